From an optimization exercise on the open Yosys and OpenROAD flow, aimed at small area; shortcuts taken in it are not production practice. At most, simulation tests tie the RTL to the original design; equivalence was not proved. The runs stand in the order in which they began. Some may have run side by side, so a run need not build on the results above it, and the first need not be the original design. Not every run is shown, and edits may drop behaviour that the tests do not exercise. For runs 2 to 5 and 8 to 10, only the layout was checked, not whether the RTL still works. No driver is modelled on the clock port, so clocking that relies on it looks cheaper here than on a real chip. No activity file was given, so power comes from the tool's default toggle rates.

`flow/design.v`:
```
module kbd_periph #(
    parameter integer NUM_ROWS      = 16,
    parameter integer NUM_COLS      = 8,
    parameter integer SETTLE_CYCLES = 4,
    parameter integer STROBE_CYCLES = 80,
    parameter integer PULSE_CYCLES  = 80,
    parameter [3:0]   CLKPS_RESET   = 4'd0
) (
    input  wire                clk,
    input  wire                rst_n,
    input  wire [3:0]          bus_addr,
    input  wire [7:0]          bus_wdata,
    input  wire                bus_wr,
    input  wire                bus_rd,
    output reg  [7:0]          bus_rdata,
    output wire                tick_irq,
    output wire [3:0]          row_addr,
    output wire                row_en,
    output wire [NUM_ROWS-1:0] row_n,
    output wire                row_oe,
    input  wire [7:0]          col_in,
    output wire                col_pu,
    output wire [7:0]          data_out,
    output wire                strobe_o,
    output wire                tx_oe,
    output wire                caps_led_o,
    output wire                scr_clr_o,
    output wire                sys_rst_o,
    output wire                aux_oe
);
    localparam [3:0] A_CLKPR    = 4'h0;
    localparam [3:0] A_OCRA     = 4'h1;
    localparam [3:0] A_TCFG_A   = 4'h2;
    localparam [3:0] A_TCFG_B   = 4'h3;
    localparam [3:0] A_IMSK     = 4'h4;
    localparam [3:0] A_TICK     = 4'h5;
    localparam [3:0] A_STATUS   = 4'h6;
    localparam [3:0] A_ROW_SCAN = 4'h7;
    localparam [3:0] A_COL_DATA = 4'h8;
    localparam [3:0] A_TX_DATA  = 4'h9;
    localparam [3:0] A_LED      = 4'hA;
    localparam [3:0] A_PULSE    = 4'hB;
    localparam [3:0] A_PINCFG   = 4'hC;
    wire wr = bus_wr & rst_n;
    wire rd = bus_rd & ~bus_wr & rst_n;
    wire wr_clkpr  = wr && (bus_addr == A_CLKPR);
    wire wr_ocra   = wr && (bus_addr == A_OCRA);
    wire wr_tcfg_a = wr && (bus_addr == A_TCFG_A);
    wire wr_tcfg_b = wr && (bus_addr == A_TCFG_B);
    wire commit    = wr && (bus_addr == A_IMSK);
    wire poll      = rd && (bus_addr == A_TICK);
    wire wr_scan   = wr && (bus_addr == A_ROW_SCAN);
    wire wr_tx     = wr && (bus_addr == A_TX_DATA);
    wire wr_led    = wr && (bus_addr == A_LED);
    wire wr_pulse  = wr && (bus_addr == A_PULSE);
    wire wr_pincfg = wr && (bus_addr == A_PINCFG);
    reg [3:0] clkps;
    reg       clk_lock;
    reg [2:0] clk_win;
    wire enable_pat = (bus_wdata == 8'h80);
    wire change_pat = (bus_wdata[7] == 1'b0) && (bus_wdata[6:4] == 3'b000);
    always @(posedge clk) begin
        if (!rst_n) begin
            clkps    <= CLKPS_RESET;
            clk_lock <= 1'b0;
            clk_win  <= 3'd0;
        end else if (wr_clkpr && !clk_lock && clk_win == 3'd0 && enable_pat) begin
            clk_win <= 3'd4;
        end else if (wr_clkpr && !clk_lock && clk_win != 3'd0 && change_pat) begin
            if (bus_wdata[3:0] <= 4'd8) begin
                clkps    <= bus_wdata[3:0];
                clk_lock <= 1'b1;
            end
            clk_win <= 3'd0;
        end else if (clk_win != 3'd0) begin
            clk_win <= clk_win - 3'd1;
        end
    end
    reg  [7:0] div_cnt;
    reg  [7:0] div_mask;
    always @(*) begin
        case (clkps)
            4'd0:    div_mask = 8'h00;
            4'd1:    div_mask = 8'h01;
            4'd2:    div_mask = 8'h03;
            4'd3:    div_mask = 8'h07;
            4'd4:    div_mask = 8'h0F;
            4'd5:    div_mask = 8'h1F;
            4'd6:    div_mask = 8'h3F;
            4'd7:    div_mask = 8'h7F;
            default: div_mask = 8'hFF;
        endcase
    end
    wire tclk_en = ((div_cnt & div_mask) == div_mask);
    always @(posedge clk) begin
        if (!rst_n)
            div_cnt <= 8'd0;
        else
            div_cnt <= div_cnt + 8'd1;
    end
    reg [7:0] stg_ocra, stg_a;
    reg [3:0] stg_b;
    reg [7:0] ocra, tcfg_a;
    reg [3:0] tcfg_b, tcfg_imsk;
    reg [2:0] xfer_cs, xfer_wgm;
    reg [7:0] xfer_ocra;
    reg       req_tgl, cfg_busy, cfg_pend;
    reg       ack_s1, ack_s2, ack_s3;
    reg       ack_tgl;                        
    wire       ack = ack_s2 ^ ack_s3;
    wire       launch = (commit && !cfg_busy) || (cfg_busy && ack && (cfg_pend || commit));
    wire [2:0] cur_cs   = commit ? stg_b[2:0] : tcfg_b[2:0];
    wire [2:0] cur_wgm  = commit ? {stg_b[3], stg_a[1:0]} : {tcfg_b[3], tcfg_a[1:0]};
    wire [7:0] cur_ocra = commit ? stg_ocra : ocra;
    always @(posedge clk) begin
        if (!rst_n) begin
            stg_ocra  <= 8'd0;
            stg_a     <= 8'd0;
            stg_b     <= 4'd0;
            ocra      <= 8'd0;
            tcfg_a    <= 8'd0;
            tcfg_b    <= 4'd0;
            tcfg_imsk <= 4'd0;
        end else begin
            if (wr_ocra)   stg_ocra <= bus_wdata;
            if (wr_tcfg_a) stg_a    <= bus_wdata;
            if (wr_tcfg_b) stg_b    <= bus_wdata[3:0];
            if (commit) begin
                ocra      <= stg_ocra;
                tcfg_a    <= stg_a;
                tcfg_b    <= stg_b;
                tcfg_imsk <= bus_wdata[3:0];
            end
        end
    end
    always @(posedge clk) begin
        if (!rst_n) begin
            ack_s1    <= 1'b0;
            ack_s2    <= 1'b0;
            ack_s3    <= 1'b0;
            xfer_cs   <= 3'd0;
            xfer_wgm  <= 3'd0;
            xfer_ocra <= 8'd0;
            req_tgl   <= 1'b0;
            cfg_busy  <= 1'b0;
            cfg_pend  <= 1'b0;
        end else begin
            ack_s1 <= ack_tgl;
            ack_s2 <= ack_s1;
            ack_s3 <= ack_s2;
            if (launch) begin
                xfer_cs   <= cur_cs;
                xfer_wgm  <= cur_wgm;
                xfer_ocra <= cur_ocra;
                req_tgl   <= ~req_tgl;
                cfg_busy  <= 1'b1;
                cfg_pend  <= 1'b0;
            end else if (cfg_busy && ack) begin
                cfg_busy <= 1'b0;
            end else if (cfg_busy && commit) begin
                cfg_pend <= 1'b1;
            end
        end
    end
    reg [2:0] t_cs, t_wgm;
    reg [7:0] t_ocra;
    reg [9:0] psc;
    reg [7:0] tcnt;
    reg       tick_tgl;
    reg       req_s1, req_s2, req_s3;
    wire load = req_s2 ^ req_s3;
    reg  [9:0] psc_last;                      
    always @(*) begin
        case (t_cs)
            3'd1:    psc_last = 10'd0;
            3'd2:    psc_last = 10'd7;
            3'd3:    psc_last = 10'd63;
            3'd4:    psc_last = 10'd255;
            default: psc_last = 10'd1023;
        endcase
    end
    wire running = (t_wgm == 3'b010) && (t_cs >= 3'd1) && (t_cs <= 3'd5);
    wire cnt_en  = running && (psc >= psc_last);
    always @(posedge clk) begin
        if (!rst_n) begin
            req_s1   <= 1'b0;
            req_s2   <= 1'b0;
            req_s3   <= 1'b0;
            t_cs     <= 3'd0;
            t_wgm    <= 3'd0;
            t_ocra   <= 8'd0;
            psc      <= 10'd0;
            tcnt     <= 8'd0;
            tick_tgl <= 1'b0;
            ack_tgl  <= 1'b0;
        end else if (tclk_en) begin
            req_s1 <= req_tgl;
            req_s2 <= req_s1;
            req_s3 <= req_s2;
            if (load) begin
                t_cs    <= xfer_cs;
                t_wgm   <= xfer_wgm;
                t_ocra  <= xfer_ocra;
                psc     <= 10'd0;
                tcnt    <= 8'd0;
                ack_tgl <= ~ack_tgl;
            end else begin
                if (!running || cnt_en)
                    psc <= 10'd0;
                else
                    psc <= psc + 10'd1;
                if (cnt_en) begin
                    if (tcnt == t_ocra) begin
                        tcnt     <= 8'd0;
                        tick_tgl <= ~tick_tgl;
                    end else begin
                        tcnt <= tcnt + 8'd1;
                    end
                end
            end
        end
    end
    reg tick_s1, tick_s2, tick_s3, tick_pend;
    wire tick_set = (tick_s2 ^ tick_s3) && tcfg_imsk[1];
    always @(posedge clk) begin
        if (!rst_n) begin
            tick_s1   <= 1'b0;
            tick_s2   <= 1'b0;
            tick_s3   <= 1'b0;
            tick_pend <= 1'b0;
        end else begin
            tick_s1   <= tick_tgl;
            tick_s2   <= tick_s1;
            tick_s3   <= tick_s2;
            tick_pend <= tick_set | (tick_pend & ~(poll | commit));
        end
    end
    assign tick_irq = tick_pend & tcfg_imsk[1];
    reg [3:0]          row_sel;
    reg                row_valid;
    reg [NUM_ROWS-1:0] row_oh_n;
    reg                scan_busy;
    reg [7:0]          scan_cnt;
    reg [7:0]          col_s1, col_s2;
    reg [7:0]          col_data;
    localparam [7:0] COL_MASK = (NUM_COLS >= 8) ? 8'hFF : ((8'd1 << NUM_COLS) - 8'd1);
    always @(posedge clk) begin
        if (!rst_n) begin
            col_s1 <= 8'd0;
            col_s2 <= 8'd0;
        end else begin
            col_s1 <= col_in;
            col_s2 <= col_s1;
        end
    end
    always @(posedge clk) begin
        if (!rst_n) begin
            row_sel   <= 4'd0;
            row_valid <= 1'b0;
            row_oh_n  <= {NUM_ROWS{1'b1}};
            scan_busy <= 1'b0;
            scan_cnt  <= 8'd0;
            col_data  <= 8'd0;
        end else if (scan_busy) begin
            if (scan_cnt != 8'd0) begin
                scan_cnt <= scan_cnt - 8'd1;
            end else begin
                col_data  <= ~col_s2 & COL_MASK;     
                scan_busy <= 1'b0;
            end
        end else if (wr_scan) begin
            if ({24'd0, bus_wdata} < NUM_ROWS) begin
                row_sel   <= bus_wdata[3:0];
                row_valid <= 1'b1;
                row_oh_n  <= ~({{(NUM_ROWS-1){1'b0}}, 1'b1} << bus_wdata[3:0]);
                scan_cnt  <= SETTLE_CYCLES[7:0];
                scan_busy <= 1'b1;
            end else begin
                col_data <= 8'd0;
            end
        end
    end
    localparam [1:0] TX_IDLE   = 2'd0;
    localparam [1:0] TX_SETUP  = 2'd1;
    localparam [1:0] TX_ACTIVE = 2'd2;
    localparam [1:0] TX_HOLD   = 2'd3;
    reg [1:0]  tx_state;
    reg [7:0]  tx_data;
    reg [15:0] tx_cnt;
    reg        strobe;
    always @(posedge clk) begin
        if (!rst_n) begin
            tx_state <= TX_IDLE;
            tx_data  <= 8'd0;
            tx_cnt   <= 16'd0;
            strobe   <= 1'b0;
        end else begin
            case (tx_state)
                TX_IDLE: begin
                    if (wr_tx) begin
                        tx_data  <= bus_wdata;
                        tx_state <= TX_SETUP;
                    end
                end
                TX_SETUP: begin
                    strobe   <= 1'b1;
                    tx_cnt   <= STROBE_CYCLES[15:0] - 16'd1;
                    tx_state <= TX_ACTIVE;
                end
                TX_ACTIVE: begin
                    if (tx_cnt == 16'd0) begin
                        strobe   <= 1'b0;
                        tx_state <= TX_HOLD;
                    end else begin
                        tx_cnt <= tx_cnt - 16'd1;
                    end
                end
                default: begin
                    tx_state <= TX_IDLE;
                end
            endcase
        end
    end
    wire tx_busy = (tx_state != TX_IDLE);
    reg        caps;
    reg        clr_act, rst_act;
    reg [15:0] clr_cnt, rst_cnt;
    reg [3:0]  pincfg;
    always @(posedge clk) begin
        if (!rst_n) begin
            caps   <= 1'b0;
            pincfg <= 4'd0;
        end else begin
            if (wr_led)    caps   <= bus_wdata[0];
            if (wr_pincfg) pincfg <= bus_wdata[3:0];
        end
    end
    always @(posedge clk) begin
        if (!rst_n) begin
            clr_act <= 1'b0;
            clr_cnt <= 16'd0;
        end else if (clr_act) begin
            if (clr_cnt == 16'd0)
                clr_act <= 1'b0;
            else
                clr_cnt <= clr_cnt - 16'd1;
        end else if (wr_pulse && bus_wdata[0]) begin
            clr_act <= 1'b1;
            clr_cnt <= PULSE_CYCLES[15:0] - 16'd1;
        end
    end
    always @(posedge clk) begin
        if (!rst_n) begin
            rst_act <= 1'b0;
            rst_cnt <= 16'd0;
        end else if (rst_act) begin
            if (rst_cnt == 16'd0)
                rst_act <= 1'b0;
            else
                rst_cnt <= rst_cnt - 16'd1;
        end else if (wr_pulse && bus_wdata[1]) begin
            rst_act <= 1'b1;
            rst_cnt <= PULSE_CYCLES[15:0] - 16'd1;
        end
    end
    always @(*) begin
        bus_rdata = 8'd0;
        if (rd) begin
            case (bus_addr)
                A_CLKPR:    bus_rdata = {clk_win != 3'd0, clk_lock, 2'b00, clkps};
                A_OCRA:     bus_rdata = ocra;
                A_TCFG_A:   bus_rdata = tcfg_a;
                A_TCFG_B:   bus_rdata = {4'd0, tcfg_b};
                A_IMSK:     bus_rdata = {4'd0, tcfg_imsk};
                A_TICK:     bus_rdata = {7'd0, tick_pend};
                A_STATUS:   bus_rdata = {2'b00, rst_act, clr_act, tx_busy, scan_busy, cfg_busy, tick_pend};
                A_ROW_SCAN: bus_rdata = {row_valid, 3'b000, row_sel};
                A_COL_DATA: bus_rdata = col_data;
                A_TX_DATA:  bus_rdata = tx_data;
                A_LED:      bus_rdata = {7'd0, caps};
                A_PULSE:    bus_rdata = {6'd0, rst_act, clr_act};
                A_PINCFG:   bus_rdata = {4'd0, pincfg};
                default:    bus_rdata = 8'd0;
            endcase
        end
    end
    assign row_addr   = row_sel;
    assign row_en     = row_valid;
    assign row_n      = row_oh_n;
    assign row_oe     = pincfg[0];
    assign col_pu     = pincfg[1];
    assign data_out   = tx_data;
    assign strobe_o   = strobe;
    assign tx_oe      = pincfg[2];
    assign caps_led_o = caps;
    assign scr_clr_o  = clr_act;
    assign sys_rst_o  = rst_act;
    assign aux_oe     = pincfg[3];
endmodule
```
`flow/run.sh`:
```
#!/bin/bash
# synth_recipe.tcl (not shown) runs the flow's synth.tcl, then flattens the netlist and writes it again
# the make line also repeats each setting of config.mk as NAME=value (left out here)
make -C /OpenROAD-flow-scripts/flow DESIGN_CONFIG=/design/flow/config.mk WORK_HOME=/design/flow/orfs CLKGATE_MAP_FILE= SYNTH_SCRIPT=/design/flow/synth_recipe.tcl finish
```
`flow/config.mk`:
```
export PLATFORM = sky130hd
export DESIGN_NAME = kbd_periph
export DESIGN_NICKNAME = kbd_periph
export VERILOG_FILES = /design/flow/design.v
export SDC_FILE = /design/flow/constraint.sdc
export NUM_CORES = 4
export LEC_CHECK = 0
export CAP_MARGIN = 20
export CORE_MARGIN = 2
export CORE_UTILIZATION = 40
export SLEW_MARGIN = 20
```
`flow/constraint.sdc`:
```
create_clock -name core_clock -period 10.0 [get_ports {clk}]
set_input_delay 2.0000 -clock core_clock [delete_from_list [all_inputs] [get_ports {clk}]]
set_output_delay 2.0000 -clock core_clock [all_outputs]
set_load 0.01 [all_outputs]
```
==> results of run 1 <==
[where the power goes]
| part | total (mW) | switching, mW | leakage [nW] | internal [mW] |
|---|---|---|---|---|
| registers | 1.04 | 0.0247 | 2.00 | 1.02 |
| logic | 0.254 | 0.159 | 2.35 | 0.0954 |
| clock network | 1.09 | 0.412 | 0.496 | 0.682 |
[metal layers]
layer  track usage  vias to the layer above  wire length [um]
li1              -                     4548                 -
met1         0.274                     4247             13500
met2         0.311                      211             12300
met3        0.0318                       35              1510
met4        0.0439                        0               481
met5             0                        -                 0
[registers in the layout, indices dropped and copies added, names as in the netlist, 10 cells and up, named ones only]
signal,count
clr_cnt,16
psc,10
row_oh_n,16
rst_cnt,16
tx_cnt,16
[cell usage after synthesis, types with 4 or more instances]
master	instances
a211oi_1	18
a21o_1	7
a21oi_1	77
a221oi_1	5
a22oi_1	4
a311oi_1	14
a31oi_1	5
a32oi_1	4
and2_1	35
and3_1	12
buf_1	6
buf_2	5
clkbuf_1	56
dfxtp_1	248
ha_1	21
inv_1	34
mux2_2	7
mux2i_1	32
nand2_1	152
nand2b_1	14
nand3_1	63
nand3b_1	6
nand4_1	20
nand4b_1	7
nor2_1	168
nor2b_1	12
nor3_1	17
nor3b_1	10
nor4_1	11
o211ai_1	10
o21ai_0	60
o21ai_1	7
o31ai_2	4
or2_2	4
or3_1	10
or4_1	7
xnor2_1	32
xor2_1	21
[cell type report]
cell class / count / area [um^2]
fillers: 2636 / 14000
multi-input cells: 924 / 5470
flip-flops and latches: 248 / 4960
clock buffers: 39 / 833
repair buffers: 79 / 763
well taps: 341 / 427
clock inverters: 12 / 170
inverters: 35 / 133
[cells by family (layout without fill, tap and decap cells)]
family                     count (synthesis)  after routing  share of synthesized area
AOI/OAI and AO/OA                        250            250                      0.150
xor gates and xnor gates                  53             53                     0.0429
adders and majority gates                 21             21                     0.0243
buffers and inverters                    103            165                     0.0370
DFF                                      248            248                      0.459
muxes                                     39             39                     0.0369
and+or+nand+nor                          561            561                      0.250
[critical path, cell delays in order]
cell,delay (ns)
clkdlybuf4s50_1,0.86
nor2_1,0.73
o21ai_1,0.44
nor2_1,0.39
clkdlybuf4s50_1,0.60
[stage by stage]
stage / total power [mW] / cells / hold slack, ns / area, um^2 / setup WS, ns
6_report: 2.39 / 1678 / 0.429 / 12800 / 2.96
3_5_place_dp: 1.32 / 1627 / 0.420 / 11800 / 2.98
5_1_grt: 2.49 / 1678 / 0.447 / 12800 / 2.77
2_1_floorplan: 1.25 / 1275 / 0.412 / 10800 / 4.61
4_1_cts: 2.41 / 1678 / 0.435 / 12800 / 2.98
3_3_place_gp: 1.31 / 1627 / 0.414 / 11800 / 3.01
[path summary, 6_finish.rpt]
kind | startpoint | to | slack [ns] | cells past startpoint
setup reg to reg | t_cs[0] | psc[5] | 7.12 | 9
hold reg to reg | col_s1[6] | col_s2[6] | 0.43 | 1
hold / removal | col_s1[6] | col_s2[6] | 0.43 | 1
setup / recovery | bus_addr[0] | bus_rdata[4] | 2.96 | 5
==> impl_metrics.toml, run 1 <==
[routing]
wl_per_cell_um = 16.6
vias = 9041
initialDrtViolationCount = 608
dr.pass1.iters = 5
routed_wl_um = 27800
drc_errors = 0
ant_nets = 0
viasPerCell = 5.39

[global_route]
grt_max_degree = 66
grt_usage = 0.193
grt_overflow = 0
antenna_found_initial = 0
grt_pass1_vias = 8425
grt_pass1_wl_um = 44900

[sta]
rsz0062_at_grt = "false"
worstMarginPinSlew_ns = 1.11
skew_ns = 0.0118
slew_headroom = 0.258
slew_violations = 0
fmax_ghz = 0.142
setup_violations = 0
min_period_ns = 7.04
hold_viol_final = 0
tns_ns = 0
period_share = 0.704

[die]
die_width_um = 169
initial_core_util = 0.405
num_rows = 60
io_pins = 70
dieArea_um2 = 28400
die_h_um = 169
coreArea_um2 = 26700

[cells_and_area]
final_core_utilization = 0.477
nNetsFinal = 1361
layout_commonest_cell = "dfxtp_1"
drive_above_1_share = 0.0651
layout_common_cells = "dfxtp_1, nor2_1, nand2_1"
antenna_cells = 0
area_delta_synth_final_pct = 17.9

[logic_synthesis]
synth_cell_types = 71
yosysWarnings = 1
syn_inst = 1275
yosys_register_bits = 248
synthesis.nets = 1320
syn_avg_cell_area_um2 = 8.49
netlist_area_um2 = 10800
synth_flop_cell = "dfxtp_1"
async_flop_share = 0
synth_top_area_frac = 0.459
synth_edf_count = 0
synth_area_leaders = "dfxtp_1, nor2_1, nand2_1, a21oi_1, mux2i_1"
ys_seq_area_frac = 0.459
yosys.area.top_type = "dfxtp_1"

[placed_design]
gp_congestion = 0.890
dpl.hpwl_um = 19100
port-buffer-count = 69

[critical_path]
crit_type = "primary input to output pin"
critPathLaunchType = "primary input"
crit_path_end_kind = "output pin"
path_max_fanout = 22
cp.arrival_ns = 5.04
required_ns = 8.00

[run]
cap_violations = 0

[pwr]
power.density_nw_per_um2 = 187
leakage_nw = 4.85
vdd_drop_max_v = 0.000111

[outcome]
outcome = "complete, no violations"

[cts]
cts_root_buf = "clkbuf_16"
post-cts-setup-buffers = 0
hold_buffers = 0
ctsHtreeMaxLevel = 1
clkTransAtPathRegs_ns = 0.06
insertion_delay_ns = 0.54
cts_made_buffers = 28
cts.sinks = 248
cts_buffer_depth = 3
cts_repair_resize_count = 0
cts_tree = "built"

[hold_path]
hold_path_class = "register to register"
==> run 2, diff against run 1 <==
==> flow/design.v (replaced) <==
module kbd_periph #(
    parameter integer NUM_ROWS      = 16,
    parameter integer NUM_COLS      = 8,
    parameter integer SETTLE_CYCLES = 4,
    parameter integer STROBE_CYCLES = 80,
    parameter integer PULSE_CYCLES  = 80,
    parameter [3:0]   CLKPS_RESET   = 4'd0
) (
    input  wire                clk,
    input  wire                rst_n,
    input  wire [3:0]          bus_addr,
    input  wire [7:0]          bus_wdata,
    input  wire                bus_wr,
    input  wire                bus_rd,
    output reg  [7:0]          bus_rdata,
    output wire                tick_irq,
    output wire [3:0]          row_addr,
    output wire                row_en,
    output wire [NUM_ROWS-1:0] row_n,
    output wire                row_oe,
    input  wire [7:0]          col_in,
    output wire                col_pu,
    output wire [7:0]          data_out,
    output wire                strobe_o,
    output wire                tx_oe,
    output wire                caps_led_o,
    output wire                scr_clr_o,
    output wire                sys_rst_o,
    output wire                aux_oe
);
    localparam [3:0] A_CLKPR    = 4'h0;
    localparam [3:0] A_OCRA     = 4'h1;
    localparam [3:0] A_TCFG_A   = 4'h2;
    localparam [3:0] A_TCFG_B   = 4'h3;
    localparam [3:0] A_IMSK     = 4'h4;
    localparam [3:0] A_TICK     = 4'h5;
    localparam [3:0] A_STATUS   = 4'h6;
    localparam [3:0] A_ROW_SCAN = 4'h7;
    localparam [3:0] A_COL_DATA = 4'h8;
    localparam [3:0] A_TX_DATA  = 4'h9;
    localparam [3:0] A_LED      = 4'hA;
    localparam [3:0] A_PULSE    = 4'hB;
    localparam [3:0] A_PINCFG   = 4'hC;
    wire wr = bus_wr & rst_n;
    wire rd = bus_rd & ~bus_wr & rst_n;
    wire wr_clkpr  = wr && (bus_addr == A_CLKPR);
    wire wr_ocra   = wr && (bus_addr == A_OCRA);
    wire wr_tcfg_a = wr && (bus_addr == A_TCFG_A);
    wire wr_tcfg_b = wr && (bus_addr == A_TCFG_B);
    wire commit    = wr && (bus_addr == A_IMSK);
    wire poll      = rd && (bus_addr == A_TICK);
    wire wr_scan   = wr && (bus_addr == A_ROW_SCAN);
    wire wr_tx     = wr && (bus_addr == A_TX_DATA);
    wire wr_led    = wr && (bus_addr == A_LED);
    wire wr_pulse  = wr && (bus_addr == A_PULSE);
    wire wr_pincfg = wr && (bus_addr == A_PINCFG);
    wire [7:0] wdat = bus_wdata & {8{rst_n}};
    reg [3:0] clkps;
    reg       clk_lock;
    reg [2:0] clk_win;
    wire enable_pat = (bus_wdata == 8'h80);
    wire change_pat = (bus_wdata[7:4] == 4'b0000);
    always @(posedge clk) begin
        if (!rst_n) begin
            clkps    <= CLKPS_RESET;
            clk_lock <= 1'b0;
            clk_win  <= 3'd0;
        end else if (wr_clkpr && !clk_lock && clk_win == 3'd0 && enable_pat) begin
            clk_win <= 3'd4;
        end else if (wr_clkpr && !clk_lock && clk_win != 3'd0 && change_pat) begin
            if (bus_wdata[3:0] <= 4'd8) begin
                clkps    <= bus_wdata[3:0];
                clk_lock <= 1'b1;
            end
            clk_win <= 3'd0;
        end else if (clk_win != 3'd0) begin
            clk_win <= clk_win - 3'd1;
        end
    end
    reg  [7:0] div_cnt;
    wire [8:0] div_c;                         
    assign div_c[0] = 1'b1;
    genvar gi;
    generate
        for (gi = 0; gi < 8; gi = gi + 1) begin : g_divc
            assign div_c[gi+1] = div_c[gi] & div_cnt[gi];
        end
    endgenerate
    wire tclk_en = clkps[3] ? div_c[8] : div_c[clkps[2:0]];
    always @(posedge clk) begin
        if (!rst_n)
            div_cnt <= 8'd0;
        else
            div_cnt <= div_cnt ^ div_c[7:0];
    end
    reg [7:0] stg_ocra, stg_a;
    reg [3:0] stg_b;
    reg [7:0] ocra, tcfg_a;
    reg [3:0] tcfg_b, tcfg_imsk;
    always @(posedge clk) begin
        if (wr_ocra   | ~rst_n) stg_ocra <= wdat;
        if (wr_tcfg_a | ~rst_n) stg_a    <= wdat;
        if (wr_tcfg_b | ~rst_n) stg_b    <= wdat[3:0];
        if (commit    | ~rst_n) tcfg_imsk <= wdat[3:0];
        if (!rst_n) begin
            ocra   <= 8'd0;
            tcfg_a <= 8'd0;
            tcfg_b <= 4'd0;
        end else if (commit) begin
            ocra   <= stg_ocra;
            tcfg_a <= stg_a;
            tcfg_b <= stg_b;
        end
    end
    localparam [2:0] P_IDLE = 3'd0;
    localparam [2:0] P_R1F  = 3'd1;
    localparam [2:0] P_R1   = 3'd2;
    localparam [2:0] P_R2   = 3'd3;
    localparam [2:0] P_R3   = 3'd4;
    localparam [2:0] P_A1   = 3'd5;
    localparam [2:0] P_A2   = 3'd6;
    localparam [2:0] P_A3   = 3'd7;
    reg  [2:0] phase;
    reg        cfg_pend;
    wire       cfg_busy = (phase != P_IDLE);
    wire       ack      = (phase == P_A3);
    wire       load     = (phase == P_R3);
    wire       launch   = (commit && !cfg_busy) || (ack && (cfg_pend || commit));
    always @(posedge clk) begin
        if (!rst_n) begin
            phase    <= P_IDLE;
            cfg_pend <= 1'b0;
        end else begin
            if (launch)
                cfg_pend <= 1'b0;
            else if (cfg_busy && !ack && commit)
                cfg_pend <= 1'b1;
            case (phase)
                P_IDLE:  if (launch) phase <= P_R1F;
                P_R1F:   phase <= tclk_en ? P_R2 : P_R1;
                P_R1:    if (tclk_en) phase <= P_R2;
                P_R2:    if (tclk_en) phase <= P_R3;
                P_R3:    if (tclk_en) phase <= P_A1;
                P_A1:    phase <= P_A2;
                P_A2:    phase <= P_A3;
                default: phase <= launch ? P_R1F : P_IDLE;
            endcase
        end
    end
    reg  [2:0] xfer_mode;
    reg  [7:0] xfer_ocra;
    wire       cfg_run = (tcfg_b[3] == 1'b0) && (tcfg_a[1:0] == 2'b10) &&
                         (tcfg_b[2:0] != 3'd0) && (tcfg_b[2:0] <= 3'd5);
    always @(posedge clk) begin
        if (phase == P_R1F) begin
            xfer_mode <= cfg_run ? tcfg_b[2:0] : 3'd0;
            xfer_ocra <= ocra;
        end
    end
    reg [2:0] t_mode;
    reg [7:0] t_ocra;
    reg [9:0] psc;
    reg [7:0] tcnt;
    wire running = (t_mode != 3'd0);
    wire psc_tc  = (t_mode == 3'd1) ? 1'b1 :
                   (t_mode == 3'd2) ? (&psc[2:0]) :
                   (t_mode == 3'd3) ? (&psc[5:0]) :
                   (t_mode == 3'd4) ? (&psc[7:0]) : (&psc[9:0]);
    wire step    = tclk_en && !load && running;
    wire cnt_en  = step && psc_tc;
    wire match   = (tcnt == t_ocra);
    wire tick_ev = cnt_en && match;
    always @(posedge clk) begin
        if (!rst_n)
            t_mode <= 3'd0;
        else if (tclk_en && load)
            t_mode <= xfer_mode;
    end
    always @(posedge clk) begin
        if (tclk_en && load) begin
            t_ocra <= xfer_ocra;
            psc    <= 10'd0;
            tcnt   <= 8'd0;
        end else begin
            if (step)
                psc <= psc + 10'd1;
            if (cnt_en)
                tcnt <= match ? 8'd0 : tcnt + 8'd1;
        end
    end
    reg [2:0] tick_pipe;
    reg       tick_pend;
    wire tick_set = tick_pipe[2] && tcfg_imsk[1];
    always @(posedge clk) begin
        if (!rst_n) begin
            tick_pipe <= 3'd0;
            tick_pend <= 1'b0;
        end else begin
            tick_pipe <= {tick_pipe[1:0], tick_ev};
            tick_pend <= tick_set | (tick_pend & ~(poll | commit));
        end
    end
    assign tick_irq = tick_pend & tcfg_imsk[1];
    reg [3:0] row_sel;
    reg       row_valid;
    reg [2:0] scan_st;                        
    reg [7:0] col_smp;
    reg [7:0] col_data;
    wire scan_busy = (scan_st != 3'd0);
    always @(posedge clk) begin
        if (scan_st == 3'd3)
            col_smp <= col_in;
    end
    always @(posedge clk) begin
        if (!rst_n) begin
            row_sel   <= 4'd0;
            row_valid <= 1'b0;
            scan_st   <= 3'd0;
            col_data  <= 8'd0;
        end else if (scan_busy) begin
            scan_st <= scan_st - 3'd1;
            if (scan_st == 3'd1)
                col_data <= ~col_smp;
        end else if (wr_scan) begin
            if (bus_wdata[7:4] == 4'd0) begin
                row_sel   <= bus_wdata[3:0];
                row_valid <= 1'b1;
                scan_st   <= 3'd5;
            end else begin
                col_data <= 8'd0;
            end
        end
    end
    genvar ri;
    generate
        for (ri = 0; ri < NUM_ROWS; ri = ri + 1) begin : g_row
            assign row_n[ri] = ~(row_valid && (row_sel == ri));
        end
    endgenerate
    localparam [1:0] TX_IDLE   = 2'b00;
    localparam [1:0] TX_SETUP  = 2'b01;
    localparam [1:0] TX_ACTIVE = 2'b11;
    localparam [1:0] TX_HOLD   = 2'b10;
    localparam [6:0] LF_SEED = 7'd22;         
    reg [1:0] tx_state;
    reg [7:0] tx_data;
    reg [6:0] tx_lf;
    wire tx_busy  = (tx_state != TX_IDLE);
    wire tx_act   = (tx_state == TX_ACTIVE);
    wire tx_last  = ~(tx_lf[5] | tx_lf[4] | tx_lf[2] | tx_lf[0]);
    always @(posedge clk) begin
        if ((wr_tx && !tx_busy) || !rst_n)
            tx_data <= wdat;
        tx_lf <= tx_act ? {tx_lf[5:0], tx_lf[6] ^ tx_lf[5]} : LF_SEED;
    end
    always @(posedge clk) begin
        if (!rst_n) begin
            tx_state <= TX_IDLE;
        end else begin
            case (tx_state)
                TX_IDLE:   if (wr_tx) tx_state <= TX_SETUP;
                TX_SETUP:  tx_state <= TX_ACTIVE;
                TX_ACTIVE: if (tx_last) tx_state <= TX_HOLD;
                default:   tx_state <= TX_IDLE;
            endcase
        end
    end
    reg       caps;
    reg [3:0] pincfg;
    reg       clr_act, rst_act;
    reg [6:0] clr_lf, rst_lf;
    wire clr_last = ~(clr_lf[5] | clr_lf[4] | clr_lf[2] | clr_lf[0]);
    wire rst_last = ~(rst_lf[5] | rst_lf[4] | rst_lf[2] | rst_lf[0]);
    always @(posedge clk) begin
        if (wr_led    | ~rst_n) caps   <= wdat[0];
        if (wr_pincfg | ~rst_n) pincfg <= wdat[3:0];
        clr_lf <= clr_act ? {clr_lf[5:0], clr_lf[6] ^ clr_lf[5]} : LF_SEED;
        rst_lf <= rst_act ? {rst_lf[5:0], rst_lf[6] ^ rst_lf[5]} : LF_SEED;
    end
    always @(posedge clk) begin
        if (!rst_n) begin
            clr_act <= 1'b0;
            rst_act <= 1'b0;
        end else begin
            clr_act <= clr_act ? ~clr_last : (wr_pulse & bus_wdata[0]);
            rst_act <= rst_act ? ~rst_last : (wr_pulse & bus_wdata[1]);
        end
    end
    always @(*) begin
        bus_rdata = 8'd0;
        if (rd) begin
            case (bus_addr)
                A_CLKPR:    bus_rdata = {clk_win != 3'd0, clk_lock, 2'b00, clkps};
                A_OCRA:     bus_rdata = ocra;
                A_TCFG_A:   bus_rdata = tcfg_a;
                A_TCFG_B:   bus_rdata = {4'd0, tcfg_b};
                A_IMSK:     bus_rdata = {4'd0, tcfg_imsk};
                A_TICK:     bus_rdata = {7'd0, tick_pend};
                A_STATUS:   bus_rdata = {2'b00, rst_act, clr_act, tx_busy, scan_busy, cfg_busy, tick_pend};
                A_ROW_SCAN: bus_rdata = {row_valid, 3'b000, row_sel};
                A_COL_DATA: bus_rdata = col_data;
                A_TX_DATA:  bus_rdata = tx_data;
                A_LED:      bus_rdata = {7'd0, caps};
                A_PULSE:    bus_rdata = {6'd0, rst_act, clr_act};
                A_PINCFG:   bus_rdata = {4'd0, pincfg};
                default:    bus_rdata = 8'd0;
            endcase
        end
    end
    assign row_addr   = row_sel;
    assign row_en     = row_valid;
    assign row_oe     = pincfg[0];
    assign col_pu     = pincfg[1];
    assign data_out   = tx_data;
    assign strobe_o   = tx_act;
    assign tx_oe      = pincfg[2];
    assign caps_led_o = caps;
    assign scr_clr_o  = clr_act;
    assign sys_rst_o  = rst_act;
    assign aux_oe     = pincfg[3];
endmodule
==> run 2 against run 1 <==
Design area shrank 32%. Global-route usage grew 1.1 points. Area after synthesis shrank 34%. Critical endpoint is now bus_rdata[7]. Core utilization grew 1.1 points. Largest power group is now sequential cells. Still clean on timing, DRC and antenna. Final cell count shrank 41%.
==> impl_metrics.toml, run 2 <==
[outcome]
outcome = "complete, no violations"

[sta]
skew_ns = 0.0159
slew_violations = 0
rsz0062_at_grt = "false"
tns_ns = 0
setup_violations = 0
hold_viol_final = 0
min_period_ns = 6.90
fmax_ghz = 0.145
slew_headroom = 0.310
period_share = 0.690
worstMarginPinSlew_ns = 1.03
worst_slack_ns = 3.10

[hold_path]
hold_path_class = "register to register"

[global_route]
grt_usage = 0.204
grt_pass1_vias = 5460
grt_overflow = 0
antenna_found_initial = 0
grt_max_degree = 54
grt_pass1_wl_um = 30300

[critical_path]
cp_slowest_cell = "clkdlybuf4s50_1"
cp.arrival_ns = 4.90
crit_path_end_kind = "output pin"
worstPathCellList = "clkdlybuf4s50_1 > nor2b_1 > a222oi_1 > o21ai_0 > a222oi_1 > nor2_1 > clkdlybuf4s50_1"
crit_family = "buffers and inverters"
crit_type = "primary input to output pin"
slowest_delay_ns = 1.15
critPathLaunchType = "primary input"
required_ns = 8.00
path_max_fanout = 24
crit_buf_inv = 2

[cts]
clkTransAtPathRegs_ns = 0.06
insertion_delay_ns = 0.44
cts_buffer_depth = 2
cts_root_buf = "clkbuf_16"
cts_made_buffers = 17
ctsHtreeMaxLevel = 4
cts.sinks = 170
post-cts-setup-buffers = 0
cts_repair_resize_count = 0
cts_tree = "built"
hold_buffers = 0

[cells_and_area]
nNetsFinal = 788
top_register = "psc"
drive_above_1_share = 0.0747
area_delta_synth_final_pct = 20.6
antenna_cells = 0
num-fill-cells = 1671
layout_common_cells = "dfxtp_1, nand2_1, clkdlybuf4s50_1"
layout_commonest_cell = "dfxtp_1"
largest_reg_flops = 10

[die]
dieArea_um2 = 19100
num_rows = 49
die_h_um = 138
io_pins = 70
die_width_um = 138
coreArea_um2 = 17800
initial_core_util = 0.405

[placed_design]
port-buffer-count = 69
dpl.hpwl_um = 13900
gp_congestion = 0.885
place_ws_ns = 3.12

[logic_synthesis]
netlist_area_um2 = 7200
synth_cell_types = 61
yosysWarnings = 1
synth_comb_area_leader = "simple AND/OR/NAND/NOR gates"
synth_compound_area_frac = 0.125
yosysMostFrequentCell = "dfxtp_1"
synthMuxAreaShare = 0.0476
ys_seq_area_frac = 0.562
synth_edf_count = 64
synth-simple-area-share = 0.199
yosys.area.top_type = "dfxtp_1"
netlist_top_cells_count = "dfxtp_1, nand2_1, edfxtp_1"
syn_inst = 690
synth_flop_cell = "dfxtp_1"
syn_avg_cell_area_um2 = 10.4
synthesis.nets = 728
yosys_register_bits = 170
synth_area_leaders = "dfxtp_1, edfxtp_1, nand2_1, nor2_1, mux2i_1"
synth_top_area_frac = 0.295
async_flop_share = 0
synth_fa_ha_area_frac = 0.0243
synth_xor_area_frac = 0.0158

[run]
cap_violations = 0

[routing]
routed.top_layer = "met4"
m1WireLength_um = 9010
routed_wl_um = 19100
wl_per_cell_um = 19.2
dr.pass1.iters = 6
vias = 5498
drc_errors = 0
ant_nets = 0
initialDrtViolationCount = 531
wl_met3_um = 747
route.met2.wl_um = 8940
viasPerCell = 5.54

[pwr]
leakage_nw = 3.18
vdd_drop_max_v = 0.000122
power.density_nw_per_um2 = 197
==> run 2: where the power goes <==
part / internal (mW) / switching [mW]
registers: 0.780 / 0.0454
logic: 0.0888 / 0.135
clock network: 0.374 / 0.286
==> run 2: logic make-up (layout without fill, tap and decap cells) <==
logic type                 after synthesis  after routing
xor gates and xnor gates                13             13
and+or+nand+nor                        287            287
AOI/OAI and AO/OA                      131            131
DFF                                    170            170
muxes                                   28             28
adders and majority gates               14             14
buffers and inverters                   47            120
==> run 2: worst paths after layout <==
check              start           end  slack [ns]  cells past startpoint
max          bus_addr[0]  bus_rdata[7]        3.10                      7
min            rst_lf[1]     rst_lf[2]        0.41                      1
max reg2reg   div_cnt[0]       tcnt[4]        6.81                     11
min reg2reg    rst_lf[1]     rst_lf[2]        0.41                      1
==> run 2: per-layer routing <==
layer / GRT usage / vias to the layer above
met4: 0.0677 / 0
met1: 0.282 / 2702
met2: 0.320 / 118
met5: 0 / -
li1: - / 2654
met3: 0.0468 / 24
==> run 2: final cells by class <==
type / count / area [um^2] / area share
flip-flops and latches: 170 / 4040 / 0.466
multi-input cells: 473 / 2980 / 0.343
repair buffers: 74 / 728 / 0.0839
clock buffers: 18 / 429 / 0.0495
well taps: 229 / 287 / 0.0330
clock inverters: 14 / 158 / 0.0182
inverters: 14 / 52.6 / 0.00606
==> run 2: worst reg2reg max path, delay by kind of cell, from the launching register on <==
family | cells | cell delay, ns
flops | 1 | 0.33
compound gates | 1 | 0.41
mux | 1 | 0.50
fa+ha+maj | 5 | 1.02
simple gates | 4 | 0.84
==> run 2: metrics by stage <==
stage	hold slack, ns	cells	cell area, um^2	utilization	power (mW)
after floorplan	0.386	690	7200	-	0.980
after global placement	0.394	960	8090	0.455	1.05
after detailed placement	0.399	960	8090	0.455	1.06
after CTS	0.415	992	8680	0.488	1.72
after global routing	0.427	992	8680	0.488	1.79
final	0.410	992	8680	0.488	1.71
==> run 3, diff against run 2 <==
--- a/flow/config.mk
+++ b/flow/config.mk
@@ -7,5 +7,6 @@
 export LEC_CHECK = 0
 export CAP_MARGIN = 20
 export CORE_MARGIN = 2
-export CORE_UTILIZATION = 40
+export CORE_UTILIZATION = 60
+export CTS_BUF_LIST = sky130_fd_sc_hd__clkbuf_4 sky130_fd_sc_hd__clkbuf_8
 export SLEW_MARGIN = 20
==> run 3 against run 2 <==
Still clean on timing, DRC and antenna. Via count increased by 1.9%. Setup slack improved by 0.11 ns. Hold slack improved by 0.0037 ns. Clock power decreased by 26%. Wire length decreased by 8.5%. Die area decreased by 32%. Final cell count decreased by 8.3%. Critical path depth unchanged. Maximum frequency increased by 1.6%. Clock skew about the same. Highest routed layer unchanged.
==> impl_metrics.toml, run 3 <==
[outcome]
outcome = "complete, no violations"

[pwr]
vdd_drop_max_v = 0.000138
p_sw_uw = 446
comb_power_share = 0.144
switching_share = 0.291
leakage_nw = 3.10
p_clk_frac = 0.318
power.density_nw_per_um2 = 183
p_seq_frac = 0.538
p_int_mw = 1.09

[sta]
worst_slack_ns = 3.21
slew_headroom = 0.370
fmax_ghz = 0.147
rsz0062_at_grt = "false"
slew_violations = 0
worstMarginPinSlew_ns = 0.942
hold_viol_final = 0
setup_violations = 0
tns_ns = 0
min_period_ns = 6.79
period_share = 0.679
skew_ns = 0.0154

[placed_design]
gp_congestion = 0.943
place_ws_ns = 3.26
dpl.hpwl_um = 12600
place_inst = 878
postPlaceCellArea_um2 = 7980
port-buffer-count = 69

[cts]
post-cts-setup-buffers = 0
ctsHtreeMaxLevel = 4
insertion_delay_ns = 0.47
cts_tree = "built"
hold_buffers = 0
cts.sinks = 170
cts_root_buf = "clkbuf_8"
cts_repair_resize_count = 0
cts_buffer_depth = 2
clkTransAtPathRegs_ns = 0.08
cts_made_buffers = 17

[routing]
routed_wl_um = 17400
drc_errors = 0
wl_per_cell_um = 19.2
initialDrtViolationCount = 544
ant_nets = 0
viasPerCell = 6.16
vias = 5605
dr.pass1.iters = 6

[logic_synthesis]
yosys.area.top_type = "dfxtp_1"
yosysWarnings = 1
synth_flop_cell = "dfxtp_1"
synth_top_area_frac = 0.295
synth_cell_types = 61
netlist_area_um2 = 7200
yosysMostFrequentCell = "dfxtp_1"
ys_seq_area_frac = 0.562
synth_edf_count = 64
synthesis.nets = 728
async_flop_share = 0
syn_inst = 690
netlist_top_cells_count = "dfxtp_1, nand2_1, edfxtp_1"
synth_area_leaders = "dfxtp_1, edfxtp_1, nand2_1, nor2_1, mux2i_1"
syn_avg_cell_area_um2 = 10.4
yosys_register_bits = 170

[die]
coreArea_um2 = 11900
initial_core_util = 0.607
die_h_um = 114
dieArea_um2 = 12900
die_width_um = 114
io_pins = 70
num_rows = 40

[global_route]
grt_pass1_vias = 5080
antenna_found_initial = 0
grt_usage = 0.279
grt_max_degree = 54
grt_pass1_wl_um = 27300
grt_overflow = 0

[cells_and_area]
nNetsFinal = 788
drive_above_1_share = 0.0773
layout_commonest_cell = "dfxtp_1"
seq_area_um2 = 4040
fin_cells = 910
num-fill-cells = 916
multiInputGateArea_um2 = 2980
final_core_utilization = 0.707
layout_common_cells = "dfxtp_1, nand2_1, clkdlybuf4s50_1"
area_delta_synth_final_pct = 16.6
stdcell_area_um2 = 8390
antenna_cells = 0
largest_reg_flops = 10
top_register = "psc"

[hold_path]
hold_path_class = "register to register"
hold_path_depth = 1

[critical_path]
crit_type = "primary input to output pin"
path_max_fanout = 22
critPathLaunchType = "primary input"
required_ns = 8.00
reg2reg_depth = 11
crit_path_end_kind = "output pin"
regToRegSetupSlack_ns = 6.87
cp.arrival_ns = 4.79

[run]
cap_violations = 0
## run 3: logic make-up (layout without fill, tap and decap cells)
family          Yosys count  in the layout  share of synthesized area
fa+ha+maj                14             14                     0.0243
flops                   170            170                      0.562
compound gates          131            131                      0.125
buf+inv                  47            120                     0.0261
xor+xnor                 13             13                     0.0158
simple gates            287            287                      0.199
mux                      28             28                     0.0476
## run 3: final timing paths
kind               start            to
max          bus_addr[1]  bus_rdata[3]
max reg2reg   div_cnt[0]       tcnt[4]
min reg2reg    clr_lf[3]     clr_lf[4]
min            clr_lf[3]     clr_lf[4]
## run 3: area by class of cell
cell class | count | share of cell area
sequential | 170 | 0.482
multi-input combinational | 473 | 0.355
timing repair buffer | 74 | 0.0868
clock buffer | 19 | 0.0304
tap | 147 | 0.0219
clock inverter | 13 | 0.0180
inverter | 14 | 0.00626
## run 3: power groups by stage
stage	Combinational (mW)	Clock, mW	Sequential (mW)
6_report	0.221	0.488	0.824
5_1_grt	0.244	0.523	0.831
4_1_cts	0.220	0.497	0.823
3_5_place_dp	0.218	0	0.838
3_3_place_gp	0.207	0	0.835
2_1_floorplan	0.155	0	0.825
## run 3: through the flow
stage	total power, mW	hold WS, ns
floorplan	0.980	0.386
global placement	1.04	0.397
detailed placement	1.06	0.392
CTS	1.54	0.418
global route	1.60	0.429
finish	1.53	0.414
## run 3: worst max-delay path: stages
cell,delay (ns)
clkdlybuf4s50_1,1.09
mux4_2,0.59
nor2b_1,0.14
a31oi_1,0.18
o221a_2,0.23
nor2_1,0.05
clkdlybuf4s50_1,0.50
## run 3: routing by layer
layer | routed length (um) | track usage
met1 | 7560 | 0.374
met2 | 8280 | 0.442
met3 | 1080 | 0.0606
met4 | 511 | 0.117
met5 | 0 | 0
==> run 4, diff against run 3 <==
--- a/flow/config.mk
+++ b/flow/config.mk
@@ -8,5 +8,7 @@
 export CAP_MARGIN = 20
 export CORE_MARGIN = 2
 export CORE_UTILIZATION = 60
-export CTS_BUF_LIST = sky130_fd_sc_hd__clkbuf_4 sky130_fd_sc_hd__clkbuf_8
+export CTS_BUF_LIST = sky130_fd_sc_hd__clkbuf_8
+export CTS_CLUSTER_DIAMETER = 100
+export CTS_CLUSTER_SIZE = 30
 export SLEW_MARGIN = 20
==> run 4 against run 3 <==
Global-route usage hardly changed. Highest routed layer unchanged. Core utilization about the same. First-iteration DRC count rose by 0.92%. Clock power barely moved. Via count is 0.84% lower. Flip-flop and latch count did not move. Area after synthesis stayed put. Clock skew down 0.00074 ns. Still clean. Critical path type unchanged.
==> impl_metrics.toml, run 4 <==
[outcome]
outcome = "complete, no violations"

[sta]
slew_violations = 0
worstMarginPinSlew_ns = 0.937
fmax_ghz = 0.147
hold_viol_final = 0
setup_violations = 0
tns_ns = 0
slew_headroom = 0.370
period_share = 0.679
whs_ns = 0.414
rsz0062_at_grt = "false"
skew_ns = 0.0146
min_period_ns = 6.79

[global_route]
grt_pass1_wl_um = 27300
grt_overflow = 0
grt_max_degree = 54
grt_usage = 0.279
antenna_found_initial = 0
grt_pass1_vias = 5090

[cts]
post-cts-setup-buffers = 0
cts_root_buf = "clkbuf_8"
cts_repair_resize_count = 0
cts_made_buffers = 17
cts.sinks = 170
cts_buffer_depth = 2
clkTransAtPathRegs_ns = 0.08
hold_buffers = 0
insertion_delay_ns = 0.47
cts_tree = "built"
ctsHtreeMaxLevel = 4

[pwr]
power.density_nw_per_um2 = 182
power_mw = 1.53
vdd_drop_max_v = 0.000138
leakage_nw = 3.10

[logic_synthesis]
yosysWarnings = 1
synth_flop_cell = "dfxtp_1"
netlist_area_um2 = 7200
syn_inst = 690
ys_seq_area_frac = 0.562
synth_edf_count = 64
syn_avg_cell_area_um2 = 10.4
synth_cell_types = 61
async_flop_share = 0
netlist_top_cells_count = "dfxtp_1, nand2_1, edfxtp_1"
yosys.area.top_type = "dfxtp_1"
synth_area_leaders = "dfxtp_1, edfxtp_1, nand2_1, nor2_1, mux2i_1"
yosysMostFrequentCell = "dfxtp_1"
synth_top_area_frac = 0.295
synthesis.nets = 728
yosys_register_bits = 170

[critical_path]
path_common_cell = "clkdlybuf4s50_1"
path_max_fanout = 24
slowest_delay_ns = 0.90
crit_family = "buffers and inverters"
cp_slowest_cell = "clkdlybuf4s50_1"
cp.arrival_ns = 4.79
worstPathCellList = "clkdlybuf4s50_1 > nor2_1 > o21ai_1 > a31oi_1 > clkdlybuf4s50_1"
crit_type = "primary input to output pin"
required_ns = 8.00
regToRegSetupSlack_ns = 6.86
crit_buf_inv = 2
crit_path_end_kind = "output pin"
critPathLaunchType = "primary input"

[cells_and_area]
num-fill-cells = 915
top_register = "psc"
antenna_cells = 0
area_delta_synth_final_pct = 16.5
drive_above_1_share = 0.0760
largest_reg_flops = 10
layout_common_cells = "dfxtp_1, nand2_1, clkdlybuf4s50_1"
layout_commonest_cell = "dfxtp_1"
nNetsFinal = 788

[routing]
vias = 5558
ant_nets = 0
routed_wl_um = 17500
viasPerCell = 6.11
wl_per_cell_um = 19.2
dr.pass1.iters = 5
initialDrtViolationCount = 549
drc_errors = 0

[die]
io_pins = 70
die_h_um = 114
initial_core_util = 0.607
dieArea_um2 = 12900
coreArea_um2 = 11900
num_rows = 40
die_width_um = 114

[placed_design]
gp_congestion = 0.943
dpl.hpwl_um = 12600
port-buffer-count = 69

[run]
cap_violations = 0

[hold_path]
hold_path_class = "register to register"
[run 4: cell counts after synthesis]
No cell type changed its count.
[run 4: kinds of logic after synthesis]
logic type      synth area share
simple gates               0.199
flops                      0.562
compound gates             0.125
buf+inv                   0.0261
mux                       0.0476
fa+ha+maj                 0.0243
xor+xnor                  0.0158
[run 4: where the power goes]
group | total, mW | internal, mW | switching, mW
sequential | 0.824 | 0.779 | 0.0446
clock | 0.485 | 0.215 | 0.270
combinational | 0.221 | 0.0886 | 0.132
[run 4: path summary, 6_finish.rpt]
kind	startpoint	endpoint	cells after the start
max	bus_addr[0]	bus_rdata[1]	5
min	clr_lf[3]	clr_lf[4]	1
max reg2reg	div_cnt[0]	tcnt[4]	11
min reg2reg	clr_lf[3]	clr_lf[4]	1
[run 4: layout make-up]
cell class	count	area [um^2]	share of cell area
flip-flops and latches	170	4040	0.482
multi-input cells	473	2980	0.355
clock buffers	18	248	0.0295
well taps	147	184	0.0219
clock inverters	14	155	0.0185
inverters	14	52.6	0.00627
repair buffers	74	728	0.0868
[run 4: per-stage QoR]
stage	instances	utilization	instance area [um^2]	worst slack [ns]
6_report	910	0.707	8390	3.21
5_1_grt	910	0.707	8390	3.09
4_1_cts	910	0.707	8390	3.25
3_5_place_dp	878	0.673	7980	3.26
3_3_place_gp	878	0.673	7980	3.27
2_1_floorplan	690	-	7200	4.70
[run 4: metal layers]
layer	wire length, um	vias to the layer above	track usage
met1	7460	2623	0.374
met3	1170	43	0.0606
met5	0	-	0
li1	-	2655	-
met2	8370	237	0.442
met4	453	0	0.117
==> run 5, diff against run 4 <==
--- a/flow/config.mk
+++ b/flow/config.mk
@@ -8,7 +8,7 @@
 export CAP_MARGIN = 20
 export CORE_MARGIN = 2
 export CORE_UTILIZATION = 60
-export CTS_BUF_LIST = sky130_fd_sc_hd__clkbuf_8
-export CTS_CLUSTER_DIAMETER = 100
-export CTS_CLUSTER_SIZE = 30
+export CTS_BUF_LIST = sky130_fd_sc_hd__clkbuf_16
+export CTS_CLUSTER_DIAMETER = 150
+export CTS_CLUSTER_SIZE = 45
 export SLEW_MARGIN = 20
==> run 5 against run 4 <==
Largest power group unchanged. Still clean on timing, DRC and antenna. Critical path depth unchanged. Core utilization up 1.5 points. Via count down 0.56%. Global-route usage up 0.49 points.
==> impl_metrics.toml, run 5 <==
[outcome]
outcome = "complete, no violations"

[logic_synthesis]
yosysMostFrequentCell = "dfxtp_1"
synth_fa_ha_area_frac = 0.0243
yosys_register_bits = 170
synth_top_area_frac = 0.295
synth_xor_area_frac = 0.0158
async_flop_share = 0
ys_seq_area_frac = 0.562
synth_comb_area_leader = "simple AND/OR/NAND/NOR gates"
synth_compound_area_frac = 0.125
synthesis.nets = 728
syn_inst = 690
netlist_top_cells_count = "dfxtp_1, nand2_1, edfxtp_1"
synth_edf_count = 64
syn_avg_cell_area_um2 = 10.4
synth_flop_cell = "dfxtp_1"
synthMuxAreaShare = 0.0476
yosysWarnings = 1
synth_area_leaders = "dfxtp_1, edfxtp_1, nand2_1, nor2_1, mux2i_1"
netlist_area_um2 = 7200
synth-simple-area-share = 0.199
yosys.area.top_type = "dfxtp_1"
synth_cell_types = 61

[sta]
rsz0062_at_grt = "false"
setup_violations = 0
worstMarginPinSlew_ns = 0.951
worst_slack_ns = 3.18
fmax_ghz = 0.147
slew_headroom = 0.364
hold_viol_final = 0
skew_ns = 0.0104
tns_ns = 0
period_share = 0.682
min_period_ns = 6.82
whs_ns = 0.418
slew_violations = 0

[cells_and_area]
final_core_utilization = 0.722
nNetsFinal = 788
stdcell_area_um2 = 8570
layout_commonest_cell = "dfxtp_1"
multiInputGateArea_um2 = 2980
largest_reg_flops = 10
num-fill-cells = 885
top_register = "psc"
layout_common_cells = "dfxtp_1, nand2_1, clkdlybuf4s50_1"
antenna_cells = 0
seq_area_um2 = 4040
area_delta_synth_final_pct = 19.0
drive_above_1_share = 0.0747
fin_cells = 910

[pwr]
leakage_nw = 3.18
p_sw_uw = 475
vdd_drop_max_v = 0.000151
switching_share = 0.280
p_clk_frac = 0.383
comb_power_share = 0.131
p_seq_frac = 0.486
power.density_nw_per_um2 = 198
p_int_mw = 1.22
power_mw = 1.70

[critical_path]
crit_type = "primary input to output pin"
crit_path_end = "bus_rdata[1]"
required_ns = 8.00
regToRegSetupSlack_ns = 6.86
cp.arrival_ns = 4.82
crit_path_end_kind = "output pin"
reg2reg_depth = 11
path_max_fanout = 24
rr_endpoint = "tcnt[4]"
critPathLaunchType = "primary input"
crit_start = "bus_addr[0]"
r2r_start = "div_cnt[0]"

[cts]
insertion_delay_ns = 0.44
cts_made_buffers = 17
hold_buffers = 0
cts_root_buf = "clkbuf_16"
cts_buffer_depth = 2
clkTransAtPathRegs_ns = 0.06
cts.sinks = 170
post-cts-setup-buffers = 0
ctsHtreeMaxLevel = 4
cts_tree = "built"
cts_repair_resize_count = 0

[routing]
wl_per_cell_um = 19.7
drc_errors = 0
viasPerCell = 6.07
vias = 5527
ant_nets = 0
dr.pass1.iters = 5
routed_wl_um = 17900
initialDrtViolationCount = 579

[die]
die_h_um = 114
io_pins = 70
dieArea_um2 = 12900
coreArea_um2 = 11900
initial_core_util = 0.607
die_width_um = 114
num_rows = 40

[global_route]
antenna_found_initial = 0
grt_overflow = 0
grt_pass1_vias = 5150
grt_usage = 0.284
grt_max_degree = 54
grt_pass1_wl_um = 27700

[hold_path]
hold_path_depth = 1
hold_path_class = "register to register"

[placed_design]
postPlaceCellArea_um2 = 7980
place_inst = 878
place_ws_ns = 3.26
port-buffer-count = 69
dpl.hpwl_um = 12600
gp_congestion = 0.943

[run]
cap_violations = 0
==> run 5: changes by cell type in the layout (fill, tap and decap cells not counted), sizes merged <==
cell	delta
clkbuf	-1
clkinv	+1
==> run 5: worst max-delay path, stage by stage <==
cell and delay, ns:
clkdlybuf4s50_1 0.90, nor2_1 0.62, o21ai_1 0.35, a31oi_1 0.35, clkdlybuf4s50_1 0.60
==> run 5: logic make-up (layout without fill, tap and decap cells) <==
group / after synthesis / in the layout
XOR/XNOR: 13 / 13
AND/OR/NAND/NOR: 287 / 287
flip-flops: 170 / 170
adder cells (fa/ha/maj): 14 / 14
AO/OA/AOI/OAI: 131 / 131
multiplexers: 28 / 28
buffers and inverters: 47 / 120
==> run 5: per-layer routing <==
layer	global-route usage	wire, um	vias to the layer above
met3	0.0542	1010	50
met4	0.116	529	0
li1	-	-	2656
met5	0	0	-
met1	0.382	7830	2625
met2	0.456	8540	196
==> run 5: worst min-delay path by stage <==
stage / start / end
floorplan: clr_lf[1] / clr_lf[2]
global placement: rst_lf[3] / rst_lf[4]
detailed placement: clr_lf[3] / clr_lf[4]
CTS: rst_lf[3] / rst_lf[4]
global route: rst_lf[3] / rst_lf[4]
finish: rst_lf[3] / rst_lf[4]
==> run 5: area by class of cell <==
class,count,area share
clock buffer,17,0.0496
clock inverter,15,0.0185
inverter,14,0.00613
multi-input combinational,473,0.347
sequential,170,0.472
tap,147,0.0215
timing repair buffer,74,0.0850
==> run 5: power groups by stage <==
stage	Combinational, mW	Clock [mW]	Sequential [mW]
after CTS	0.222	0.654	0.824
after detailed placement	0.218	0	0.838
final	0.223	0.649	0.825
after global placement	0.207	0	0.835
after floorplan	0.155	0	0.825
after global routing	0.245	0.679	0.831
==> run 6, diff against run 5 <==
--- a/flow/design.v
+++ b/flow/design.v
@@ -162,31 +162,45 @@
     reg [9:0] psc;
     reg [7:0] tcnt;
     wire running = (t_mode != 3'd0);
-    wire psc_tc  = (t_mode == 3'd1) ? 1'b1 :
-                   (t_mode == 3'd2) ? (&psc[2:0]) :
-                   (t_mode == 3'd3) ? (&psc[5:0]) :
-                   (t_mode == 3'd4) ? (&psc[7:0]) : (&psc[9:0]);
     wire step    = tclk_en && !load && running;
-    wire cnt_en  = step && psc_tc;
+    wire [10:0] psc_c;
+    assign psc_c[0] = step;
+    generate
+        for (gi = 0; gi < 10; gi = gi + 1) begin : g_pscc
+            assign psc_c[gi+1] = psc_c[gi] & psc[gi];
+        end
+    endgenerate
+    reg cnt_en;
+    always @(*) begin
+        case (t_mode)
+            3'd1:    cnt_en = psc_c[0];
+            3'd2:    cnt_en = psc_c[3];
+            3'd3:    cnt_en = psc_c[6];
+            3'd4:    cnt_en = psc_c[8];
+            default: cnt_en = psc_c[10];
+        endcase
+    end
+    wire [8:0] tcnt_c;
+    assign tcnt_c[0] = cnt_en;
+    generate
+        for (gi = 0; gi < 8; gi = gi + 1) begin : g_tcntc
+            assign tcnt_c[gi+1] = tcnt_c[gi] & tcnt[gi];
+        end
+    endgenerate
     wire match   = (tcnt == t_ocra);
     wire tick_ev = cnt_en && match;
+    wire t_ld    = tclk_en && load;
     always @(posedge clk) begin
         if (!rst_n)
             t_mode <= 3'd0;
-        else if (tclk_en && load)
+        else if (t_ld)
             t_mode <= xfer_mode;
     end
     always @(posedge clk) begin
-        if (tclk_en && load) begin
+        if (t_ld)
             t_ocra <= xfer_ocra;
-            psc    <= 10'd0;
-            tcnt   <= 8'd0;
-        end else begin
-            if (step)
-                psc <= psc + 10'd1;
-            if (cnt_en)
-                tcnt <= match ? 8'd0 : tcnt + 8'd1;
-        end
+        psc  <= (psc ^ psc_c[9:0]) & {10{~t_ld}};
+        tcnt <= (tcnt ^ tcnt_c[7:0]) & {8{~(t_ld | tick_ev)}};
     end
     reg [2:0] tick_pipe;
     reg       tick_pend;
==> flow/flow/run.sh (new file) <==
#!/bin/bash
# The standard layout (standard.sh, unchanged synthesis and steps), with:
#  - port buffers made from the smallest buffer cell (buf_1);
#  - clock tree from clkbuf_8 only, without dummy balancing loads.
set -euo pipefail
export BUFFER_PORTS_ARGS="-buffer_cell sky130_fd_sc_hd__buf_1"
export CTS_ARGS="-sink_clustering_enable -repair_clock_nets -dont_use_dummy_load -buf_list sky130_fd_sc_hd__clkbuf_8"
bash standard.sh > standard.log 2>&1
==> flow/standard.sh (new file) <==
#!/bin/bash
# synth_recipe.tcl (not shown) runs the flow's synth.tcl, then flattens the netlist and writes it again
# the make line also repeats each setting of config.mk as NAME=value (left out here)
make -C /OpenROAD-flow-scripts/flow DESIGN_CONFIG=/design/flow/config.mk WORK_HOME=/design/flow/orfs CLKGATE_MAP_FILE= SYNTH_SCRIPT=/design/flow/synth_recipe.tcl "${@:-finish}"
==> flow/config.mk (replaced) <==
export PLATFORM = sky130hd
export DESIGN_NAME = kbd_periph
export DESIGN_NICKNAME = kbd_periph
export VERILOG_FILES = /design/flow/design.v
export SDC_FILE = /design/flow/constraint.sdc
export NUM_CORES = 4
export LEC_CHECK = 0
export ABC_AREA = 1
export CAP_MARGIN = 20
export CORE_MARGIN = 2
export CORE_UTILIZATION = 60
export SLEW_MARGIN = 20
removed: flow/run.sh
==> run 6 against run 5 <==
Hold slack got worse by 0.0042 ns. Total power shrank 19%. Critical path depth is 26 higher. Critical endpoint is now tcnt[7]. Setup slack better by 0.66 ns.
==> impl_metrics.toml, run 6 <==
[routing]
routed_wl_um = 14700
initialDrtViolationCount = 492
wl_per_cell_um = 15.2
drc_errors = 0
ant_nets = 0
dr.pass1.iters = 5
vias = 5254
viasPerCell = 5.44

[cells_and_area]
antenna_cells = 0
layout_commonest_cell = "inv_1"
multiInputGateArea_um2 = 2460
num-fill-cells = 953
drive_above_1_share = 0.0814
area_delta_synth_final_pct = 8.98
seq_area_um2 = 4040
top_register = "psc"
largest_reg_flops = 10
layout_common_cells = "inv_1, nand2_1, dfxtp_1"
nNetsFinal = 876

[pwr]
leakage_nw = 3.26
power.density_nw_per_um2 = 180
vdd_drop_max_v = 0.000170
power_mw = 1.38

[sta]
setup_violations = 0
fmax_ghz = 0.162
worst_slack_ns = 3.84
hold_viol_final = 0
min_period_ns = 6.16
skew_ns = 0.0159
slew_violations = 0
worstMarginPinSlew_ns = 0.847
slew_headroom = 0.435
rsz0062_at_grt = "false"
period_share = 0.616
tns_ns = 0

[critical_path]
path_common_cell = "ha_1"
required_ns = 10.31
regToRegSetupSlack_ns = 3.84
crit_type = "register to register"
cp.arrival_ns = 6.47
critPathLaunchType = "register"
crit_path_end_kind = "register"
slowest_delay_ns = 0.34
cp_slowest_cell = "or2_2"
path_max_fanout = 4

[logic_synthesis]
synth_area_leaders = "dfxtp_1, edfxtp_1, inv_1, nand2_1, ha_1"
async_flop_share = 0
netlist_top_cells_count = "inv_1, nand2_1, dfxtp_1"
yosysWarnings = 1
ys_seq_area_frac = 0.575
synth_cell_types = 48
syn_inst = 748
synthesis.nets = 799
synth_edf_count = 64
netlist_area_um2 = 7030
yosys_register_bits = 170
syn_avg_cell_area_um2 = 9.40
yosys.area.top_type = "dfxtp_1"
synth_top_area_frac = 0.302
synth_flop_cell = "dfxtp_1"
yosysMostFrequentCell = "inv_1"

[die]
die_h_um = 112
coreArea_um2 = 11400
die_width_um = 112
dieArea_um2 = 12600
io_pins = 70
initial_core_util = 0.616
num_rows = 39

[global_route]
grt_pass1_wl_um = 24300
grt_usage = 0.247
grt_overflow = 0
antenna_found_initial = 0
grt_pass1_vias = 4884
grt_max_degree = 49

[hold_path]
hold_path_class = "register to register"

[cts]
post-cts-setup-buffers = 0
cts_tree = "built"
clkTransAtPathRegs_ns = 0.07
ctsHtreeMaxLevel = 4
cts_root_buf = "clkbuf_8"
cts_repair_resize_count = 0
cts.sinks = 170
cts_made_buffers = 17
cts_buffer_depth = 2
hold_buffers = 0
insertion_delay_ns = 0.44

[placed_design]
port-buffer-count = 69
dpl.hpwl_um = 10800
place_ws_ns = 3.85
gp_congestion = 0.934

[run]
cap_violations = 0

[outcome]
outcome = "complete, no violations"
run 6: changes by cell type after synthesis, sizes merged, moves of 12 or more:
cell,previous run,this run
nand2b,12,0
o31ai,13,1
o21ai,25,59
nor4,14,2
nand3,31,63
mux2i,20,0
nand2,77,120
clkbuf,26,7
inv,14,120
ha,14,27
and2,30,0
run 6: layout make-up:
class                   instances  share of cell area
flip-flops and latches        170               0.528
multi-input cells             441               0.321
inverters                     122              0.0599
well taps                     143              0.0233
clock buffers                  17              0.0305
repair buffers                 73              0.0379
run 6: worst max-delay path: cells and delay by family, from the launching register on:
kind	cells	cell delay [ns]
flip-flops	1	0.33
AND/OR/NAND/NOR	5	0.87
adder cells (fa/ha/maj)	24	4.57
XOR/XNOR	1	0.15
AO/OA/AOI/OAI	1	0.13
run 6: worst paths after layout:
| path | to | cells past startpoint | start |
|---|---|---|---|
| max | tcnt[7] | 31 | div_cnt[0] |
| min | tick_pipe[1] | 2 | tick_pipe[0] |
| max reg2reg | tcnt[7] | 31 | div_cnt[0] |
| min reg2reg | tick_pipe[1] | 2 | tick_pipe[0] |
run 6: kinds of logic (layout without fill, tap and decap cells):
logic type                 after synthesis  in the layout  synth area share
buffers and inverters                  137            212            0.0754
AOI/OAI and AO/OA                      122            122             0.101
adders and majority gates               27             27            0.0480
and+or+nand+nor                        279            279             0.184
xor gates and xnor gates                13             13            0.0162
DFF                                    170            170             0.575
run 6: through the flow:
| stage | area, um^2 | instances | hold WS [ns] | utilization |
|---|---|---|---|---|
| 3_5_place_dp | 7430 | 949 | 0.401 | 0.651 |
| 3_3_place_gp | 7430 | 949 | 0.396 | 0.651 |
| 5_1_grt | 7670 | 966 | 0.431 | 0.671 |
| 4_1_cts | 7670 | 966 | 0.418 | 0.671 |
| 2_1_floorplan | 7030 | 748 | 0.390 | - |
| 6_report | 7670 | 966 | 0.414 | 0.671 |
run 6: layer usage:
metal	up-vias	part of all wire	GRT usage
met5	-	0	0
met2	178	0.47	0.386
met4	0	0.017	0.0683
met1	2451	0.45	0.344
met3	21	0.066	0.0664
li1	2604	-	-
run 6: report_power, final:
group          switching, mW  internal [mW]
Combinational          0.136         0.0730
Clock                  0.201          0.150
Sequential            0.0336          0.784
==> run 7, diff against run 6 <==
==> flow/flow/run.sh (replaced) <==
#!/bin/bash
# The standard layout (standard.sh's make command and ORFS steps), with:
#  - synthesis: synth_recipe.tcl with ABC's mapping script replaced
#    (flow/synth.tcl, flow/abc_map.script);
#  - port buffers made from the smallest buffer cell (buf_1);
#  - clock tree from clkbuf_8 only, without dummy balancing loads.
set -euo pipefail
here=$(pwd)
export ABC_MAP_SCRIPT=$here/flow/abc_map.script
export FLOW_SYNTH_TCL=$here/synth_recipe.tcl
export BUFFER_PORTS_ARGS="-buffer_cell sky130_fd_sc_hd__buf_1"
export CTS_ARGS="-sink_clustering_enable -repair_clock_nets -dont_use_dummy_load -buf_list sky130_fd_sc_hd__clkbuf_8"
sed "s#SYNTH_SCRIPT=[^ ]*#SYNTH_SCRIPT=$here/flow/synth.tcl#" standard.sh > flow_standard.sh
grep -q "SYNTH_SCRIPT=$here/flow/synth.tcl" flow_standard.sh
bash flow_standard.sh > standard.log 2>&1
==> flow/flow/abc_map.script (new file) <==
strash
&get -n
&deepsyn -T 30 -S 1
&dch -f
&nf -R 1000
&put
==> flow/flow/synth.tcl (new file) <==
# synth_recipe.tcl (the standard synthesis), sourced unchanged, except that
# ABC maps the combinational logic with flow/abc_map.script instead of
# ORFS's abc_area/abc_speed script. Registers are mapped before ABC runs,
# so they are the standard synthesis's registers.
proc abc {args} {
  set i [lsearch -exact $args -script]
  if {$i >= 0} {
    set args [lreplace $args $i [expr {$i + 1}] -script $::env(ABC_MAP_SCRIPT)]
  }
  yosys abc {*}$args
}
source $::env(FLOW_SYNTH_TCL)
==> run 7 against run 6 <==
Sequential share of layout area rose by 4.1 points. Combinational power fell by 32%. Critical path type unchanged. Highest routed layer unchanged. Global-route usage rose by 0.68 points. Clock power barely moved. Via count fell by 13%. Wire length fell by 7.0%. Sequential power fell by 0.9%. Die area fell by 8.7%. Largest power group unchanged. Clock-buffer cell count did not move.
==> impl_metrics.toml, run 7 <==
[outcome]
outcome = "complete, no violations"

[cts]
cts_made_buffers = 17
cts_tree = "built"
post-cts-setup-buffers = 0
cts_repair_resize_count = 0
clkTransAtPathRegs_ns = 0.09
cts_root_buf = "clkbuf_8"
hold_buffers = 0
cts.sinks = 170
insertion_delay_ns = 0.44
cts_buffer_depth = 2
ctsHtreeMaxLevel = 4

[pwr]
p_sw_uw = 324
leakage_nw = 2.62
p_clk_frac = 0.268
p_seq_frac = 0.622
vdd_drop_max_v = 0.000107
p_int_uw = 981
power.density_nw_per_um2 = 184
comb_power_share = 0.110
switching_share = 0.248

[routing]
ant_nets = 0
wl_per_cell_um = 17.8
initialDrtViolationCount = 541
dr.pass1.iters = 5
routed_wl_um = 13700
vias = 4550
viasPerCell = 5.92
drc_errors = 0

[cells_and_area]
stdcell_area_um2 = 7110
num-fill-cells = 798
final_core_utilization = 0.689
antenna_cells = 0
drive_above_1_share = 0.0396
top_register = "psc"
layout_common_cells = "dfxtp_1, buf_1, edfxtp_1"
nNetsFinal = 685
layout_commonest_cell = "dfxtp_1"
largest_reg_flops = 10
area_delta_synth_final_pct = 11.1

[critical_path]
crit_buf_inv = 1
cp.depth = 33
r2r_start = "div_cnt[0]"
critPathLaunchType = "register"
path_common_cell = "ha_1"
cp.arrival_ns = 7.33
reg2reg_depth = 33
required_ns = 10.34
regToRegSetupSlack_ns = 3.01
crit_family = "adder cells"
cp_slowest_cell = "mux4_2"
path_max_fanout = 3
slowest_delay_ns = 0.47
crit_type = "register to register"
rr_endpoint = "tcnt[7]"
crit_path_end_kind = "register"

[global_route]
grt_overflow = 0
antenna_found_initial = 0
grt_pass1_vias = 4384
grt_pass1_wl_um = 21900
grt_usage = 0.253
grt_max_degree = 39

[logic_synthesis]
async_flop_share = 0
synth_cell_types = 42
synth_edf_count = 64
synth_area_leaders = "dfxtp_1, edfxtp_1, ha_1, a22o_1, and2_0"
netlist_area_um2 = 6400
synth_top_area_frac = 0.332
netlist_top_cells_count = "dfxtp_1, edfxtp_1, nand2_1"
synthesis.nets = 591
synth_flop_cell = "dfxtp_1"
yosysMostFrequentCell = "dfxtp_1"
yosysWarnings = 1
yosys_register_bits = 170
syn_avg_cell_area_um2 = 11.9
yosys.area.top_type = "dfxtp_1"
syn_inst = 540
ys_seq_area_frac = 0.632

[sta]
slew_violations = 0
min_period_ns = 6.99
skew_ns = 0.0285
setup_violations = 0
fmax_ghz = 0.143
rsz0062_at_grt = "false"
tns_ns = 0
slew_headroom = 0.250
hold_viol_final = 0
worstMarginPinSlew_ns = 1.12
period_share = 0.699

[die]
die_h_um = 107
initial_core_util = 0.620
num_rows = 37
die_width_um = 107
coreArea_um2 = 10300
io_pins = 70
dieArea_um2 = 11500

[hold_path]
min_to = "clr_lf[4]"
min_from = "clr_lf[3]"
hold_path_depth = 1
hold_path_class = "register to register"

[placed_design]
gp_congestion = 0.890
postPlaceCellArea_um2 = 6880
port-buffer-count = 69
dpl.hpwl_um = 9870

[run]
cap_violations = 0
run 7: metrics by stage:
| step | std cells | power (mW) | worst slack [ns] | hold WS (ns) |
|---|---|---|---|---|
| after floorplan | 540 | 0.916 | 3.54 | 0.386 |
| after global placement | 751 | 0.959 | 3.24 | 0.392 |
| after detailed placement | 751 | 0.970 | 3.01 | 0.399 |
| after CTS | 768 | 1.32 | 2.99 | 0.415 |
| after global routing | 768 | 1.37 | 2.67 | 0.427 |
| final | 768 | 1.30 | 3.01 | 0.413 |
run 7: layer usage:
layer	track usage	part of all wire	vias to the layer above
li1	-	-	2197
met1	0.326	0.43	2169
met2	0.423	0.49	164
met3	0.0599	0.064	20
met4	0.0844	0.017	0
met5	0	0	-
run 7: cells by family after synthesis:
logic type,after synthesis,share of synthesized area
xor+xnor,9,0.0123
compound gates,111,0.124
simple gates,196,0.156
fa+ha+maj,27,0.0528
flops,170,0.632
buf+inv,24,0.0141
mux,3,0.00860
run 7: area by class of cell:
cell class	instances	area, um^2	share of cell area
clock buffer	17	234	0.0329
inverter	24	90.1	0.0127
multi-input combinational	346	2270	0.319
sequential	170	4040	0.569
tap	136	170	0.0239
timing repair buffer	75	304	0.0428
run 7: how the worst max path moves through the flow:
stage,endpoint,from
2_1_floorplan,tcnt[7],div_cnt[0]
3_3_place_gp,tcnt[7],div_cnt[0]
3_5_place_dp,tcnt[7],div_cnt[0]
4_1_cts,tcnt[7],div_cnt[0]
5_1_grt,tcnt[7],div_cnt[0]
6_report,tcnt[7],div_cnt[0]
run 7: power by group through the flow:
| stage | registers (mW) | logic (mW) | clock network (mW) |
|---|---|---|---|
| floorplan | 0.819 | 0.0972 | 0 |
| global placement | 0.823 | 0.136 | 0 |
| detailed placement | 0.826 | 0.144 | 0 |
| CTS | 0.811 | 0.144 | 0.361 |
| global route | 0.816 | 0.164 | 0.385 |
| finish | 0.811 | 0.143 | 0.350 |
==> run 8, diff against run 7 <==
--- a/flow/design.v
+++ b/flow/design.v
@@ -57,26 +57,30 @@
     wire [7:0] wdat = bus_wdata & {8{rst_n}};
     reg [3:0] clkps;
     reg       clk_lock;
-    reg [2:0] clk_win;
+    reg       clk_pce;                        
+    reg [1:0] clk_win;                        
     wire enable_pat = (bus_wdata == 8'h80);
     wire change_pat = (bus_wdata[7:4] == 4'b0000);
     always @(posedge clk) begin
         if (!rst_n) begin
             clkps    <= CLKPS_RESET;
             clk_lock <= 1'b0;
-            clk_win  <= 3'd0;
-        end else if (wr_clkpr && !clk_lock && clk_win == 3'd0 && enable_pat) begin
-            clk_win <= 3'd4;
-        end else if (wr_clkpr && !clk_lock && clk_win != 3'd0 && change_pat) begin
+            clk_pce  <= 1'b0;
+        end else if (wr_clkpr && !clk_lock && !clk_pce && enable_pat) begin
+            clk_pce <= 1'b1;
+        end else if (wr_clkpr && !clk_lock && clk_pce && change_pat) begin
             if (bus_wdata[3:0] <= 4'd8) begin
                 clkps    <= bus_wdata[3:0];
                 clk_lock <= 1'b1;
             end
-            clk_win <= 3'd0;
-        end else if (clk_win != 3'd0) begin
-            clk_win <= clk_win - 3'd1;
+            clk_pce <= 1'b0;
+        end else if (clk_pce && clk_win == 2'd0) begin
+            clk_pce <= 1'b0;
         end
     end
+    always @(posedge clk) begin
+        clk_win <= clk_pce ? clk_win - 2'd1 : 2'd3;
+    end
     reg  [7:0] div_cnt;
     wire [8:0] div_c;                         
     assign div_c[0] = 1'b1;
@@ -207,12 +211,13 @@
     wire tick_set = tick_pipe[2] && tcfg_imsk[1];
     always @(posedge clk) begin
         if (!rst_n) begin
-            tick_pipe <= 3'd0;
-            tick_pend <= 1'b0;
+            tick_pipe[1:0] <= 2'd0;
+            tick_pend      <= 1'b0;
         end else begin
-            tick_pipe <= {tick_pipe[1:0], tick_ev};
-            tick_pend <= tick_set | (tick_pend & ~(poll | commit));
+            tick_pipe[1:0] <= {tick_pipe[0], tick_ev};
+            tick_pend      <= tick_set | (tick_pend & ~(poll | commit));
         end
+        tick_pipe[2] <= tick_pipe[1];
     end
     assign tick_irq = tick_pend & tcfg_imsk[1];
     reg [3:0] row_sel;
@@ -220,9 +225,12 @@
     reg [2:0] scan_st;                        
     reg [7:0] col_smp;
     reg [7:0] col_data;
-    wire scan_busy = (scan_st != 3'd0);
+    wire scan_busy = scan_st[0] | scan_st[2];
+    wire scan_smp  = scan_st[0] & scan_st[2];     
+    wire scan_cap  = scan_st[2] & ~scan_st[1];    
+    wire scan_go   = wr_scan && !scan_busy && (bus_wdata[7:4] == 4'd0);
     always @(posedge clk) begin
-        if (scan_st == 3'd3)
+        if (scan_smp)
             col_smp <= col_in;
     end
     always @(posedge clk) begin
@@ -231,18 +239,17 @@
             row_valid <= 1'b0;
             scan_st   <= 3'd0;
             col_data  <= 8'd0;
-        end else if (scan_busy) begin
-            scan_st <= scan_st - 3'd1;
-            if (scan_st == 3'd1)
-                col_data <= ~col_smp;
-        end else if (wr_scan) begin
-            if (bus_wdata[7:4] == 4'd0) begin
+        end else begin
+            if (scan_busy || scan_go)
+                scan_st <= {scan_st[1:0], ~scan_st[2]};
+            if (scan_go) begin
                 row_sel   <= bus_wdata[3:0];
                 row_valid <= 1'b1;
-                scan_st   <= 3'd5;
-            end else begin
-                col_data <= 8'd0;
             end
+            if (scan_cap)
+                col_data <= ~col_smp;
+            else if (wr_scan && !scan_busy && !scan_go)
+                col_data <= 8'd0;
         end
     end
     genvar ri;
@@ -304,7 +311,7 @@
         bus_rdata = 8'd0;
         if (rd) begin
             case (bus_addr)
-                A_CLKPR:    bus_rdata = {clk_win != 3'd0, clk_lock, 2'b00, clkps};
+                A_CLKPR:    bus_rdata = {clk_pce, clk_lock, 2'b00, clkps};
                 A_OCRA:     bus_rdata = ocra;
                 A_TCFG_A:   bus_rdata = tcfg_a;
                 A_TCFG_B:   bus_rdata = {4'd0, tcfg_b};
==> run 8 against run 7 <==
Still clean. Combinational power down 56%. Final cell count up 0.39%. Clock-buffer cell count unchanged. Total power down 9.6%. Sequential share of layout area up 0.14 points. Core utilization up 0.14 points. Die area down 0.79%. Clock power about the same. Sequential power down 5.7%. Setup slack better by 0.68 ns. Critical path type unchanged. Largest power group unchanged. Highest routed layer unchanged.
==> impl_metrics.toml, run 8 <==
[logic_synthesis]
ys_seq_area_frac = 0.637
synth_top_area_frac = 0.334
yosys.area.top_type = "dfxtp_1"
async_flop_share = 0
synth_cell_types = 35
netlist_area_um2 = 6350
synthesis.nets = 588
synth_edf_count = 64
yosys_register_bits = 170
netlist_top_cells_count = "dfxtp_1, edfxtp_1, nand2_1"
syn_inst = 539
synth_area_leaders = "dfxtp_1, edfxtp_1, ha_1, a22o_1, and2_0"
synth_flop_cell = "dfxtp_1"
syn_avg_cell_area_um2 = 11.8
yosysMostFrequentCell = "dfxtp_1"
yosysWarnings = 1

[routing]
dr.pass1.iters = 6
initialDrtViolationCount = 390
routed_wl_um = 13700
m1WireLength_um = 5830
ant_nets = 0
wl_per_cell_um = 17.8
viasPerCell = 5.86
vias = 4517
wl_met3_um = 875
drc_errors = 0
route.met2.wl_um = 6590
routed.top_layer = "met4"

[cts]
cts_buffer_depth = 2
ctsHtreeMaxLevel = 4
post-cts-setup-buffers = 0
cts_repair_resize_count = 0
cts_made_buffers = 17
insertion_delay_ns = 0.44
hold_buffers = 0
clkTransAtPathRegs_ns = 0.07
cts_root_buf = "clkbuf_8"
cts.sinks = 170
cts_tree = "built"

[die]
num_rows = 37
initial_core_util = 0.618
dieArea_um2 = 11400
io_pins = 70
die_h_um = 107
coreArea_um2 = 10300
die_width_um = 107

[critical_path]
path_common_cell = "ha_1"
path_max_fanout = 4
crit_path_end_kind = "register"
cp.arrival_ns = 6.62
crit_type = "register to register"
slowest_delay_ns = 0.47
required_ns = 10.31
critPathLaunchType = "register"
cp_slowest_cell = "mux4_2"

[placed_design]
gp_congestion = 0.974
dpl.hpwl_um = 10000
postPlaceCellArea_um2 = 6850
port-buffer-count = 69
place_ws_ns = 3.68

[cells_and_area]
layout_common_cells = "dfxtp_1, buf_1, edfxtp_1"
layout_commonest_cell = "dfxtp_1"
area_delta_synth_final_pct = 11.7
stdcell_area_um2 = 7090
largest_reg_flops = 10
num-fill-cells = 804
drive_above_1_share = 0.0457
top_register = "psc"
nNetsFinal = 686
antenna_cells = 0

[pwr]
power.density_nw_per_um2 = 166
power_mw = 1.18
leakage_nw = 2.61
vdd_drop_max_v = 0.000112

[run]
cap_violations = 0

[sta]
slew_violations = 0
setup_violations = 0
slew_headroom = 0.281
min_period_ns = 6.31
hold_viol_final = 0
tns_ns = 0
worstMarginPinSlew_ns = 1.07
worst_slack_ns = 3.69
skew_ns = 0.0170
period_share = 0.631
fmax_ghz = 0.159
rsz0062_at_grt = "false"

[global_route]
grt_overflow = 0
antenna_found_initial = 0
grt_pass1_vias = 4478
grt_pass1_wl_um = 22100
grt_max_degree = 36
grt_usage = 0.257

[hold_path]
hold_path_class = "register to register"

[outcome]
outcome = "complete, no violations"
## run 8: cell count changes after synthesis, sizes merged, moves of 4 or more
cell / previous run / this run
nor2: 29 / 33
a22oi: 7 / 13
o22ai: 6 / 1
nand3: 19 / 10
and2: 32 / 37
clkinv: 24 / 19
nand2: 52 / 59
nor2b: 2 / 15
and3: 15 / 9
## run 8: path summary, 6_finish.rpt
path / endpoint / start / cells past startpoint / slack (ns)
worst max-delay path: tcnt[7] / div_cnt[0] / 33 / 3.69
worst min-delay path: tick_pipe[2] / tick_pipe[1] / 0 / 0.37
worst max register to register: tcnt[7] / div_cnt[0] / 33 / 3.69
worst min register to register: tick_pipe[2] / tick_pipe[1] / 0 / 0.37
## run 8: through the flow
stage                     utilization  hold slack, ns  std cells
after global routing            0.690           0.378        771
after global placement          0.667           0.373        754
final                           0.690           0.375        771
after CTS                       0.690           0.371        771
after floorplan                     -           0.310        539
after detailed placement        0.667           0.357        754
## run 8: area by class of cell
class                   count  area [um^2]  area share
flip-flops and latches    170         4040       0.570
multi-input cells         350         2240       0.316
repair buffers             79          334      0.0471
clock buffers              17          234      0.0330
well taps                 136          170      0.0240
inverters                  19         71.3      0.0101
## run 8: per-layer routing
metal / track usage / vias up
met4: 0.102 / 0
met1: 0.326 / 2145
met3: 0.0742 / 31
met2: 0.416 / 168
li1: - / 2173
met5: 0 / -
## run 8: worst max-delay path, delay by kind of cell (launching register included)
kind,cells,cell delay (ns)
flip-flops,1,0.32
adder cells (fa/ha/maj),23,4.40
XOR/XNOR,1,0.15
multiplexers,1,0.47
AND/OR/NAND/NOR,7,0.73
AO/OA/AOI/OAI,1,0.12
## run 8: cell families after synthesis
kind of cell    share of synthesized area
mux                               0.00355
compound gates                      0.127
flops                               0.637
simple gates                        0.159
xor+xnor                           0.0124
fa+ha+maj                          0.0493
buf+inv                            0.0112
## run 8: report_power, final
| part | total, mW | switching, mW | internal (mW) |
|---|---|---|---|
| clock | 0.351 | 0.201 | 0.150 |
| combinational | 0.0629 | 0.0425 | 0.0205 |
| sequential | 0.765 | 0.0151 | 0.750 |
| total | 1.18 | 0.258 | 0.920 |
==> run 9, diff against run 8 <==
==> flow/flow/abc_map.script (replaced) <==
strash
&get -n
&deepsyn -T 30 -S 1
&dch -f
&nf -R 1000 -p -F 10 -A 10
&put
--- a/flow/config.mk
+++ b/flow/config.mk
@@ -9,4 +9,5 @@
 export CAP_MARGIN = 20
 export CORE_MARGIN = 2
 export CORE_UTILIZATION = 60
+export GPL_TIMING_DRIVEN = 0
 export SLEW_MARGIN = 20
==> run 9 against run 8 <==
Largest cell class unchanged. Largest power group unchanged. Design area fell by 0.51%. Wire length decreased by 2.5%. Hold slack lost 0.041 ns. Critical path type unchanged. Non-clock buffer count decreased by 8. Area after synthesis barely moved. Global-route usage decreased by 0.74 points. Flip-flop and latch count did not move. Maximum frequency is 0.52% lower.
==> impl_metrics.toml, run 9 <==
[outcome]
outcome = "complete, no violations"

[pwr]
power.density_nw_per_um2 = 167
p_seq_frac = 0.651
p_clk_frac = 0.295
vdd_drop_max_v = 0.0000869
p_int_uw = 920
switching_share = 0.218
leakage_nw = 2.61
p_sw_uw = 256
comb_power_share = 0.054

[cts]
cts_made_buffers = 17
insertion_delay_ns = 0.44
cts.sinks = 170
hold_buffers = 0
ctsHtreeMaxLevel = 4
post-cts-setup-buffers = 0
cts_tree = "built"
clkTransAtPathRegs_ns = 0.09
cts_buffer_depth = 2
cts_repair_resize_count = 0
cts_root_buf = "clkbuf_8"

[logic_synthesis]
syn_avg_cell_area_um2 = 11.9
yosys_register_bits = 170
syn_inst = 535
ys_seq_area_frac = 0.637
async_flop_share = 0
synth_flop_cell = "dfxtp_1"
yosysMostFrequentCell = "dfxtp_1"
netlist_top_cells_count = "dfxtp_1, edfxtp_1, nand2_1"
netlist_area_um2 = 6350
synth_top_area_frac = 0.334
synth_cell_types = 37
yosys.area.top_type = "dfxtp_1"
yosysWarnings = 1
synth_edf_count = 64
synthesis.nets = 584
synth_area_leaders = "dfxtp_1, edfxtp_1, ha_1, a22o_1, nand2_1"

[placed_design]
place_ws_ns = 3.60
dpl.hpwl_um = 9510
port-buffer-count = 69
gp_congestion = 0.875
place_inst = 742

[critical_path]
crit_buf_inv = 0
critPathLaunchType = "register"
slowest_delay_ns = 0.47
path_max_fanout = 4
crit_path_end_kind = "register"
cp.arrival_ns = 6.68
cp_slowest_cell = "mux4_2"
path_common_cell = "ha_1"
required_ns = 10.34
crit_type = "register to register"
crit_family = "adder cells"

[sta]
worst_slack_ns = 3.66
slew_headroom = 0.235
tns_ns = 0
whs_ns = 0.334
fmax_ghz = 0.158
skew_ns = 0.0273
rsz0062_at_grt = "false"
hold_viol_final = 0
min_period_ns = 6.34
period_share = 0.634
slew_violations = 0
worstMarginPinSlew_ns = 1.14
setup_violations = 0

[routing]
drc_errors = 0
dr.pass1.iters = 6
routed_wl_um = 13400
ant_nets = 0
wl_per_cell_um = 17.6
initialDrtViolationCount = 421
viasPerCell = 5.88
vias = 4463

[cells_and_area]
antenna_cells = 0
multiInputGateArea_um2 = 2260
seq_area_um2 = 4040
area_delta_synth_final_pct = 11.2
final_core_utilization = 0.687
layout_common_cells = "dfxtp_1, buf_1, edfxtp_1"
largest_reg_flops = 10
top_register = "psc"
drive_above_1_share = 0.0417
nNetsFinal = 674
num-fill-cells = 807
layout_commonest_cell = "dfxtp_1"
fin_cells = 759

[global_route]
grt_pass1_vias = 4374
grt_pass1_wl_um = 21400
grt_max_degree = 38
grt_usage = 0.249
grt_overflow = 0
antenna_found_initial = 0

[die]
coreArea_um2 = 10300
initial_core_util = 0.617
die_h_um = 107
dieArea_um2 = 11400
num_rows = 37
io_pins = 70
die_width_um = 107

[hold_path]
hold_path_class = "register to register"

[run]
cap_violations = 0
run 9: area by class of cell:
cell class / instances / share of cell area
Tap cell: 136 / 0.0241
Clock buffer: 17 / 0.0332
Sequential cell: 170 / 0.573
Multi-Input combinational cell: 348 / 0.320
Inverter: 17 / 0.00904
Timing Repair Buffer: 71 / 0.0401
run 9: metal layers:
metal,up-vias,share of wire,track usage
met5,-,0,0
li1,2149,-,-
met1,2099,0.42,0.309
met4,0,0.030,0.131
met3,35,0.072,0.0578
met2,180,0.48,0.408
run 9: path summary, 6_finish.rpt:
| check | startpoint | end | slack (ns) | depth (start not counted) |
|---|---|---|---|---|
| setup / recovery | div_cnt[1] | tcnt[7] | 3.66 | 32 |
| hold / removal | tick_pipe[1] | tick_pipe[2] | 0.33 | 0 |
| setup reg to reg | div_cnt[1] | tcnt[7] | 3.66 | 32 |
| hold reg to reg | tick_pipe[1] | tick_pipe[2] | 0.33 | 0 |
run 9: worst reg2reg max path, delay by kind of cell (launching register included):
| family | cells | cell delay [ns] |
|---|---|---|
| xor+xnor | 1 | 0.15 |
| mux | 1 | 0.47 |
| fa+ha+maj | 23 | 4.39 |
| flops | 1 | 0.31 |
| compound gates | 2 | 0.33 |
| simple gates | 5 | 0.60 |
run 9: through the flow:
stage                     power [mW]  instance area, um^2
after detailed placement       0.844                 6820
after floorplan                0.814                 6350
final                           1.18                 7060
after global placement         0.840                 6780
after CTS                       1.18                 7060
after global routing            1.22                 7060
run 9: kinds of logic (layout without fill, tap and decap cells):
family,after synthesis,in the layout,synth area share
AOI/OAI and AO/OA,115,115,0.129
muxes,1,1,0.00355
DFF,170,170,0.637
adders and majority gates,25,25,0.0493
and+or+nand+nor,198,198,0.158
xor gates and xnor gates,9,9,0.0124
buffers and inverters,17,105,0.0101
run 9: power by group through the flow:
stage                     combinational [mW]  sequential (mW)  clock, mW
after CTS                             0.0632            0.766      0.354
after floorplan                       0.0347            0.779          0
final                                 0.0633            0.766      0.347
after global placement                0.0599            0.780          0
after detailed placement              0.0626            0.781          0
after global routing                  0.0715            0.769      0.380
==> run 10, diff against run 9 <==
--- a/flow/config.mk
+++ b/flow/config.mk
@@ -6,8 +6,8 @@
 export NUM_CORES = 4
 export LEC_CHECK = 0
 export ABC_AREA = 1
-export CAP_MARGIN = 20
+export CAP_MARGIN = 0
 export CORE_MARGIN = 2
 export CORE_UTILIZATION = 60
 export GPL_TIMING_DRIVEN = 0
-export SLEW_MARGIN = 20
+export SLEW_MARGIN = 0
==> run 10 against run 9 <==
Still clean. Wire length increased by 0.18%. Setup slack got worse by 0.018 ns. Clock skew decreased by 0.0032 ns. Largest cell class unchanged. Highest routed layer unchanged.
==> impl_metrics.toml, run 10 <==
[outcome]
outcome = "complete, no violations"

[cells_and_area]
antenna_cells = 0
area_delta_synth_final_pct = 10.8
nNetsFinal = 674
layout_commonest_cell = "dfxtp_1"
largest_reg_flops = 10
drive_above_1_share = 0.0369
top_register = "psc"
num-fill-cells = 802
seq_area_um2 = 4040
multiInputGateArea_um2 = 2250
layout_common_cells = "dfxtp_1, buf_1, edfxtp_1"

[logic_synthesis]
netlist_area_um2 = 6350
yosysMostFrequentCell = "dfxtp_1"
async_flop_share = 0
yosysWarnings = 1
syn_avg_cell_area_um2 = 11.9
synth_cell_types = 37
synth_flop_cell = "dfxtp_1"
synth_area_leaders = "dfxtp_1, edfxtp_1, ha_1, a22o_1, nand2_1"
synth_top_area_frac = 0.334
synth_edf_count = 64
yosys_register_bits = 170
yosys.area.top_type = "dfxtp_1"
synthesis.nets = 584
ys_seq_area_frac = 0.637
syn_inst = 535
netlist_top_cells_count = "dfxtp_1, edfxtp_1, nand2_1"

[routing]
wl_per_cell_um = 17.6
drc_errors = 0
viasPerCell = 5.92
ant_nets = 0
routed_wl_um = 13400
dr.pass1.iters = 6
vias = 4496
initialDrtViolationCount = 485

[pwr]
power.density_nw_per_um2 = 167
leakage_nw = 2.61
power_mw = 1.18
vdd_drop_max_v = 0.0000842

[sta]
fmax_ghz = 0.157
min_period_ns = 6.36
tns_ns = 0
rsz0062_at_grt = "false"
whs_ns = 0.330
slew_headroom = 0.107
worstMarginPinSlew_ns = 1.33
setup_violations = 0
skew_ns = 0.0241
slew_violations = 0
hold_viol_final = 0
period_share = 0.636

[die]
initial_core_util = 0.617
dieArea_um2 = 11400
io_pins = 70
num_rows = 37
die_width_um = 107
coreArea_um2 = 10300
die_h_um = 107

[critical_path]
crit_path_end_kind = "register"
crit_type = "register to register"
slowest_delay_ns = 0.47
cp.arrival_ns = 6.69
cp_slowest_cell = "mux4_2"
crit_family = "adder cells"
required_ns = 10.33
path_max_fanout = 4
path_common_cell = "ha_1"
crit_buf_inv = 0
critPathLaunchType = "register"

[hold_path]
hold_path_class = "register to register"

[global_route]
antenna_found_initial = 0
busiest_layer = "met2"
grt_util_met1 = 0.323
grt_overflow = 0
grt_usage = 0.250
grt_pass1_wl_um = 21600
grt_max_degree = 38
grt_pass1_vias = 4321
gr-usage-met3 = 0.0547
gr-usage-met2 = 0.412

[cts]
ctsHtreeMaxLevel = 4
cts_buffer_depth = 2
post-cts-setup-buffers = 0
cts_tree = "built"
clkTransAtPathRegs_ns = 0.08
insertion_delay_ns = 0.44
cts.sinks = 170
cts_repair_resize_count = 0
hold_buffers = 0
cts_made_buffers = 17
cts_root_buf = "clkbuf_8"

[placed_design]
gp_congestion = 0.875
dpl.hpwl_um = 9520
port-buffer-count = 69

[run]
cap_violations = 0
run 10: cell counts after synthesis:
No cell type changed its count.
run 10: cell families (layout without fill, tap and decap cells):
family,count (synthesis),after routing,share of synthesized area
and+or+nand+nor,198,198,0.158
adders and majority gates,25,25,0.0493
muxes,1,1,0.00355
buffers and inverters,17,105,0.0101
xor gates and xnor gates,9,9,0.0124
DFF,170,170,0.637
AOI/OAI and AO/OA,115,115,0.129
run 10: layout make-up:
class,instances,share of cell area
well taps,136,0.0242
flip-flops and latches,170,0.575
inverters,17,0.00907
multi-input cells,348,0.319
clock buffers,17,0.0333
repair buffers,71,0.0391
run 10: final timing paths:
| path | to | start | cells after the start | slack, ns |
|---|---|---|---|---|
| hold reg to reg | tick_pipe[2] | tick_pipe[1] | 0 | 0.33 |
| hold / removal | tick_pipe[2] | tick_pipe[1] | 0 | 0.33 |
| setup reg to reg | tcnt[7] | div_cnt[0] | 32 | 3.64 |
| setup / recovery | tcnt[7] | div_cnt[0] | 32 | 3.64 |
run 10: metrics by stage:
stage               utilization  instance area [um^2]  instances  worst slack (ns)
floorplan                     -                  6350        535              4.14
global placement          0.659                  6780        740              3.48
global route              0.684                  7030        759              3.26
detailed placement        0.661                  6790        742              3.60
CTS                       0.684                  7030        759              3.58
finish                    0.684                  7030        759              3.64
run 10: layer usage:
layer | vias up | wire length [um]
met1 | 2131 | 5510
met2 | 191 | 6620
met5 | - | 0
met4 | 0 | 251
met3 | 21 | 990
li1 | 2153 | -
run 10: power breakdown:
part | internal [mW] | switching (mW) | total [mW]
logic | 0.0196 | 0.0439 | 0.0634
clock network | 0.150 | 0.196 | 0.346
registers | 0.751 | 0.0152 | 0.766
==> run 11, diff against run 10 <==
--- a/flow/design.v
+++ b/flow/design.v
@@ -55,24 +55,23 @@
     wire wr_pulse  = wr && (bus_addr == A_PULSE);
     wire wr_pincfg = wr && (bus_addr == A_PINCFG);
     wire [7:0] wdat = bus_wdata & {8{rst_n}};
-    reg [3:0] clkps;
-    reg       clk_lock;
-    reg       clk_pce;                        
-    reg [1:0] clk_win;                        
+    reg  [3:0] clk_sel;
+    reg        clk_pce;                       
+    reg  [1:0] clk_win;                       
+    wire       clk_unl  = clk_sel[3] & clk_sel[0];
+    wire       clk_lock = ~clk_unl;
+    wire [3:0] clkps    = {clk_sel[3] & ~clk_sel[0], clk_sel[2:1], clk_sel[0] & ~clk_sel[3]};
     wire enable_pat = (bus_wdata == 8'h80);
     wire change_pat = (bus_wdata[7:4] == 4'b0000);
     always @(posedge clk) begin
         if (!rst_n) begin
-            clkps    <= CLKPS_RESET;
-            clk_lock <= 1'b0;
-            clk_pce  <= 1'b0;
-        end else if (wr_clkpr && !clk_lock && !clk_pce && enable_pat) begin
+            clk_sel <= 4'b1001;
+            clk_pce <= 1'b0;
+        end else if (wr_clkpr && clk_unl && !clk_pce && enable_pat) begin
             clk_pce <= 1'b1;
-        end else if (wr_clkpr && !clk_lock && clk_pce && change_pat) begin
-            if (bus_wdata[3:0] <= 4'd8) begin
-                clkps    <= bus_wdata[3:0];
-                clk_lock <= 1'b1;
-            end
+        end else if (wr_clkpr && clk_unl && clk_pce && change_pat) begin
+            if (bus_wdata[3:0] <= 4'd8)
+                clk_sel <= bus_wdata[3:0];
             clk_pce <= 1'b0;
         end else if (clk_pce && clk_win == 2'd0) begin
             clk_pce <= 1'b0;
@@ -90,7 +89,7 @@
             assign div_c[gi+1] = div_c[gi] & div_cnt[gi];
         end
     endgenerate
-    wire tclk_en = clkps[3] ? div_c[8] : div_c[clkps[2:0]];
+    wire tclk_en = clk_sel[3] ? (clk_sel[0] | div_c[8]) : div_c[clk_sel[2:0]];
     always @(posedge clk) begin
         if (!rst_n)
             div_cnt <= 8'd0;
==> flow/flow/run.sh (replaced) <==
#!/bin/bash
# The standard layout (standard.sh's make command and ORFS steps), with:
#  - synthesis: synth_recipe.tcl with ABC's mapping script replaced
#    (flow/synth.tcl, flow/abc_map.script); registers are unchanged;
#  - port buffers made from the smallest buffer cell (buf_1);
#  - clock tree from clkbuf_8 only, without dummy balancing loads, and
#    leaf buffers downsized to clkbuf_4 where the clock-pin slew allows
#    (flow/post_cts.tcl, run by cts.tcl's POST_CTS_TCL hook).
set -euo pipefail
here=$(pwd)
export ABC_MAP_SCRIPT=$here/flow/abc_map.script
export FLOW_SYNTH_TCL=$here/synth_recipe.tcl
export BUFFER_PORTS_ARGS="-buffer_cell sky130_fd_sc_hd__buf_1"
export CTS_ARGS="-sink_clustering_enable -repair_clock_nets -dont_use_dummy_load -buf_list sky130_fd_sc_hd__clkbuf_8"
export POST_CTS_TCL=$here/flow/post_cts.tcl
export CTS_LEAF_MAX_SLEW=0.105
sed "s#SYNTH_SCRIPT=[^ ]*#SYNTH_SCRIPT=$here/flow/synth.tcl#" standard.sh > flow_standard.sh
grep -q "SYNTH_SCRIPT=$here/flow/synth.tcl" flow_standard.sh
bash flow_standard.sh > standard.log 2>&1
==> flow/flow/post_cts.tcl (new file) <==
# Downsize clock-tree buffers that drive only flip-flops from clkbuf_8 to
# clkbuf_4 where the flip-flop clock pins then still have a small slew
# (estimated from placement, CTS_LEAF_MAX_SLEW ns); otherwise keep clkbuf_8.
set max_slew $::env(CTS_LEAF_MAX_SLEW)
set swapped 0
estimate_parasitics -placement
foreach inst [[ord::get_db_block] getInsts] {
  if {[[$inst getMaster] getName] ne "sky130_fd_sc_hd__clkbuf_8"} continue
  set net [[$inst findITerm X] getNet]
  set sinks {}
  set leaf 1
  foreach it [$net getITerms] {
    if {[$it isInputSignal]} {
      if {![string match "sky130_fd_sc_hd__*df*" [[[$it getInst] getMaster] getName]]} { set leaf 0 }
      lappend sinks "[[$it getInst] getName]/[[$it getMTerm] getName]"
    }
  }
  if {!$leaf} continue
  set name [$inst getName]
  replace_cell $name sky130_fd_sc_hd__clkbuf_4
  estimate_parasitics -placement
  set worst 0
  foreach p $sinks {
    set s [get_property [get_pins $p] slew_max]
    if {$s > $worst} { set worst $s }
  }
  if {$worst > $max_slew} {
    replace_cell $name sky130_fd_sc_hd__clkbuf_8
    estimate_parasitics -placement
    puts "post_cts: $name kept clkbuf_8 ([llength $sinks] sinks, slew $worst)"
  } else {
    incr swapped
    puts "post_cts: $name now clkbuf_4 ([llength $sinks] sinks, slew $worst)"
  }
}
puts "post_cts: downsized $swapped clock buffers to clkbuf_4"
detailed_placement
check_placement -verbose
estimate_parasitics -placement
==> run 11 against run 10 <==
Still clean on timing, DRC and antenna. Setup slack got worse by 0.70 ns. Total power down 2.6%. Core utilization decreased by 0.69 points. Hold slack better by 0.022 ns. Final cell count is 1.8% lower. Highest routed layer unchanged.
==> impl_metrics.toml, run 11 <==
[cells_and_area]
antenna_cells = 0
layout_commonest_cell = "dfxtp_1"
top_register = "psc"
multiInputGateArea_um2 = 2260
layout_common_cells = "dfxtp_1, buf_1, edfxtp_1"
drive_above_1_share = 0.0361
stdcell_area_um2 = 6960
num-fill-cells = 809
fin_cells = 745
seq_area_um2 = 4020
area_delta_synth_final_pct = 9.96
nNetsFinal = 660
largest_reg_flops = 10

[routing]
viasPerCell = 6.03
routed_wl_um = 13400
wl_per_cell_um = 18.0
vias = 4490
drc_errors = 0
dr.pass1.iters = 6
initialDrtViolationCount = 507
ant_nets = 0

[critical_path]
crit_path_end = "tcnt[7]"
r2r_start = "div_cnt[0]"
crit_type = "register to register"
crit_buf_inv = 1
path_common_cell = "ha_1"
required_ns = 10.31
critPathLaunchType = "register"
regToRegSetupSlack_ns = 2.95
reg2reg_depth = 33
crit_path_end_kind = "register"
rr_endpoint = "tcnt[7]"
crit_family = "adder cells"
path_max_fanout = 4
crit_start = "div_cnt[0]"
slowest_delay_ns = 0.46
cp.arrival_ns = 7.37
cp_slowest_cell = "mux4_2"
cp.depth = 33

[global_route]
grt_pass1_vias = 4281
antenna_found_initial = 0
grt_max_degree = 51
grt_overflow = 0
grt_pass1_wl_um = 21600
grt_usage = 0.250

[logic_synthesis]
synthesis.nets = 571
async_flop_share = 0
synth_edf_count = 64
synth_flop_cell = "dfxtp_1"
yosys_register_bits = 169
synth_cell_types = 45
yosysMostFrequentCell = "dfxtp_1"
syn_avg_cell_area_um2 = 12.1
yosys.area.top_type = "dfxtp_1"
netlist_area_um2 = 6330
ys_seq_area_frac = 0.635
netlist_top_cells_count = "dfxtp_1, edfxtp_1, nand2_1"
yosysWarnings = 1
syn_inst = 522
synth_area_leaders = "dfxtp_1, edfxtp_1, ha_1, a22o_1, and2_0"
synth_top_area_frac = 0.332

[placed_design]
dpl.hpwl_um = 9540
place_inst = 727
gp_congestion = 0.900
port-buffer-count = 69
postPlaceCellArea_um2 = 6770

[pwr]
vdd_drop_max_v = 0.0000801
p_seq_frac = 0.666
power.density_nw_per_um2 = 165
p_int_uw = 890
p_clk_frac = 0.277
comb_power_share = 0.056
p_sw_uw = 256
switching_share = 0.223
leakage_nw = 2.58

[die]
io_pins = 70
dieArea_um2 = 11400
initial_core_util = 0.616
coreArea_um2 = 10300
die_width_um = 107
num_rows = 37
die_h_um = 107

[sta]
tns_ns = 0
fmax_ghz = 0.142
worstMarginPinSlew_ns = 1.31
slew_violations = 0
min_period_ns = 7.05
skew_ns = 0.0304
setup_violations = 0
period_share = 0.705
hold_viol_final = 0
rsz0062_at_grt = "false"
slew_headroom = 0.126

[cts]
cts_tree = "built"
clkTransAtPathRegs_ns = 0.10
cts.sinks = 169
insertion_delay_ns = 0.44

[hold_path]
hold_path_class = "register to register"

[outcome]
outcome = "complete, no violations"

[run]
cap_violations = 0
-- run 11: layout make-up --
type | instances | area share
multi-input cells | 338 | 0.324
clock buffers | 17 | 0.0273
inverters | 15 | 0.00809
well taps | 136 | 0.0244
flip-flops and latches | 169 | 0.578
repair buffers | 70 | 0.0381
-- run 11: cell families after synthesis --
logic type | Yosys count | share of synthesized area
AND/OR/NAND/NOR | 191 | 0.157
flip-flops | 169 | 0.635
AO/OA/AOI/OAI | 109 | 0.126
adder cells (fa/ha/maj) | 25 | 0.0494
buffers and inverters | 15 | 0.00889
XOR/XNOR | 9 | 0.0124
multiplexers | 4 | 0.0105
-- run 11: power groups by stage --
stage          registers, mW  clock network (mW)  logic [mW]
2_1_floorplan          0.776                   0      0.0366
3_5_place_dp           0.779                   0      0.0635
3_3_place_gp           0.777                   0      0.0609
5_1_grt                0.767               0.351      0.0730
6_report               0.763               0.318      0.0645
-- run 11: per-stage QoR --
step	power, mW	util	hold slack (ns)	setup slack (ns)
after global placement	0.838	0.658	0.317	3.06
after global routing	1.19	0.678	0.361	2.56
after floorplan	0.812	-	0.310	3.52
after detailed placement	0.843	0.659	0.312	2.97
final	1.15	0.678	0.352	2.95
-- run 11: worst reg2reg max path: cells and delay by family, from the launching register on --
| kind | cells | cell delay, ns |
|---|---|---|
| AO/OA/AOI/OAI | 5 | 0.87 |
| AND/OR/NAND/NOR | 1 | 0.17 |
| XOR/XNOR | 1 | 0.15 |
| buffers and inverters | 1 | 0.06 |
| multiplexers | 2 | 0.92 |
| adder cells (fa/ha/maj) | 23 | 4.40 |
| flip-flops | 1 | 0.34 |
-- run 11: worst min path at each step --
stage	startpoint	end	slack, ns	depth (start not counted)
after floorplan	tick_pipe[1]	tick_pipe[2]	0.31	0
after global routing	tick_pipe[1]	tick_pipe[2]	0.36	0
after global placement	tick_pipe[1]	tick_pipe[2]	0.32	0
after detailed placement	tick_pipe[1]	tick_pipe[2]	0.31	0
final	tick_pipe[1]	tick_pipe[2]	0.35	0
-- run 11: metal layers --
metal  GRT usage  routed length [um]  up-vias  part of all wire
met4      0.0853                 293        0             0.022
met5           0                   0        -                 0
met3      0.0614                 895       39             0.067
li1            -                   -     2123                 -
met1       0.323                5900     2126              0.44
met2       0.414                6350      202              0.47
==> run 12, diff against run 11 <==
--- a/flow/config.mk
+++ b/flow/config.mk
@@ -5,9 +5,8 @@
 export SDC_FILE = /design/flow/constraint.sdc
 export NUM_CORES = 4
 export LEC_CHECK = 0
-export ABC_AREA = 1
 export CAP_MARGIN = 0
 export CORE_MARGIN = 2
-export CORE_UTILIZATION = 60
+export CORE_UTILIZATION = 75
 export GPL_TIMING_DRIVEN = 0
 export SLEW_MARGIN = 0
==> run 12 against run 11 <==
Critical path depth stayed put. Die area down 19%. Register-to-register slack gained 0.05 ns. Largest cell class unchanged. Core utilization is 16 points higher. Setup slack gained 0.054 ns. Wire length down 0.33%. First-iteration DRC count is 32% lower.
==> impl_metrics.toml, run 12 <==
[cts]
cts_tree = "built"
clkTransAtPathRegs_ns = 0.10
insertion_delay_ns = 0.43
cts.sinks = 169

[die]
num_rows = 33
die_h_um = 95.9
coreArea_um2 = 8220
initial_core_util = 0.771
die_width_um = 95.9
io_pins = 70
dieArea_um2 = 9190

[global_route]
grt_overflow = 0
antenna_found_initial = 0
grt_pass1_wl_um = 21100
grt_usage = 0.314
grt_pass1_vias = 4391
grt_max_degree = 51

[cells_and_area]
nNetsFinal = 659
drive_above_1_share = 0.0362
layout_commonest_cell = "dfxtp_1"
area_delta_synth_final_pct = 9.07
top_register = "psc"
largest_reg_flops = 10
layout_common_cells = "dfxtp_1, buf_1, edfxtp_1"
antenna_cells = 0

[sta]
slew_violations = 0
hold_viol_final = 0
rsz0062_at_grt = "false"
setup_violations = 0
tns_ns = 0
period_share = 0.700
slew_headroom = 0.129
skew_ns = 0.0320
worstMarginPinSlew_ns = 1.31
fmax_ghz = 0.143
min_period_ns = 7.00

[logic_synthesis]
synth-simple-area-share = 0.157
synth_compound_area_frac = 0.126
yosysWarnings = 1
synthesis.nets = 571
yosysMostFrequentCell = "dfxtp_1"
syn_avg_cell_area_um2 = 12.1
synth_xor_area_frac = 0.0124
synth_edf_count = 64
synth_fa_ha_area_frac = 0.0494
netlist_top_cells_count = "dfxtp_1, edfxtp_1, nand2_1"
async_flop_share = 0
synth_comb_area_leader = "simple AND/OR/NAND/NOR gates"
synth_cell_types = 45
syn_inst = 522
yosys_register_bits = 169
synth_top_area_frac = 0.332
synth_flop_cell = "dfxtp_1"
yosys.area.top_type = "dfxtp_1"
synthMuxAreaShare = 0.0105
netlist_area_um2 = 6330
ys_seq_area_frac = 0.635
synth_area_leaders = "dfxtp_1, edfxtp_1, ha_1, a22o_1, and2_0"

[critical_path]
path_max_fanout = 4
required_ns = 10.33
slowest_delay_ns = 0.46
critPathLaunchType = "register"
path_common_cell = "ha_1"
crit_type = "register to register"
cp.arrival_ns = 7.33
crit_path_end_kind = "register"
cp_slowest_cell = "mux4_2"

[pwr]
p_sw_uw = 250
power.density_nw_per_um2 = 163
leakage_nw = 2.57
p_seq_frac = 0.677
comb_power_share = 0.057
p_int_uw = 877
p_clk_frac = 0.266
switching_share = 0.222
power_mw = 1.13
vdd_drop_max_v = 0.000140

[routing]
viasPerCell = 6.34
vias = 4519
dr.pass1.iters = 7
ant_nets = 0
drc_errors = 0
initialDrtViolationCount = 347
wl_per_cell_um = 18.8
routed_wl_um = 13400

[placed_design]
port-buffer-count = 69
dpl.hpwl_um = 9350
gp_congestion = 0.862

[outcome]
outcome = "complete, no violations"

[hold_path]
hold_path_class = "register to register"

[run]
cap_violations = 0
[run 12: cell counts after synthesis]
Identical to the previous run, type by type.
[run 12: worst paths after layout]
check             slack (ns)  cells past startpoint      endpoint         start
hold / removal          0.35                      0  tick_pipe[2]  tick_pipe[1]
setup / recovery        3.00                     33       tcnt[7]    div_cnt[0]
hold reg to reg         0.35                      0  tick_pipe[2]  tick_pipe[1]
setup reg to reg        3.00                     33       tcnt[7]    div_cnt[0]
[run 12: power by group through the flow]
stage | clock [mW] | combinational (mW) | sequential [mW]
after floorplan | 0 | 0.0366 | 0.776
after global placement | 0 | 0.0597 | 0.777
after detailed placement | 0 | 0.0628 | 0.779
after global routing | 0.331 | 0.0709 | 0.767
final | 0.300 | 0.0645 | 0.763
[run 12: critical path: cells and delay by family (launching register included)]
kind,cells,cell delay [ns]
adder cells (fa/ha/maj),23,4.37
multiplexers,2,0.91
AO/OA/AOI/OAI,5,0.88
flip-flops,1,0.34
AND/OR/NAND/NOR,1,0.17
XOR/XNOR,1,0.16
buffers and inverters,1,0.06
[run 12: final cells by class]
cell class,count,area [um^2]
multi-input cells,338,2260
flip-flops and latches,169,4020
inverters,15,56.3
repair buffers,69,260
clock buffers,17,171
fillers,470,1310
well taps,105,131
[run 12: per-stage QoR]
stage	worst slack [ns]	cell area [um^2]	hold WS, ns	util	std cells
finish	3.00	6910	0.346	0.841	713
detailed placement	2.98	6720	0.315	0.818	696
global placement	3.11	6720	0.316	0.818	696
floorplan	3.52	6330	0.310	-	522
global route	2.57	6910	0.364	0.841	713
[run 12: routing by layer]
layer  track usage  wire length [um]
met5             0                 0
met4         0.152               374
met3        0.0814              1120
met2         0.517              6540
met1         0.387              5360
[run 12: cells by family after synthesis]
kind of cell             count (synthesis)
AND/OR/NAND/NOR                        191
flip-flops                             169
AO/OA/AOI/OAI                          109
adder cells (fa/ha/maj)                 25
buffers and inverters                   15
XOR/XNOR                                 9
multiplexers                             4
==> run 13, diff against run 12 <==
--- a/flow/design.v
+++ b/flow/design.v
@@ -54,7 +54,6 @@
     wire wr_led    = wr && (bus_addr == A_LED);
     wire wr_pulse  = wr && (bus_addr == A_PULSE);
     wire wr_pincfg = wr && (bus_addr == A_PINCFG);
-    wire [7:0] wdat = bus_wdata & {8{rst_n}};
     reg  [3:0] clk_sel;
     reg        clk_pce;                       
     reg  [1:0] clk_win;                       
@@ -101,10 +100,17 @@
     reg [7:0] ocra, tcfg_a;
     reg [3:0] tcfg_b, tcfg_imsk;
     always @(posedge clk) begin
-        if (wr_ocra   | ~rst_n) stg_ocra <= wdat;
-        if (wr_tcfg_a | ~rst_n) stg_a    <= wdat;
-        if (wr_tcfg_b | ~rst_n) stg_b    <= wdat[3:0];
-        if (commit    | ~rst_n) tcfg_imsk <= wdat[3:0];
+        if (!rst_n) begin
+            stg_ocra  <= 8'd0;
+            stg_a     <= 8'd0;
+            stg_b     <= 4'd0;
+            tcfg_imsk <= 4'd0;
+        end else begin
+            if (wr_ocra)   stg_ocra  <= bus_wdata;
+            if (wr_tcfg_a) stg_a     <= bus_wdata;
+            if (wr_tcfg_b) stg_b     <= bus_wdata[3:0];
+            if (commit)    tcfg_imsk <= bus_wdata[3:0];
+        end
         if (!rst_n) begin
             ocra   <= 8'd0;
             tcfg_a <= 8'd0;
@@ -155,7 +161,10 @@
     wire       cfg_run = (tcfg_b[3] == 1'b0) && (tcfg_a[1:0] == 2'b10) &&
                          (tcfg_b[2:0] != 3'd0) && (tcfg_b[2:0] <= 3'd5);
     always @(posedge clk) begin
-        if (phase == P_R1F) begin
+        if (!rst_n) begin
+            xfer_mode <= 3'd0;
+            xfer_ocra <= 8'd0;
+        end else if (phase == P_R1F) begin
             xfer_mode <= cfg_run ? tcfg_b[2:0] : 3'd0;
             xfer_ocra <= ocra;
         end
@@ -200,7 +209,9 @@
             t_mode <= xfer_mode;
     end
     always @(posedge clk) begin
-        if (t_ld)
+        if (!rst_n)
+            t_ocra <= 8'd0;
+        else if (t_ld)
             t_ocra <= xfer_ocra;
         psc  <= (psc ^ psc_c[9:0]) & {10{~t_ld}};
         tcnt <= (tcnt ^ tcnt_c[7:0]) & {8{~(t_ld | tick_ev)}};
@@ -229,7 +240,9 @@
     wire scan_cap  = scan_st[2] & ~scan_st[1];    
     wire scan_go   = wr_scan && !scan_busy && (bus_wdata[7:4] == 4'd0);
     always @(posedge clk) begin
-        if (scan_smp)
+        if (!rst_n)
+            col_smp <= 8'd0;
+        else if (scan_smp)
             col_smp <= col_in;
     end
     always @(posedge clk) begin
@@ -269,8 +282,10 @@
     wire tx_act   = (tx_state == TX_ACTIVE);
     wire tx_last  = ~(tx_lf[5] | tx_lf[4] | tx_lf[2] | tx_lf[0]);
     always @(posedge clk) begin
-        if ((wr_tx && !tx_busy) || !rst_n)
-            tx_data <= wdat;
+        if (!rst_n)
+            tx_data <= 8'd0;
+        else if (wr_tx && !tx_busy)
+            tx_data <= bus_wdata;
         tx_lf <= tx_act ? {tx_lf[5:0], tx_lf[6] ^ tx_lf[5]} : LF_SEED;
     end
     always @(posedge clk) begin
@@ -292,8 +307,13 @@
     wire clr_last = ~(clr_lf[5] | clr_lf[4] | clr_lf[2] | clr_lf[0]);
     wire rst_last = ~(rst_lf[5] | rst_lf[4] | rst_lf[2] | rst_lf[0]);
     always @(posedge clk) begin
-        if (wr_led    | ~rst_n) caps   <= wdat[0];
-        if (wr_pincfg | ~rst_n) pincfg <= wdat[3:0];
+        if (!rst_n) begin
+            caps   <= 1'b0;
+            pincfg <= 4'd0;
+        end else begin
+            if (wr_led)    caps   <= bus_wdata[0];
+            if (wr_pincfg) pincfg <= bus_wdata[3:0];
+        end
         clr_lf <= clr_act ? {clr_lf[5:0], clr_lf[6] ^ clr_lf[5]} : LF_SEED;
         rst_lf <= rst_act ? {rst_lf[5:0], rst_lf[6] ^ rst_lf[5]} : LF_SEED;
     end
==> run 13 against run 12 <==
Still clean on timing, DRC and antenna. Flip-flop and latch count stayed put. Synthesized cell count is 12% higher. Design area is 1.0% lower. First-iteration DRC count is 81% higher. Sequential share of layout area is 8.8 points lower. Clock power is 8.0% higher. Hold slack worse by 0.0037 ns. Core utilization hardly changed. Clock skew is 0.00075 ns lower. Maximum frequency is 5.0% higher. Wire length is 15% higher. Critical endpoint is now tcnt[6]. Highest routed layer unchanged.
==> impl_metrics.toml, run 13 <==
[sta]
hold_viol_final = 0
worstMarginPinSlew_ns = 1.30
fmax_ghz = 0.150
worst_slack_ns = 3.33
min_period_ns = 6.67
skew_ns = 0.0312
rsz0062_at_grt = "false"
period_share = 0.667
slew_headroom = 0.126
slew_violations = 0
setup_violations = 0
tns_ns = 0

[die]
io_pins = 70
dieArea_um2 = 9060
num_rows = 33
die_h_um = 95.2
initial_core_util = 0.766
coreArea_um2 = 8130
die_width_um = 95.2

[cells_and_area]
final_core_utilization = 0.840
area_delta_synth_final_pct = 9.65
antenna_cells = 0
layout_commonest_cell = "dfxtp_1"
drive_above_1_share = 0.0327
largest_reg_flops = 10
num-fill-cells = 471
top_register = "psc"
nNetsFinal = 723
stdcell_area_um2 = 6840
layout_common_cells = "dfxtp_1, a22o_1, buf_1"

[placed_design]
postPlaceCellArea_um2 = 6640
place_ws_ns = 3.36
gp_congestion = 0.953
dpl.hpwl_um = 10900
port-buffer-count = 69

[critical_path]
crit_type = "register to register"
crit_path_end = "tcnt[6]"
crit_buf_inv = 0
rr_endpoint = "tcnt[6]"
regToRegSetupSlack_ns = 3.33
required_ns = 10.32
slowest_delay_ns = 0.46
cp_slowest_cell = "mux4_2"
path_max_fanout = 5
cp.depth = 31
r2r_start = "div_cnt[0]"
crit_start = "div_cnt[0]"
critPathLaunchType = "register"
path_common_cell = "ha_1"
crit_path_end_kind = "register"
reg2reg_depth = 31
cp.arrival_ns = 6.98
crit_family = "adder cells"

[logic_synthesis]
ys_seq_area_frac = 0.543
synth_top_area_frac = 0.543
yosys.area.top_type = "dfxtp_1"
yosys_register_bits = 169
yosysWarnings = 1
synth_area_leaders = "dfxtp_1, a22o_1, ha_1, and2_0, nand2_1"
syn_avg_cell_area_um2 = 10.7
netlist_area_um2 = 6230
netlist_top_cells_count = "dfxtp_1, a22o_1, nand2_1"
synthesis.nets = 634
synth_cell_types = 47
syn_inst = 585
synth_edf_count = 0
yosysMostFrequentCell = "dfxtp_1"
synth_flop_cell = "dfxtp_1"
async_flop_share = 0

[routing]
dr.pass1.iters = 8
routed_wl_um = 15400
wl_per_cell_um = 19.9
viasPerCell = 6.64
ant_nets = 0
initialDrtViolationCount = 628
drc_errors = 0
vias = 5157

[pwr]
power.density_nw_per_um2 = 157
leakage_nw = 2.69
vdd_drop_max_v = 0.000109
p_sw_uw = 256
p_int_uw = 819
comb_power_share = 0.060
switching_share = 0.238
power_mw = 1.08
p_seq_frac = 0.639
p_clk_frac = 0.301

[global_route]
grt_pass1_wl_um = 24600
grt_pass1_vias = 4855
grt_usage = 0.357
grt_max_degree = 52
grt_overflow = 0
antenna_found_initial = 0

[cts]
cts.sinks = 169
cts_tree = "built"
insertion_delay_ns = 0.44
clkTransAtPathRegs_ns = 0.09

[run]
cap_violations = 0

[outcome]
outcome = "complete, no violations"

[hold_path]
hold_path_class = "register to register"
## run 13: area by class of cell
cell class                 instances  area, um^2  share of cell area
tap                              105         131              0.0192
inverter                          11        41.3             0.00604
timing repair buffer              70         272              0.0397
multi-input combinational        405        2820               0.412
sequential                       169        3380               0.495
clock buffer                      17         190              0.0278
## run 13: power by group through the flow
| stage | Clock (mW) | Combinational, mW | Sequential [mW] |
|---|---|---|---|
| 3_5_place_dp | 0 | 0.0617 | 0.702 |
| 5_1_grt | 0.348 | 0.0700 | 0.687 |
| 6_report | 0.324 | 0.0648 | 0.687 |
| 3_3_place_gp | 0 | 0.0571 | 0.701 |
| 2_1_floorplan | 0 | 0.0355 | 0.701 |
## run 13: worst min-delay path by stage
stage	start	endpoint	slack, ns	cells after the start
after floorplan	tick_pipe[1]	tick_pipe[2]	0.31	0
after global placement	tick_pipe[1]	tick_pipe[2]	0.32	0
after detailed placement	tick_pipe[1]	tick_pipe[2]	0.32	0
after global routing	tick_pipe[1]	tick_pipe[2]	0.36	0
final	tick_pipe[1]	tick_pipe[2]	0.34	0
## run 13: stage by stage
stage	instances	hold slack (ns)
6_report	777	0.343
3_5_place_dp	760	0.321
5_1_grt	777	0.358
2_1_floorplan	585	0.310
3_3_place_gp	759	0.321
## run 13: per-layer routing
metal	vias to the layer above	global-route usage	share of wire	wire length [um]
met3	44	0.105	0.093	1430
met2	301	0.608	0.48	7460
li1	2374	-	-	-
met5	-	0	0	0
met4	0	0.0990	0.021	326
met1	2438	0.440	0.40	6220
## run 13: cell families (layout without fill, tap and decap cells)
family	count (synthesis)	after routing	synth area share
compound gates	174	174	0.218
xor+xnor	10	10	0.0141
fa+ha+maj	25	25	0.0502
buf+inv	11	98	0.00662
flops	169	169	0.543
mux	3	3	0.00702
simple gates	193	193	0.162
==> run 14, diff against run 13 <==
--- a/flow/config.mk
+++ b/flow/config.mk
@@ -7,6 +7,6 @@
 export LEC_CHECK = 0
 export CAP_MARGIN = 0
 export CORE_MARGIN = 2
-export CORE_UTILIZATION = 75
+export CORE_UTILIZATION = 80
 export GPL_TIMING_DRIVEN = 0
 export SLEW_MARGIN = 0
==> run 14 against run 13 <==
Synthesized cell count stayed put. Flip-flop and latch count stayed put. Core utilization is 5.1 points higher. Non-clock buffer count is 1 lower. Critical path type unchanged. Wire length is 9.0% higher. Combinational power is 2% higher. Largest cell class unchanged. Total power is 0.30% lower.
==> impl_metrics.toml, run 14 <==
[cells_and_area]
layout_common_cells = "dfxtp_1, a22o_1, buf_1"
seq_area_um2 = 3380
drive_above_1_share = 0.0313
antenna_cells = 0
layout_commonest_cell = "dfxtp_1"
multiInputGateArea_um2 = 2820
top_register = "psc"
num-fill-cells = 357
stdcell_area_um2 = 6810
nNetsFinal = 722
area_delta_synth_final_pct = 9.31
largest_reg_flops = 10

[critical_path]
cp_slowest_cell = "mux4_2"
cp.depth = 32
crit_family = "adder cells"
crit_path_end_kind = "register"
slowest_delay_ns = 0.46
reg2reg_depth = 32
path_common_cell = "ha_1"
crit_type = "register to register"
crit_buf_inv = 0
cp.arrival_ns = 7.16
critPathLaunchType = "register"
path_max_fanout = 5
required_ns = 10.31

[global_route]
busiest_layer = "met2"
antenna_found_initial = 0
grt_usage = 0.413
grt_pass1_vias = 5322
gr-usage-met3 = 0.0838
grt_util_met1 = 0.497
grt_pass1_wl_um = 27000
gr-usage-met2 = 0.717
grt_max_degree = 52
grt_overflow = 0

[logic_synthesis]
synth_edf_count = 0
yosysMostFrequentCell = "dfxtp_1"
yosys.area.top_type = "dfxtp_1"
synth_cell_types = 47
yosysWarnings = 1
syn_avg_cell_area_um2 = 10.7
synth_flop_cell = "dfxtp_1"
netlist_area_um2 = 6230
syn_inst = 585
synthesis.nets = 634
yosys_register_bits = 169
synth_top_area_frac = 0.543
async_flop_share = 0
synth_area_leaders = "dfxtp_1, a22o_1, ha_1, and2_0, nand2_1"
ys_seq_area_frac = 0.543
netlist_top_cells_count = "dfxtp_1, a22o_1, nand2_1"

[pwr]
power.density_nw_per_um2 = 157
comb_power_share = 0.062
leakage_nw = 2.68
power_mw = 1.07
p_seq_frac = 0.641
p_sw_uw = 257
p_clk_frac = 0.297
vdd_drop_max_v = 0.000102
p_int_uw = 815
switching_share = 0.240

[hold_path]
hold_path_depth = 0
hold_path_class = "register to register"

[sta]
whs_ns = 0.341
fmax_ghz = 0.146
hold_viol_final = 0
rsz0062_at_grt = "false"
min_period_ns = 6.85
worstMarginPinSlew_ns = 1.30
tns_ns = 0
setup_violations = 0
skew_ns = 0.0287
slew_headroom = 0.125
period_share = 0.685
slew_violations = 0
worst_slack_ns = 3.15

[routing]
viasPerCell = 6.88
vias = 5322
dr.pass1.iters = 9
routed_wl_um = 16800
initialDrtViolationCount = 740
drc_errors = 0
ant_nets = 0
wl_per_cell_um = 21.8

[placed_design]
gp_congestion = 1.03
dpl.hpwl_um = 11500
port-buffer-count = 69
place_ws_ns = 3.24
postPlaceCellArea_um2 = 6630

[cts]
cts.sinks = 169
insertion_delay_ns = 0.43
clkTransAtPathRegs_ns = 0.10
cts_tree = "built"

[die]
die_h_um = 92.3
initial_core_util = 0.815
dieArea_um2 = 8510
num_rows = 32
io_pins = 70
coreArea_um2 = 7650
die_width_um = 92.3

[outcome]
outcome = "complete, no violations"

[run]
cap_violations = 0
[run 14: cell types whose count changed in the layout (fill, tap and decap cells not counted)]
cell	before	now
buf_6	1	0
clkbuf_4	7	8
clkbuf_8	10	9
[run 14: path summary, 6_finish.rpt]
path	from	to	slack [ns]
worst min-delay path	tick_pipe[1]	tick_pipe[2]	0.34
worst max register to register	div_cnt[0]	tcnt[7]	3.15
worst max-delay path	div_cnt[0]	tcnt[7]	3.15
worst min register to register	tick_pipe[1]	tick_pipe[2]	0.34
[run 14: routing by layer]
layer  up-vias  share of wire
met5         -              0
met4         0          0.051
met3        89          0.094
met2       373           0.49
met1      2498           0.36
li1       2362              -
[run 14: through the flow]
step / utilization / std cells
6_report: 0.891 / 773
2_1_floorplan: - / 585
3_5_place_dp: 0.866 / 756
3_3_place_gp: 0.866 / 756
5_1_grt: 0.891 / 773
[run 14: cell type report]
class                      instances  share of cell area
clock buffer                      17              0.0270
inverter                          11             0.00606
multi-input combinational        405               0.414
sequential                       169               0.497
tap                              102              0.0187
timing repair buffer              69              0.0382
[run 14: power by group through the flow]
stage | combinational (mW) | clock [mW] | sequential [mW]
6_report | 0.0664 | 0.318 | 0.687
5_1_grt | 0.0706 | 0.340 | 0.688
3_3_place_gp | 0.0567 | 0 | 0.701
3_5_place_dp | 0.0609 | 0 | 0.702
2_1_floorplan | 0.0355 | 0 | 0.701
[run 14: cell families (layout without fill, tap and decap cells)]
logic type,count (synthesis),after routing,share of synthesized area
muxes,3,3,0.00702
buffers and inverters,11,97,0.00662
adders and majority gates,25,25,0.0502
AOI/OAI and AO/OA,174,174,0.218
and+or+nand+nor,193,193,0.162
DFF,169,169,0.543
xor gates and xnor gates,10,10,0.0141

[afterwards: timing with drivers on the ports]
How much do the figures lean on ideal ports? The routed layouts below were timed once more, with nothing changed but the port constraints.
Step 1: set_driving_cell puts a clkbuf_16 on clk and a buf_2 on each other input, an assumption about the parent block.
Step 2 moves the port delays by t, midway between the first and last clock arrival at a register: inputs arrive t later, outputs are due t later. That takes back most of the time a late clock gives input paths.
Slacks: ideal ports / drivers / drivers and shift; pairs: ideal ports / drivers.
| run | t, ns | setup WS [ns] | worst slew at a driven data input, ns |
|---|---|---|---|
| run 1 | 0.583 | 2.963 / 2.925 / 2.925 | 0.05 |
| run 2 | 0.473 | 3.102 / 3.078 / 3.078 | 0.05 |
| run 3 | 0.497 | 3.211 / 3.186 / 3.186 | 0.05 |
| run 4 | 0.494 | 3.210 / 3.182 / 3.182 | 0.05 |
| run 5 | 0.473 | 3.178 / 3.151 / 3.151 | 0.05 |
| run 6 | 0.471 | 3.838 / 3.838 / 3.838 | 0.04 |
| run 7 | 0.463 | 3.013 / 3.013 / 3.013 | 0.05 |
| run 8 | 0.462 | 3.692 / 3.692 / 3.692 | 0.04 |
| run 9 | 0.464 | 3.659 / 3.659 / 3.659 | 0.05 |
| run 10 | 0.457 | 3.641 / 3.641 / 3.641 | 0.05 |
| run 11 | 0.457 | 2.945 / 2.945 / 2.945 | 0.04 |
| run 12 | 0.448 | 2.999 / 2.999 / 2.999 | 0.03 |
| run 13 | 0.462 | 3.334 / 3.334 / 3.334 | 0.03 |
| run 14 | 0.452 | 3.153 / 3.153 / 3.153 | 0.04 |
After both steps setup and hold are still met in every run listed. The setup slack of run 1, which loses most, moves by -0.038 ns with the drivers and by -0.038 ns with both steps.
